Context: an optimization exercise on an open-source flow, tuned for small area, a short achievable clock period and few clock cycles per item. The choices shown serve that exercise and are no tape-out recipe.
At most, simulation tests tie the RTL to the original design; equivalence was not proved.
Runs are listed by start time; runs that overlapped did not see each other's results, and the first one shown may already differ from the original design.
The series may have gaps, and a smaller design here may also do less where the tests do not look.
For runs 1 and 2, only the layout was checked, not whether the RTL still works.
Power and IR drop assume default switching activity.

[flow/design.v]
module md5_core (
    input  wire         clk,
    input  wire         rst,       
    input  wire         start,     
    input  wire         first,     
    input  wire [511:0] block,     
    output wire         ready,
    output reg          done,
    output wire [127:0] digest     
);
    localparam [31:0] IV0 = 32'h67452301;
    localparam [31:0] IV1 = 32'hefcdab89;
    localparam [31:0] IV2 = 32'h98badcfe;
    localparam [31:0] IV3 = 32'h10325476;
    reg [31:0] h0, h1, h2, h3;
    reg [31:0] a, b, c, d;
    reg [31:0] x [0:15];
    reg  [5:0] round;
    reg        busy;      
    reg        fin;       
    assign ready  = !busy && !fin;
    assign digest = {h3, h2, h1, h0};
    wire [1:0] grp = round[5:4];
    reg [3:0] k;
    always @(*) begin
        case (grp)
            2'd0: k = round[3:0];
            2'd1: k = round[3:0] * 4'd5 + 4'd1;
            2'd2: k = round[3:0] * 4'd3 + 4'd5;
            default: k = round[3:0] * 4'd7;
        endcase
    end
    reg [4:0] s;
    always @(*) begin
        case ({grp, round[1:0]})
            4'h0: s = 5'd7;   4'h1: s = 5'd12;  4'h2: s = 5'd17;  4'h3: s = 5'd22;
            4'h4: s = 5'd5;   4'h5: s = 5'd9;   4'h6: s = 5'd14;  4'h7: s = 5'd20;
            4'h8: s = 5'd4;   4'h9: s = 5'd11;  4'ha: s = 5'd16;  4'hb: s = 5'd23;
            4'hc: s = 5'd6;   4'hd: s = 5'd10;  4'he: s = 5'd15;  default: s = 5'd21;
        endcase
    end
    reg [31:0] t;
    always @(*) begin
        case (round)
            6'd0:  t = 32'hd76aa478;  6'd1:  t = 32'he8c7b756;
            6'd2:  t = 32'h242070db;  6'd3:  t = 32'hc1bdceee;
            6'd4:  t = 32'hf57c0faf;  6'd5:  t = 32'h4787c62a;
            6'd6:  t = 32'ha8304613;  6'd7:  t = 32'hfd469501;
            6'd8:  t = 32'h698098d8;  6'd9:  t = 32'h8b44f7af;
            6'd10: t = 32'hffff5bb1;  6'd11: t = 32'h895cd7be;
            6'd12: t = 32'h6b901122;  6'd13: t = 32'hfd987193;
            6'd14: t = 32'ha679438e;  6'd15: t = 32'h49b40821;
            6'd16: t = 32'hf61e2562;  6'd17: t = 32'hc040b340;
            6'd18: t = 32'h265e5a51;  6'd19: t = 32'he9b6c7aa;
            6'd20: t = 32'hd62f105d;  6'd21: t = 32'h02441453;
            6'd22: t = 32'hd8a1e681;  6'd23: t = 32'he7d3fbc8;
            6'd24: t = 32'h21e1cde6;  6'd25: t = 32'hc33707d6;
            6'd26: t = 32'hf4d50d87;  6'd27: t = 32'h455a14ed;
            6'd28: t = 32'ha9e3e905;  6'd29: t = 32'hfcefa3f8;
            6'd30: t = 32'h676f02d9;  6'd31: t = 32'h8d2a4c8a;
            6'd32: t = 32'hfffa3942;  6'd33: t = 32'h8771f681;
            6'd34: t = 32'h6d9d6122;  6'd35: t = 32'hfde5380c;
            6'd36: t = 32'ha4beea44;  6'd37: t = 32'h4bdecfa9;
            6'd38: t = 32'hf6bb4b60;  6'd39: t = 32'hbebfbc70;
            6'd40: t = 32'h289b7ec6;  6'd41: t = 32'heaa127fa;
            6'd42: t = 32'hd4ef3085;  6'd43: t = 32'h04881d05;
            6'd44: t = 32'hd9d4d039;  6'd45: t = 32'he6db99e5;
            6'd46: t = 32'h1fa27cf8;  6'd47: t = 32'hc4ac5665;
            6'd48: t = 32'hf4292244;  6'd49: t = 32'h432aff97;
            6'd50: t = 32'hab9423a7;  6'd51: t = 32'hfc93a039;
            6'd52: t = 32'h655b59c3;  6'd53: t = 32'h8f0ccc92;
            6'd54: t = 32'hffeff47d;  6'd55: t = 32'h85845dd1;
            6'd56: t = 32'h6fa87e4f;  6'd57: t = 32'hfe2ce6e0;
            6'd58: t = 32'ha3014314;  6'd59: t = 32'h4e0811a1;
            6'd60: t = 32'hf7537e82;  6'd61: t = 32'hbd3af235;
            6'd62: t = 32'h2ad7d2bb;  default: t = 32'heb86d391;
        endcase
    end
    reg [31:0] f;
    always @(*) begin
        case (grp)
            2'd0: f = (b & c) | (~b & d);
            2'd1: f = (b & d) | (c & ~d);
            2'd2: f = b ^ c ^ d;
            default: f = c ^ (b | ~d);
        endcase
    end
    wire [31:0] tmp = a + f + x[k] + t;
    wire [31:0] rot = (tmp << s) | (tmp >> (6'd32 - {1'b0, s}));
    wire [31:0] b_next = b + rot;
    integer i;
    always @(posedge clk) begin
        if (rst) begin
            busy  <= 1'b0;
            fin   <= 1'b0;
            done  <= 1'b0;
            round <= 6'd0;
        end else begin
            done <= 1'b0;
            if (start && ready) begin
                for (i = 0; i < 16; i = i + 1)
                    x[i] <= block[32*i +: 32];
                if (first) begin
                    h0 <= IV0; h1 <= IV1; h2 <= IV2; h3 <= IV3;
                    a  <= IV0; b  <= IV1; c  <= IV2; d  <= IV3;
                end else begin
                    a  <= h0;  b  <= h1;  c  <= h2;  d  <= h3;
                end
                round <= 6'd0;
                busy  <= 1'b1;
            end else if (busy) begin
                a <= d;
                b <= b_next;
                c <= b;
                d <= c;
                round <= round + 6'd1;
                if (round == 6'd63) begin
                    busy <= 1'b0;
                    fin  <= 1'b1;
                end
            end else if (fin) begin
                h0 <= h0 + a;
                h1 <= h1 + b;
                h2 <= h2 + c;
                h3 <= h3 + d;
                fin  <= 1'b0;
                done <= 1'b1;
            end
        end
    end
endmodule
[flow/run.sh]
#!/bin/bash
# synth_recipe.tcl (not shown) runs the flow's synth.tcl, then flattens the netlist and writes it again
# the make line also repeats each setting of config.mk as NAME=value (left out here)
make -C /OpenROAD-flow-scripts/flow DESIGN_CONFIG=/design/flow/config.mk WORK_HOME=/design/flow/orfs CLKGATE_MAP_FILE= SYNTH_SCRIPT=/design/flow/synth_recipe.tcl finish
[flow/config.mk]
export PLATFORM = sky130hd
export DESIGN_NAME = md5_core
export DESIGN_NICKNAME = md5_core
export VERILOG_FILES = /design/flow/design.v
export SDC_FILE = /design/flow/constraint.sdc
export NUM_CORES = 4
export LEC_CHECK = 0
export CAP_MARGIN = 20
export CORE_MARGIN = 2
export CORE_UTILIZATION = 40
export SLEW_MARGIN = 20
[flow/constraint.sdc]
create_clock -name core_clock -period 12.0 [get_ports {clk}]
set_input_delay 2.4000 -clock core_clock [delete_from_list [all_inputs] [get_ports {clk}]]
set_output_delay 2.4000 -clock core_clock [all_outputs]
set_load 0.01 [all_outputs]
==> out/results.txt, run 1 <==
IO Port Bufs = 645
Synth cell types = 104
dpl hpwl = 160000 um
CTS H-Tree Depth = 3
clock sink count = 814
pwr dens = 255 nW/um^2
Lkg Pwr = 22.1 nW
io pins = 646
cell row count = 128
status = finished clean
synthesized area per cell = 10.3 um^2
ys async rst share = 0%
HP Class = reg -> reg
CTS clk-pin slew, worst paths = 0.06 ns
CP max stage delay = 0.54 ns
Die ar. = 126000 um^2
CP Launch Type = flip-flop
initial antenna violation count = 36
final setup vio count = 0
post-route ant nets = 0
Root Driver = clkbuf_16
first-pass GRT wire length = 296000 um
Seq/Total Area, Yosys = 48.8%
CP Data Arrival Time = 11.83 ns
CP max FO = 21
CTS buffer count = 94
Yosys reg bits = 814
Hold Fails Final Rpt = 0
GRT Overall Usage = 32.5%
NumNets Final = 6142
Fmax achieved = 87.7 MHz
Max-slew headroom = 22.3%
max_cap viols = 0
net count after synthesis = 5558
drt first pass iters = 10
vias in the first global route = 41300
Avg WL per Cell = 29.7 um
Top FF cell, synth = edfxtp_1
pins over their slew limit = 0
GRT Residual Overflow = 0
EDFF count, synth = 768
CP max stage cell = fa_1
design area = 61000 um^2
final core utilization = 50.1%
worst-case clock buffer depth = 3
Residual DRC = 0
area growth from synthesis to layout = 24.1%
transition time of the tightest slew-check pin = 1.16 ns
share of cells above drive strength 1 = 7.13%
period utilization = 95.1%
routability cong. = 0.984
hold_buf cts = 0
yosys warns = 2
total power = 15.6 mW
die height = 355 um
largest net degree at the start of global routing = 178
CORE AREA = 122000 um^2
Tmin final = 11.41 ns
Mapped Cells = 4762
CTS tree = built
drt via density = 6.13
Routed WL = 210000 um
CP endpoint kind = flip-flop
1st-iter DRT viols = 5700
dpl cell area = 57700 um^2
via count = 43400
die width = 355 um
crit-path most repeated cell = a21o_1
Starting Density = 40.3%
crit path kind = reg -> reg
Req. time, crit path = 12.43 ns
synthesized area = 49200 um^2
worst skew pair latency = 0.72 ns
worst vdd ir = 0.193 mV
Final Skew = 0.0557 ns
[area by class of cell]
cell class | instances | area (um^2)
antenna | 27 | 67.6
clock buffer | 117 | 2510
clock inverter | 59 | 706
fill | 11000 | 60900
inverter | 126 | 473
multi-input combinational | 3553 | 23800
sequential | 814 | 24000
tap | 1625 | 2030
timing repair buffer | 757 | 7380
[cell usage in the layout, fill, tap and decap left out, types with 89 or more instances in the layout]
cell type        count
edfxtp_1           768
clkdlybuf4s50_1    644
nand2_1            493
a21oi_1            463
o21ai_0            432
nor2_1             365
ha_1               211
inv_1              119
xnor2_1            104
buf_4              104
xor2_1              96
clkbuf_16           95
nand3_1             93
a22oi_1             92
mux2i_1             89
[final timing paths]
kind              slack [ns]    end  depth (start not counted)  startpoint
setup / recovery        0.59  b[29]                         44    round[0]
hold / removal          0.51    fin                          2         fin
setup reg to reg        0.59  b[29]                         44    round[0]
hold reg to reg         0.51    fin                          2         fin
[layer usage]
layer,wire [um],vias to the layer above,track usage [%]
li1,-,19300,-
met1,84400,21400,43.1
met2,96400,2269,51.2
met3,20600,417,7.67
met4,8880,6,12.9
met5,38,-,0
[worst max-delay path: cells and delay by family (launching register included)]
family	cells	cell delay (ns)
AO/OA/AOI/OAI	19	4.85
adder cells (fa/ha/maj)	6	2.26
AND/OR/NAND/NOR	7	1.24
multiplexers	4	0.92
buffers and inverters	5	0.89
XOR/XNOR	3	0.49
flip-flops	1	0.47
[through the flow]
stage	TNS, ns	hold WS, ns	std cells	setup slack (ns)
final	0	0.507	7078	0.591
after global routing	-0.0258	0.538	7076	-0.0258
after CTS	0	0.500	7051	0.572
after detailed placement	0	0.479	6875	0.614
after global placement	0	0.478	6875	0.850
after floorplan	0	0.452	4762	0.977
[registers in the layout, indices dropped and copies added (netlist names), 5 cells and up]
name,cells
x,512
c,32
b,32
h3,32
round,6
h1,32
a,32
s,5
d,32
t,32
h2,32
h0,32
[cells in the mapped netlist, drive strengths merged, types with 13 or more instances]
| master | instances | area share (%) |
|---|---|---|
| edfxtp | 768 | 47 |
| nand2 | 497 | 3.8 |
| a21oi | 467 | 4.8 |
| o21ai | 444 | 4.5 |
| nor2 | 381 | 2.9 |
| clkbuf | 218 | 1.7 |
| ha | 211 | 5.4 |
| inv | 123 | 0.94 |
| xnor2 | 108 | 2.0 |
| xor2 | 99 | 1.8 |
| nand3 | 94 | 0.97 |
| a22oi | 92 | 1.4 |
| mux2i | 91 | 1.9 |
| a21o | 85 | 1.3 |
| nor3 | 80 | 0.82 |
| a31oi | 77 | 0.98 |
| fa | 69 | 2.8 |
| buf | 51 | 0.51 |
| dfxtp | 46 | 1.9 |
| nand2b | 46 | 0.59 |
| a221oi | 45 | 0.80 |
| a211oi | 44 | 0.68 |
| o211ai | 41 | 0.64 |
| o21a | 36 | 0.55 |
| o22ai | 35 | 0.46 |
| a22o | 34 | 0.61 |
| o31ai | 33 | 0.52 |
| mux2 | 29 | 0.66 |
| a221o | 28 | 0.57 |
| and3 | 28 | 0.36 |
| nor3b | 25 | 0.38 |
| o22a | 25 | 0.45 |
| a222oi | 22 | 0.45 |
| or3 | 22 | 0.28 |
| nor2b | 21 | 0.28 |
| and2 | 20 | 0.26 |
| o21bai | 18 | 0.27 |
| a211o | 17 | 0.30 |
| o221ai | 17 | 0.32 |
| nand4 | 16 | 0.22 |
| o311ai | 13 | 0.23 |
[logic make-up after synthesis]
family	after synthesis	synth area share (%)
compound gates	1661	21.6
flops	814	48.8
buf+inv	395	3.14
xor+xnor	208	3.79
simple gates	1272	11.5
mux	130	2.97
fa+ha+maj	282	8.22
[power by group]
group / switching (mW) / internal, mW / total, mW
combinational: 5.10 / 3.50 / 8.60
clock: 1.29 / 1.72 / 3.01
sequential: 0.428 / 3.53 / 3.96
[repair_timing]
action                     in CTS  in global routing
gates resized for setup         0                 10
setup buffers                   0                  0
setup endpoints to repair       0                  4
==> run 2: changes to the inputs <==
==> flow/design.v (replaced) <==
module md5_core (
    input  wire         clk,
    input  wire         rst,       
    input  wire         start,     
    input  wire         first,     
    input  wire [511:0] block,     
    output wire         ready,
    output reg          done,
    output wire [127:0] digest     
);
    localparam [31:0] IV0 = 32'h67452301;
    localparam [31:0] IV1 = 32'hefcdab89;
    localparam [31:0] IV2 = 32'h98badcfe;
    localparam [31:0] IV3 = 32'h10325476;
    localparam [31:0] T0  = 32'hd76aa478;
    reg [31:0] x [0:15];           
    reg [31:0] b, c, d;            
    reg [31:0] p;                  
    reg [31:0] h0, h1, h2, h3;     
    reg  [5:0] r;                  
    reg        busy;
    assign ready = !busy;
    reg [31:0] tn;
    always @(*) begin
        case (r)
            6'd0: tn = 32'he8c7b756;
            6'd1: tn = 32'h242070db;
            6'd2: tn = 32'hc1bdceee;
            6'd3: tn = 32'hf57c0faf;
            6'd4: tn = 32'h4787c62a;
            6'd5: tn = 32'ha8304613;
            6'd6: tn = 32'hfd469501;
            6'd7: tn = 32'h698098d8;
            6'd8: tn = 32'h8b44f7af;
            6'd9: tn = 32'hffff5bb1;
            6'd10: tn = 32'h895cd7be;
            6'd11: tn = 32'h6b901122;
            6'd12: tn = 32'hfd987193;
            6'd13: tn = 32'ha679438e;
            6'd14: tn = 32'h49b40821;
            6'd15: tn = 32'hf61e2562;
            6'd16: tn = 32'hc040b340;
            6'd17: tn = 32'h265e5a51;
            6'd18: tn = 32'he9b6c7aa;
            6'd19: tn = 32'hd62f105d;
            6'd20: tn = 32'h02441453;
            6'd21: tn = 32'hd8a1e681;
            6'd22: tn = 32'he7d3fbc8;
            6'd23: tn = 32'h21e1cde6;
            6'd24: tn = 32'hc33707d6;
            6'd25: tn = 32'hf4d50d87;
            6'd26: tn = 32'h455a14ed;
            6'd27: tn = 32'ha9e3e905;
            6'd28: tn = 32'hfcefa3f8;
            6'd29: tn = 32'h676f02d9;
            6'd30: tn = 32'h8d2a4c8a;
            6'd31: tn = 32'hfffa3942;
            6'd32: tn = 32'h8771f681;
            6'd33: tn = 32'h6d9d6122;
            6'd34: tn = 32'hfde5380c;
            6'd35: tn = 32'ha4beea44;
            6'd36: tn = 32'h4bdecfa9;
            6'd37: tn = 32'hf6bb4b60;
            6'd38: tn = 32'hbebfbc70;
            6'd39: tn = 32'h289b7ec6;
            6'd40: tn = 32'heaa127fa;
            6'd41: tn = 32'hd4ef3085;
            6'd42: tn = 32'h04881d05;
            6'd43: tn = 32'hd9d4d039;
            6'd44: tn = 32'he6db99e5;
            6'd45: tn = 32'h1fa27cf8;
            6'd46: tn = 32'hc4ac5665;
            6'd47: tn = 32'hf4292244;
            6'd48: tn = 32'h432aff97;
            6'd49: tn = 32'hab9423a7;
            6'd50: tn = 32'hfc93a039;
            6'd51: tn = 32'h655b59c3;
            6'd52: tn = 32'h8f0ccc92;
            6'd53: tn = 32'hffeff47d;
            6'd54: tn = 32'h85845dd1;
            6'd55: tn = 32'h6fa87e4f;
            6'd56: tn = 32'hfe2ce6e0;
            6'd57: tn = 32'ha3014314;
            6'd58: tn = 32'h4e0811a1;
            6'd59: tn = 32'hf7537e82;
            6'd60: tn = 32'hbd3af235;
            6'd61: tn = 32'h2ad7d2bb;
            6'd62: tn = 32'heb86d391;
            6'd63: tn = 32'h00000000;
            default: tn = 32'h0;
        endcase
    end
    reg [3:0] kn;
    always @(*) begin
        case (r)
            6'd0: kn = 4'd1;
            6'd1: kn = 4'd2;
            6'd2: kn = 4'd3;
            6'd3: kn = 4'd4;
            6'd4: kn = 4'd5;
            6'd5: kn = 4'd6;
            6'd6: kn = 4'd7;
            6'd7: kn = 4'd8;
            6'd8: kn = 4'd9;
            6'd9: kn = 4'd10;
            6'd10: kn = 4'd11;
            6'd11: kn = 4'd12;
            6'd12: kn = 4'd13;
            6'd13: kn = 4'd14;
            6'd14: kn = 4'd15;
            6'd15: kn = 4'd1;
            6'd16: kn = 4'd6;
            6'd17: kn = 4'd11;
            6'd18: kn = 4'd0;
            6'd19: kn = 4'd5;
            6'd20: kn = 4'd10;
            6'd21: kn = 4'd15;
            6'd22: kn = 4'd4;
            6'd23: kn = 4'd9;
            6'd24: kn = 4'd14;
            6'd25: kn = 4'd3;
            6'd26: kn = 4'd8;
            6'd27: kn = 4'd13;
            6'd28: kn = 4'd2;
            6'd29: kn = 4'd7;
            6'd30: kn = 4'd12;
            6'd31: kn = 4'd5;
            6'd32: kn = 4'd8;
            6'd33: kn = 4'd11;
            6'd34: kn = 4'd14;
            6'd35: kn = 4'd1;
            6'd36: kn = 4'd4;
            6'd37: kn = 4'd7;
            6'd38: kn = 4'd10;
            6'd39: kn = 4'd13;
            6'd40: kn = 4'd0;
            6'd41: kn = 4'd3;
            6'd42: kn = 4'd6;
            6'd43: kn = 4'd9;
            6'd44: kn = 4'd12;
            6'd45: kn = 4'd15;
            6'd46: kn = 4'd2;
            6'd47: kn = 4'd0;
            6'd48: kn = 4'd7;
            6'd49: kn = 4'd14;
            6'd50: kn = 4'd5;
            6'd51: kn = 4'd12;
            6'd52: kn = 4'd3;
            6'd53: kn = 4'd10;
            6'd54: kn = 4'd1;
            6'd55: kn = 4'd8;
            6'd56: kn = 4'd15;
            6'd57: kn = 4'd6;
            6'd58: kn = 4'd13;
            6'd59: kn = 4'd4;
            6'd60: kn = 4'd11;
            6'd61: kn = 4'd2;
            6'd62: kn = 4'd9;
            6'd63: kn = 4'd0;
            default: kn = 4'd0;
        endcase
    end
    reg [31:0] u, v;
    always @(*) begin
        if (!busy) begin
            u = 32'h0;      v = 32'h0;
        end else begin
            case (r[5:4])
                2'd0: begin u = c;          v = d;           end
                2'd1: begin u = c | d;      v = c & ~d;      end
                2'd2: begin u = ~(c ^ d);   v = c ^ d;       end
                default: begin u = ~c;      v = ~(c ^ d);    end
            endcase
        end
    end
    wire [31:0] f = (b & u) | (~b & v);
    wire [31:0] pop = busy ? p : {h1[6:0], h1[31:7]};
    wire [31:0] tmp = pop + f;
    reg [31:0] rot;
    always @(*) begin
        case ({r[5:4], r[1:0]})
            4'd0: rot = {tmp[24:0], tmp[31:25]};
            4'd1: rot = {tmp[19:0], tmp[31:20]};
            4'd2: rot = {tmp[14:0], tmp[31:15]};
            4'd3: rot = {tmp[9:0], tmp[31:10]};
            4'd4: rot = {tmp[26:0], tmp[31:27]};
            4'd5: rot = {tmp[22:0], tmp[31:23]};
            4'd6: rot = {tmp[17:0], tmp[31:18]};
            4'd7: rot = {tmp[11:0], tmp[31:12]};
            4'd8: rot = {tmp[27:0], tmp[31:28]};
            4'd9: rot = {tmp[20:0], tmp[31:21]};
            4'd10: rot = {tmp[15:0], tmp[31:16]};
            4'd11: rot = {tmp[8:0], tmp[31:9]};
            4'd12: rot = {tmp[25:0], tmp[31:26]};
            4'd13: rot = {tmp[21:0], tmp[31:22]};
            4'd14: rot = {tmp[16:0], tmp[31:17]};
            4'd15: rot = {tmp[10:0], tmp[31:11]};
            default: rot = tmp;
        endcase
    end
    wire [31:0] sum_b = b + rot;       
    wire [31:0] sum_c = h2 + c;
    wire [31:0] sum_d = h3 + d;
    wire [31:0] pa = busy ? d : (first ? IV0 : p);
    wire [31:0] pm = busy ? ((r == 6'd63) ? h0 : x[kn]) : block[31:0];
    wire [31:0] pk = busy ? tn : T0;
    wire [31:0] psum = pa + pm + pk;
    assign digest = {sum_d, sum_c, sum_b, p};
    integer i;
    always @(posedge clk) begin
        if (!busy)
            for (i = 0; i < 16; i = i + 1)
                x[i] <= block[32*i +: 32];
    end
    always @(posedge clk) begin
        if (rst) begin
            busy <= 1'b0;
            done <= 1'b0;
            r    <= 6'd0;
        end else begin
            done <= busy && (r == 6'd63);
            if (busy) begin
                b <= sum_b;
                c <= b;
                d <= c;
                p <= psum;
                r <= r + 6'd1;
                if (r == 6'd63)
                    busy <= 1'b0;
            end else if (start) begin
                busy <= 1'b1;
                p    <= psum;
                if (first) begin
                    h0 <= IV0; h1 <= IV1; h2 <= IV2; h3 <= IV3;
                    b  <= IV1; c  <= IV2; d  <= IV3;
                end else begin
                    h0 <= p;   h1 <= sum_b; h2 <= sum_c; h3 <= sum_d;
                    b  <= sum_b; c <= sum_c; d <= sum_d;
                end
            end
        end
    end
endmodule
==> out/results.txt, run 2 <==
Final Skew = 0.0570 ns (was 0.0557 ns)
RSZ-0062 raised after global routing = no
Final Hold Slack = 0.714 ns (was 0.507 ns)
CTS tree = built (unchanged)
vias in the first global route = 41700 (was 41300)
EDFF count, synth = 768 (unchanged)
Max-slew headroom = 26.1% (was 22.3%)
area growth from synthesis to layout = 24.7% (was 24.1%)
worst r2r src = d[3] (was round[0])
Setup WS post-layout = 0.333 ns (was 0.591 ns)
HP Class = reg -> reg (unchanged)
post-CTS setup buffers = 0 (unchanged)
CP max stage delay = 0.99 ns (was 0.54 ns)
period utilization = 97.2% (was 95.1%)
CP Data Arrival Time = 9.27 ns (was 11.83 ns)
Mapped Cells = 4635 (was 4762)
share of cells above drive strength 1 = 9.68% (was 7.13%)
die height = 353 um (was 355 um)
yosys warns = 2 (unchanged)
GRT Residual Overflow = 0 (unchanged)
clock sink count = 812 (was 814)
CP Launch Type = flip-flop (unchanged)
max_cap viols = 0 (unchanged)
leading area contributor after synthesis = edfxtp_1 (unchanged)
Largest register FFs = 512 (unchanged)
NumNets Final = 6003 (was 6142)
worst skew pair latency = 0.73 ns (was 0.72 ns)
DP Cell Count = 6742 (was 6875)
GRT Overall Usage = 35.4% (was 32.5%)
first-pass GRT wire length = 319000 um (was 296000 um)
crit path kind = reg -> out (was reg -> reg)
Tmin final = 11.67 ns (was 11.41 ns)
Req. time, crit path = 9.60 ns (was 12.43 ns)
ys async rst share = 0% (unchanged)
post-synth top area share = 47.3% (was 46.9%)
total power = 14.4 mW (was 15.6 mW)
initial antenna violation count = 62 (was 36)
Fmax achieved = 85.7 MHz (was 87.7 MHz)
dpl hpwl = 169000 um (was 160000 um)
via count = 43900 (was 43400)
worst hold path stage count = 1 (was 2)
Hold Startpoint = b[21] (was fin)
met3 Use GR = 8.78% (was 7.67%)
Internal Power = 8.32 mW (was 8.75 mW)
Residual DRC = 0 (unchanged)
Crit Reg-Reg Endpoint = h1[25] (was b[29])
CTS clk-pin slew, worst paths = 0.06 ns (about the same)
io pins = 646 (unchanged)
routability cong. = 1.01 (was 0.984)
Top Usage Layer GRT = met2 (unchanged)
Layout Cells excl Fill = 6936 (was 7078)
CTS H-Tree Depth = 3 (unchanged)
most frequent cells after synthesis = edfxtp_1, nand2_1, a21oi_1 (unchanged)
met1 GRT Util = 44.5% (was 43.1%)
Psw = 6.10 mW (was 6.82 mW)
synth top area cells = edfxtp_1, ha_1, a21oi_1 (unchanged)
synthesized area = 48800 um^2 (was 49200 um^2)
pre-CTS setup slack = 0.587 ns (was 0.614 ns)
Starting Density = 40.2% (was 40.3%)
Reg power frac = 29.0% (was 25.4%)
Top reg by flops = x (unchanged)
CTS buffer count = 92 (was 94)
Yosys reg bits = 812 (was 814)
CORE AREA = 121000 um^2 (was 122000 um^2)
CP max FO = 6 (was 21)
Net Sw Frac = 42.3% (was 43.8%)
CP max stage cell = a221oi_1 (was fa_1)
count leader, synth = edfxtp_1 (unchanged)
hold_buf cts = 0 (unchanged)
final setup vio count = 0 (unchanged)
setup_tns = 0 ns (unchanged)
Avg WL per Cell = 32.9 um (was 29.7 um)
Synth cell types = 99 (was 104)
commonest non-fill, non-tap cells in the layout = edfxtp_1, clkdlybuf4s50_1, nand2_1 (unchanged)
Root Driver = clkbuf_16 (unchanged)
IO Port Bufs = 645 (unchanged)
Hold Crit Endpoint = c[21] (was fin)
Hold Fails Final Rpt = 0 (unchanged)
Top FF cell, synth = edfxtp_1 (unchanged)
transition time of the tightest slew-check pin = 1.11 ns (was 1.16 ns)
worst reg2reg path depth = 27 (was 44)
Comb pwr share = 50.2% (was 55.2%)
Clk network pwr share = 20.8% (was 19.4%)
worst vdd ir = 0.374 mV (was 0.193 mV)
r2r setup slk = 3.64 ns (was 0.59 ns)
crit-path most repeated cell = ha_1 (was a21o_1)
commonest non-fill, non-tap cell in the layout = edfxtp_1 (unchanged)
Seq/Total Area, Yosys = 49.1% (was 48.8%)
die width = 353 um (was 355 um)
drt via density = 6.33 (was 6.13)
net count after synthesis = 5426 (was 5558)
Fillers = 11100 (was 11000)
pwr dens = 237 nW/um^2 (was 255 nW/um^2)
worst-case clock buffer depth = 3 (unchanged)
CP endpoint kind = output pin (was flip-flop)
cell row count = 128 (unchanged)
Die ar. = 125000 um^2 (was 126000 um^2)
Lkg Pwr = 22.2 nW (was 22.1 nW)
pins over their slew limit = 0 (unchanged)
met2 usage = 57.3% (was 51.2%)
Routed WL = 228000 um (was 210000 um)
synthesized area per cell = 10.5 um^2 (was 10.3 um^2)
1st-iter DRT viols = 6376 (was 5700)
largest net degree at the start of global routing = 198 (was 178)
status = finished clean (unchanged)
drt first pass iters = 10 (unchanged)
post-route ant nets = 0 (unchanged)
run 2: how the worst max path moves through the flow:
stage / start / end / slack (ns) / depth (start not counted)
5_1_grt: d[17] / digest[62] / 0.002 / 34
3_5_place_dp: d[20] / digest[57] / 0.59 / 27
3_3_place_gp: r[5] / digest[57] / 0.56 / 26
2_1_floorplan: busy / digest[57] / 0.81 / 27
6_report: d[3] / digest[57] / 0.33 / 27
4_1_cts: d[20] / digest[57] / 0.18 / 27
run 2: layout make-up:
type	count	area (um^2)	share of cell area [%]
multi-input combinational	3309	23200	38.1
clock buffer	118	2420	3.98
sequential	812	24000	39.4
tap	1625	2030	3.34
clock inverter	52	733	1.20
inverter	187	711	1.17
antenna	23	57.6	0.0946
timing repair buffer	810	7790	12.8
run 2: cell families (layout without fill, tap and decap cells):
group,after synthesis,after routing,share of synthesized area [%]
AND/OR/NAND/NOR,1193,1193,11.8
XOR/XNOR,170,170,3.07
multiplexers,109,109,2.42
buffers and inverters,514,1167,4.02
flip-flops,812,812,49.1
other,0,23,0
AO/OA/AOI/OAI,1562,1562,22.0
adder cells (fa/ha/maj),275,275,7.60
run 2: critical path: cells and delay by family (launching register included):
kind	cells	cell delay, ns
buf+inv	4	1.12
compound gates	13	4.40
xor+xnor	2	0.58
flops	1	0.49
simple gates	5	1.05
fa+ha+maj	3	0.91
run 2: stage by stage:
stage	cell area, um^2	utilization, %
after floorplan	48800	-
after global placement	57500	47.4
after detailed placement	57500	47.4
after CTS	60700	50.0
after global routing	60800	50.1
final	60900	50.1
run 2: per-layer routing:
| metal | vias up | routed length (um) |
|---|---|---|
| li1 | 19100 | - |
| met1 | 21600 | 86600 |
| met2 | 2635 | 106000 |
| met3 | 550 | 23200 |
| met4 | 40 | 12000 |
| met5 | - | 267 |
run 2: power groups by stage:
| stage | Clock (mW) | Sequential (mW) | Combinational [mW] |
|---|---|---|---|
| 4_1_cts | 3.03 | 4.16 | 7.08 |
| 6_report | 3.00 | 4.18 | 7.24 |
| 3_3_place_gp | 0 | 4.22 | 7.05 |
| 5_1_grt | 3.13 | 4.19 | 7.64 |
| 3_5_place_dp | 0 | 4.22 | 7.01 |
| 2_1_floorplan | 0 | 3.88 | 3.80 |
run 2: repair_timing:
item | CTS | global route
gates cloned | 0 | 0
gates resized for setup | 2 | 16
setup endpoints to repair | 2 | 5
==> run 3: changes to the inputs <==
--- a/flow/design.v
+++ b/flow/design.v
@@ -18,8 +18,15 @@
     reg [31:0] p;                  
     reg [31:0] h0, h1, h2, h3;     
     reg  [5:0] r;                  
-    reg        busy;
-    assign ready = !busy;
+    reg        busy;               
+    reg        fin;                
+    reg        iv;                 
+    reg  [4:0] m;                  
+    reg [16:0] rs;                 
+    reg        last;               
+    assign ready  = !busy;
+    assign digest = {h3, h2, h1, h0};
+    wire accept = start && !busy;
     reg [31:0] tn;
     always @(*) begin
         case (r)
@@ -160,82 +167,85 @@
             default: kn = 4'd0;
         endcase
     end
-    reg [31:0] u, v;
-    always @(*) begin
-        if (!busy) begin
-            u = 32'h0;      v = 32'h0;
-        end else begin
-            case (r[5:4])
-                2'd0: begin u = c;          v = d;           end
-                2'd1: begin u = c | d;      v = c & ~d;      end
-                2'd2: begin u = ~(c ^ d);   v = c ^ d;       end
-                default: begin u = ~c;      v = ~(c ^ d);    end
-            endcase
-        end
-    end
+    wire [31:0] u = ({32{m[0]}} & c) | ({32{m[1]}} & (c | d)) |
+                    ({32{m[2]}} & ~(c ^ d)) | ({32{m[3]}} & ~c) | ({32{m[4]}} & c);
+    wire [31:0] v = ({32{m[0]}} & d) | ({32{m[1]}} & (c & ~d)) |
+                    ({32{m[2]}} & (c ^ d)) | ({32{m[3]}} & ~(c ^ d)) | ({32{m[4]}} & c);
     wire [31:0] f = (b & u) | (~b & v);
-    wire [31:0] pop = busy ? p : {h1[6:0], h1[31:7]};
+    wire [31:0] pop = m[4] ? h2 : p;
     wire [31:0] tmp = pop + f;
-    reg [31:0] rot;
-    always @(*) begin
-        case ({r[5:4], r[1:0]})
-            4'd0: rot = {tmp[24:0], tmp[31:25]};
-            4'd1: rot = {tmp[19:0], tmp[31:20]};
-            4'd2: rot = {tmp[14:0], tmp[31:15]};
-            4'd3: rot = {tmp[9:0], tmp[31:10]};
-            4'd4: rot = {tmp[26:0], tmp[31:27]};
-            4'd5: rot = {tmp[22:0], tmp[31:23]};
-            4'd6: rot = {tmp[17:0], tmp[31:18]};
-            4'd7: rot = {tmp[11:0], tmp[31:12]};
-            4'd8: rot = {tmp[27:0], tmp[31:28]};
-            4'd9: rot = {tmp[20:0], tmp[31:21]};
-            4'd10: rot = {tmp[15:0], tmp[31:16]};
-            4'd11: rot = {tmp[8:0], tmp[31:9]};
-            4'd12: rot = {tmp[25:0], tmp[31:26]};
-            4'd13: rot = {tmp[21:0], tmp[31:22]};
-            4'd14: rot = {tmp[16:0], tmp[31:17]};
-            4'd15: rot = {tmp[10:0], tmp[31:11]};
-            default: rot = tmp;
-        endcase
-    end
+    wire [31:0] rot =
+        ({32{rs[0]}} & {tmp[24:0], tmp[31:25]}) |
+        ({32{rs[1]}} & {tmp[19:0], tmp[31:20]}) |
+        ({32{rs[2]}} & {tmp[14:0], tmp[31:15]}) |
+        ({32{rs[3]}} & {tmp[9:0], tmp[31:10]}) |
+        ({32{rs[4]}} & {tmp[26:0], tmp[31:27]}) |
+        ({32{rs[5]}} & {tmp[22:0], tmp[31:23]}) |
+        ({32{rs[6]}} & {tmp[17:0], tmp[31:18]}) |
+        ({32{rs[7]}} & {tmp[11:0], tmp[31:12]}) |
+        ({32{rs[8]}} & {tmp[27:0], tmp[31:28]}) |
+        ({32{rs[9]}} & {tmp[20:0], tmp[31:21]}) |
+        ({32{rs[10]}} & {tmp[15:0], tmp[31:16]}) |
+        ({32{rs[11]}} & {tmp[8:0], tmp[31:9]}) |
+        ({32{rs[12]}} & {tmp[25:0], tmp[31:26]}) |
+        ({32{rs[13]}} & {tmp[21:0], tmp[31:22]}) |
+        ({32{rs[14]}} & {tmp[16:0], tmp[31:17]}) |
+        ({32{rs[15]}} & {tmp[10:0], tmp[31:11]}) |
+        ({32{rs[16]}} & h1);
     wire [31:0] sum_b = b + rot;       
-    wire [31:0] sum_c = h2 + c;
+    wire [31:0] sum_c = tmp;           
     wire [31:0] sum_d = h3 + d;
-    wire [31:0] pa = busy ? d : (first ? IV0 : p);
-    wire [31:0] pm = busy ? ((r == 6'd63) ? h0 : x[kn]) : block[31:0];
+    wire [31:0] pa = busy ? d : (first ? IV0 : h0);
+    wire [31:0] pm = busy ? (last ? h0 : x[kn]) : block[31:0];
     wire [31:0] pk = busy ? tn : T0;
     wire [31:0] psum = pa + pm + pk;
-    assign digest = {sum_d, sum_c, sum_b, p};
     integer i;
     always @(posedge clk) begin
         if (!busy)
             for (i = 0; i < 16; i = i + 1)
                 x[i] <= block[32*i +: 32];
     end
+    wire       busy_n = !rst && (busy ? (r != 6'd63) : start);
+    wire [5:0] r_n    = (rst || !busy) ? 6'd0 : r + 6'd1;
+    always @(posedge clk) begin
+        m    <= busy_n ? (5'b00001 << r_n[5:4]) : 5'b10000;
+        rs   <= busy_n ? (17'd1 << {r_n[5:4], r_n[1:0]}) : 17'h10000;
+        last <= busy_n && (r_n == 6'd63);
+    end
     always @(posedge clk) begin
         if (rst) begin
             busy <= 1'b0;
+            fin  <= 1'b0;
             done <= 1'b0;
             r    <= 6'd0;
         end else begin
-            done <= busy && (r == 6'd63);
+            done <= fin;
+            fin  <= busy && (r == 6'd63);
             if (busy) begin
                 b <= sum_b;
                 c <= b;
                 d <= c;
                 p <= psum;
                 r <= r + 6'd1;
-                if (r == 6'd63)
+                if (r == 6'd63) begin
                     busy <= 1'b0;
-            end else if (start) begin
-                busy <= 1'b1;
-                p    <= psum;
-                if (first) begin
+                    h0   <= psum;
+                end
+                if (r == 6'd0 && iv) begin
                     h0 <= IV0; h1 <= IV1; h2 <= IV2; h3 <= IV3;
-                    b  <= IV1; c  <= IV2; d  <= IV3;
-                end else begin
-                    h0 <= p;   h1 <= sum_b; h2 <= sum_c; h3 <= sum_d;
-                    b  <= sum_b; c <= sum_c; d <= sum_d;
+                end
+            end else begin
+                if (fin) begin
+                    h1 <= sum_b; h2 <= sum_c; h3 <= sum_d;
+                    b  <= sum_b; c  <= sum_c; d  <= sum_d;
+                end
+                if (accept) begin
+                    busy <= 1'b1;
+                    iv   <= first;
+                    p    <= psum;
+                    if (first) begin
+                        b <= IV1; c <= IV2; d <= IV3;
+                    end
                 end
             end
         end
--- a/flow/config.mk
+++ b/flow/config.mk
@@ -7,5 +7,7 @@
 export LEC_CHECK = 0
 export CAP_MARGIN = 20
 export CORE_MARGIN = 2
-export CORE_UTILIZATION = 40
+export CORE_UTILIZATION = 55
+export PLACE_DENSITY = 0.7
+export SETUP_SLACK_MARGIN = 5
 export SLEW_MARGIN = 20
==> out/results.txt, run 3 <==
final setup vio count = 0 (unchanged)
cell row count = 108 (was 128)
synthesized area = 48100 um^2 (was 48800 um^2)
Routed WL = 214000 um (was 228000 um)
via count = 44800 (was 43900)
1st-iter DRT viols = 7575 (was 6376)
worst vdd ir = 0.320 mV (was 0.374 mV)
Synth cell types = 105 (was 99)
DP Cell Count = 6080 (was 6742)
first-pass GRT wire length = 300000 um (was 319000 um)
Comb pwr share = 40.0% (was 50.2%)
routability cong. = 1.04 (was 1.01)
NumNets Final = 5871 (was 6003)
Hold Fails Final Rpt = 0 (unchanged)
CTS H-Tree Depth = 3 (unchanged)
Avg WL per Cell = 33.6 um (was 32.9 um)
Req. time, crit path = 12.40 ns (was 9.60 ns)
Psw = 4.27 mW (was 6.10 mW)
GRT Residual Overflow = 0 (unchanged)
commonest non-fill, non-tap cell in the layout = edfxtp_1 (unchanged)
post-route ant nets = 0 (unchanged)
Fmax achieved = 142 MHz (was 85.7 MHz)
r2r setup slk = 4.97 ns (was 3.64 ns)
leading area contributor after synthesis = edfxtp_1 (unchanged)
Clk network pwr share = 24.7% (was 20.8%)
synthesized area per cell = 10.7 um^2 (was 10.5 um^2)
CP endpoint kind = flip-flop (was output pin)
GRT Overall Usage = 46.2% (was 35.4%)
Tmin final = 7.03 ns (was 11.67 ns)
dpl hpwl = 151000 um (was 169000 um)
Residual DRC = 0 (unchanged)
Max-slew headroom = 18.4% (was 26.1%)
IO Port Bufs = 645 (unchanged)
die height = 300 um (was 353 um)
final core utilization = 69.5% (was 50.1%)
status = finished clean (unchanged)
worst-case clock buffer depth = 3 (unchanged)
vias in the first global route = 42400 (was 41700)
worst r2r src = c[0] (was d[3])
Final Hold Slack = 0.647 ns (was 0.714 ns)
transition time of the tightest slew-check pin = 1.22 ns (was 1.11 ns)
initial antenna violation count = 36 (was 62)
count leader, synth = edfxtp_1 (unchanged)
synth top area cells = edfxtp_1, ha_1, a22oi_1 (was edfxtp_1, ha_1, a21oi_1)
hold_buf cts = 0 (unchanged)
clock sink count = 836 (was 812)
EDFF count, synth = 769 (was 768)
CP max stage delay = 0.49 ns (was 0.99 ns)
CP Data Arrival Time = 7.43 ns (was 9.27 ns)
CP Launch Point = c[0] (was d[3])
Starting Density = 55.5% (was 40.2%)
Mapped Cells = 4500 (was 4635)
net count after synthesis = 5257 (was 5426)
max_cap viols = 0 (unchanged)
CORE AREA = 86800 um^2 (was 121000 um^2)
CP max stage cell = o41a_1 (was a221oi_1)
Internal Power = 6.71 mW (was 8.32 mW)
io pins = 646 (unchanged)
CP max FO = 5 (was 6)
crit-path most repeated cell = a221o_1 (was ha_1)
Crit Reg-Reg Endpoint = h1[28] (was h1[25])
CP Launch Type = flip-flop (unchanged)
crit path kind = reg -> reg (was reg -> out)
share of cells above drive strength 1 = 12.1% (was 9.68%)
CTS tree = built (unchanged)
Seq/Total Area, Yosys = 50.8% (was 49.1%)
worst skew pair latency = 0.70 ns (was 0.73 ns)
Top FF cell, synth = edfxtp_1 (unchanged)
worst reg2reg path depth = 30 (was 27)
Largest register FFs = 512 (unchanged)
ys async rst share = 0% (unchanged)
setup_tns = 0 ns (unchanged)
commonest non-fill, non-tap cells in the layout = edfxtp_1, clkdlybuf4s50_1, nand2_1 (unchanged)
HP Class = reg -> reg (unchanged)
post-synth top area share = 48.0% (was 47.3%)
Yosys reg bits = 836 (was 812)
pwr dens = 182 nW/um^2 (was 237 nW/um^2)
pins over their slew limit = 0 (unchanged)
Reg power frac = 35.4% (was 29.0%)
CTS buffer count = 89 (was 92)
area growth from synthesis to layout = 25.4% (was 24.7%)
Top reg by flops = x (unchanged)
CTS clk-pin slew, worst paths = 0.07 ns (was 0.06 ns)
period utilization = 58.6% (was 97.2%)
Layout Cells excl Fill = 6371 (was 6936)
Root Driver = clkbuf_16 (unchanged)
RSZ-0062 raised after global routing = yes (was no)
Lkg Pwr = 22.0 nW (was 22.2 nW)
Final Skew = 0.0531 ns (was 0.0570 ns)
Die ar. = 89900 um^2 (was 125000 um^2)
most frequent cells after synthesis = edfxtp_1, nand2_1, a21oi_1 (unchanged)
die width = 300 um (was 353 um)
CP Capture Point = h1[28] (was digest[57])
yosys warns = 2 (unchanged)
Net Sw Frac = 38.9% (was 42.3%)
largest net degree at the start of global routing = 137 (was 198)
drt via density = 7.04 (was 6.33)
drt first pass iters = 13 (was 10)
## run 3: logic make-up (layout without fill, tap and decap cells)
logic type	count (synthesis)	in the layout	share of synthesized area, %
other cells	0	29	0
flops	836	836	50.8
simple gates	1218	1218	12.2
mux	120	120	2.74
xor+xnor	115	115	2.23
fa+ha+maj	241	241	6.81
buf+inv	516	1203	4.09
compound gates	1454	1454	21.2
## run 3: power by group through the flow
stage	Sequential, mW	Clock, mW	Combinational [mW]
6_report	3.88	2.71	4.39
5_1_grt	3.87	2.80	4.57
4_1_cts	3.85	2.71	3.94
3_5_place_dp	3.92	0	3.69
3_3_place_gp	3.91	0	3.66
2_1_floorplan	3.75	0	2.33
## run 3: per-stage QoR
stage          total power [mW]  area, um^2  setup slack [ns]
2_1_floorplan              6.08       48100              4.97
5_1_grt                    11.2       60300              4.67
6_report                   11.0       60300              4.97
3_5_place_dp               7.61       55800              3.79
3_3_place_gp               7.57       55800              3.87
4_1_cts                    10.5       59400              5.01
## run 3: worst min path at each step
stage	cells past startpoint	from	to
final	2	c[1]	d[1]
after global routing	2	c[1]	d[1]
after CTS	2	c[1]	d[1]
after detailed placement	2	c[1]	d[1]
after global placement	2	c[1]	d[1]
after floorplan	2	r[5]	fin
## run 3: timing repair
item                       4_1_cts  5_1_grt
setup endpoints to repair       51       41
pin swaps                       30       72
setup buffers                   52       44
gates resized for setup         96      111
gates cloned                     0        2
## run 3: layout make-up
| cell class | instances | area [um^2] |
|---|---|---|
| fillers | 6205 | 26400 |
| flip-flops and latches | 836 | 24500 |
| multi-input cells | 3148 | 22600 |
| repair buffers | 861 | 8240 |
| clock buffers | 114 | 2370 |
| well taps | 1155 | 1450 |
| inverters | 178 | 684 |
| clock inverters | 50 | 425 |
| diodes | 29 | 72.6 |
## run 3: layer usage
layer / GRT usage (%) / share of wire [%] / up-vias
li1: - / - / 18600
met1: 56.3 / 33 / 21400
met2: 71.3 / 45 / 3891
met3: 12.8 / 13 / 883
met4: 32.2 / 8.7 / 8
met5: 0 / 0.021 / -
## run 3: worst max-delay path, delay by kind of cell, from the launching register on
| family | cells | cell delay (ns) |
|---|---|---|
| xor+xnor | 2 | 0.39 |
| flops | 1 | 0.41 |
| mux | 1 | 0.18 |
| fa+ha+maj | 4 | 1.09 |
| buf+inv | 4 | 0.41 |
| simple gates | 4 | 0.61 |
| compound gates | 15 | 3.64 |
Testbench counts for the RTL of run 3, summed over its fixed seeds: cycles 52,203, blocks 803.
==> run 4: changes to the inputs <==
==> flow/design.v (replaced) <==
module md5_core (
    input  wire         clk,
    input  wire         rst,       
    input  wire         start,     
    input  wire         first,     
    input  wire [511:0] block,     
    output wire         ready,
    output reg          done,
    output wire [127:0] digest     
);
    localparam [31:0] IV0 = 32'h67452301;
    localparam [31:0] IV1 = 32'hefcdab89;
    localparam [31:0] IV2 = 32'h98badcfe;
    localparam [31:0] IV3 = 32'h10325476;
    localparam [31:0] T0  = 32'hd76aa478;
    reg [31:0] x [0:15];           
    reg [31:0] b, c, d;            
    reg [31:0] p;                  
    reg [31:0] u, v;               
    reg [31:0] h0, h1, h2, h3;     
    reg  [5:0] r;                  
    reg        busy;               
    reg        fin;                
    reg        iv;                 
    reg  [3:0] gn;                 
    reg  [3:0] ra;                 
    reg  [3:0] rb;                 
    reg        rh;                 
    reg        last;               
    reg  [3:0] kn;                 
    assign ready  = !busy;
    assign digest = {h3, h2, h1, h0};
    wire accept = start && !busy;
    reg [31:0] tn;
    always @(*) begin
        case (r)
            6'd0: tn = 32'he8c7b756;
            6'd1: tn = 32'h242070db;
            6'd2: tn = 32'hc1bdceee;
            6'd3: tn = 32'hf57c0faf;
            6'd4: tn = 32'h4787c62a;
            6'd5: tn = 32'ha8304613;
            6'd6: tn = 32'hfd469501;
            6'd7: tn = 32'h698098d8;
            6'd8: tn = 32'h8b44f7af;
            6'd9: tn = 32'hffff5bb1;
            6'd10: tn = 32'h895cd7be;
            6'd11: tn = 32'h6b901122;
            6'd12: tn = 32'hfd987193;
            6'd13: tn = 32'ha679438e;
            6'd14: tn = 32'h49b40821;
            6'd15: tn = 32'hf61e2562;
            6'd16: tn = 32'hc040b340;
            6'd17: tn = 32'h265e5a51;
            6'd18: tn = 32'he9b6c7aa;
            6'd19: tn = 32'hd62f105d;
            6'd20: tn = 32'h02441453;
            6'd21: tn = 32'hd8a1e681;
            6'd22: tn = 32'he7d3fbc8;
            6'd23: tn = 32'h21e1cde6;
            6'd24: tn = 32'hc33707d6;
            6'd25: tn = 32'hf4d50d87;
            6'd26: tn = 32'h455a14ed;
            6'd27: tn = 32'ha9e3e905;
            6'd28: tn = 32'hfcefa3f8;
            6'd29: tn = 32'h676f02d9;
            6'd30: tn = 32'h8d2a4c8a;
            6'd31: tn = 32'hfffa3942;
            6'd32: tn = 32'h8771f681;
            6'd33: tn = 32'h6d9d6122;
            6'd34: tn = 32'hfde5380c;
            6'd35: tn = 32'ha4beea44;
            6'd36: tn = 32'h4bdecfa9;
            6'd37: tn = 32'hf6bb4b60;
            6'd38: tn = 32'hbebfbc70;
            6'd39: tn = 32'h289b7ec6;
            6'd40: tn = 32'heaa127fa;
            6'd41: tn = 32'hd4ef3085;
            6'd42: tn = 32'h04881d05;
            6'd43: tn = 32'hd9d4d039;
            6'd44: tn = 32'he6db99e5;
            6'd45: tn = 32'h1fa27cf8;
            6'd46: tn = 32'hc4ac5665;
            6'd47: tn = 32'hf4292244;
            6'd48: tn = 32'h432aff97;
            6'd49: tn = 32'hab9423a7;
            6'd50: tn = 32'hfc93a039;
            6'd51: tn = 32'h655b59c3;
            6'd52: tn = 32'h8f0ccc92;
            6'd53: tn = 32'hffeff47d;
            6'd54: tn = 32'h85845dd1;
            6'd55: tn = 32'h6fa87e4f;
            6'd56: tn = 32'hfe2ce6e0;
            6'd57: tn = 32'ha3014314;
            6'd58: tn = 32'h4e0811a1;
            6'd59: tn = 32'hf7537e82;
            6'd60: tn = 32'hbd3af235;
            6'd61: tn = 32'h2ad7d2bb;
            6'd62: tn = 32'heb86d391;
            6'd63: tn = 32'h00000000;
            default: tn = 32'h0;
        endcase
    end
    reg [3:0] kn2;
    always @(*) begin
        case (r)
            6'd0: kn2 = 4'd2;
            6'd1: kn2 = 4'd3;
            6'd2: kn2 = 4'd4;
            6'd3: kn2 = 4'd5;
            6'd4: kn2 = 4'd6;
            6'd5: kn2 = 4'd7;
            6'd6: kn2 = 4'd8;
            6'd7: kn2 = 4'd9;
            6'd8: kn2 = 4'd10;
            6'd9: kn2 = 4'd11;
            6'd10: kn2 = 4'd12;
            6'd11: kn2 = 4'd13;
            6'd12: kn2 = 4'd14;
            6'd13: kn2 = 4'd15;
            6'd14: kn2 = 4'd1;
            6'd15: kn2 = 4'd6;
            6'd16: kn2 = 4'd11;
            6'd17: kn2 = 4'd0;
            6'd18: kn2 = 4'd5;
            6'd19: kn2 = 4'd10;
            6'd20: kn2 = 4'd15;
            6'd21: kn2 = 4'd4;
            6'd22: kn2 = 4'd9;
            6'd23: kn2 = 4'd14;
            6'd24: kn2 = 4'd3;
            6'd25: kn2 = 4'd8;
            6'd26: kn2 = 4'd13;
            6'd27: kn2 = 4'd2;
            6'd28: kn2 = 4'd7;
            6'd29: kn2 = 4'd12;
            6'd30: kn2 = 4'd5;
            6'd31: kn2 = 4'd8;
            6'd32: kn2 = 4'd11;
            6'd33: kn2 = 4'd14;
            6'd34: kn2 = 4'd1;
            6'd35: kn2 = 4'd4;
            6'd36: kn2 = 4'd7;
            6'd37: kn2 = 4'd10;
            6'd38: kn2 = 4'd13;
            6'd39: kn2 = 4'd0;
            6'd40: kn2 = 4'd3;
            6'd41: kn2 = 4'd6;
            6'd42: kn2 = 4'd9;
            6'd43: kn2 = 4'd12;
            6'd44: kn2 = 4'd15;
            6'd45: kn2 = 4'd2;
            6'd46: kn2 = 4'd0;
            6'd47: kn2 = 4'd7;
            6'd48: kn2 = 4'd14;
            6'd49: kn2 = 4'd5;
            6'd50: kn2 = 4'd12;
            6'd51: kn2 = 4'd3;
            6'd52: kn2 = 4'd10;
            6'd53: kn2 = 4'd1;
            6'd54: kn2 = 4'd8;
            6'd55: kn2 = 4'd15;
            6'd56: kn2 = 4'd6;
            6'd57: kn2 = 4'd13;
            6'd58: kn2 = 4'd4;
            6'd59: kn2 = 4'd11;
            6'd60: kn2 = 4'd2;
            6'd61: kn2 = 4'd9;
            6'd62: kn2 = 4'd0;
            6'd63: kn2 = 4'd0;
            default: kn2 = 4'd0;
        endcase
    end
    wire [31:0] f = (b & u) | (~b & v);
    wire [31:0] tmp;
    md5_add32 u_tmp (.a(p), .b(f), .s(tmp));
    wire [31:0] rot;
    md5_rot u_rot (.t(tmp), .h(h1), .ra(ra), .rb(rb), .rh(rh), .y(rot));
    wire [31:0] sum_b;                 
    md5_add32 u_sb (.a(b), .b(rot), .s(sum_b));
    wire [31:0] sum_c = tmp;           
    wire [31:0] sum_d = h3 + d;        
    wire [31:0] pa = busy ? d : (first ? IV0 : h0);
    wire [31:0] pm = busy ? (last ? h0 : x[kn]) : block[31:0];
    wire [31:0] pk = busy ? tn : T0;
    wire [31:0] psum = pa + pm + pk;
    wire [31:0] un = ({32{gn[0]}} & b) | ({32{gn[1]}} & (b | c)) |
                     ({32{gn[2]}} & ~(b ^ c)) | ({32{gn[3]}} & ~b);
    wire [31:0] vn = ({32{gn[0]}} & c) | ({32{gn[1]}} & (b & ~c)) |
                     ({32{gn[2]}} & (b ^ c)) | ({32{gn[3]}} & ~(b ^ c));
    wire [31:0] c0 = first ? IV2 : (fin ? sum_c : c);
    wire [31:0] d0 = first ? IV3 : (fin ? sum_d : d);
    integer i;
    always @(posedge clk) begin
        if (!busy)
            for (i = 0; i < 16; i = i + 1)
                x[i] <= block[32*i +: 32];
    end
    wire       busy_n = !rst && (busy ? !last : start);
    wire [5:0] r_n    = (rst || !busy) ? 6'd0 : r + 6'd1;
    wire [5:0] r_n1   = r_n + 6'd1;
    reg [3:0] ra_n, rb_n;
    always @(*) begin
        case ({r_n[5:4], r_n[1:0]})
            4'd0: begin ra_n = 4'b1000; rb_n = 4'b0001; end
            4'd1: begin ra_n = 4'b1000; rb_n = 4'b0010; end
            4'd2: begin ra_n = 4'b1000; rb_n = 4'b0100; end
            4'd3: begin ra_n = 4'b0100; rb_n = 4'b1000; end
            4'd4: begin ra_n = 4'b0010; rb_n = 4'b0001; end
            4'd5: begin ra_n = 4'b0001; rb_n = 4'b0010; end
            4'd6: begin ra_n = 4'b0001; rb_n = 4'b0100; end
            4'd7: begin ra_n = 4'b0001; rb_n = 4'b1000; end
            4'd8: begin ra_n = 4'b0001; rb_n = 4'b0001; end
            4'd9: begin ra_n = 4'b0100; rb_n = 4'b0010; end
            4'd10: begin ra_n = 4'b0100; rb_n = 4'b0100; end
            4'd11: begin ra_n = 4'b1000; rb_n = 4'b1000; end
            4'd12: begin ra_n = 4'b0100; rb_n = 4'b0001; end
            4'd13: begin ra_n = 4'b0010; rb_n = 4'b0010; end
            4'd14: begin ra_n = 4'b0010; rb_n = 4'b0100; end
            4'd15: begin ra_n = 4'b0010; rb_n = 4'b1000; end
        endcase
    end
    always @(posedge clk) begin
        gn   <= 4'b0001 << r_n1[5:4];
        ra   <= busy_n ? ra_n : 4'd0;
        rb   <= busy_n ? rb_n : 4'd0;
        rh   <= !busy_n;
        last <= busy_n && (r_n == 6'd63);
        kn   <= busy ? kn2 : 4'd1;
    end
    always @(posedge clk) begin
        if (busy) begin
            if (last) begin
                u <= b;  v <= b;
            end else begin
                u <= un; v <= vn;
            end
        end else begin
            u <= c0; v <= d0;
        end
    end
    always @(posedge clk) begin
        if (rst) begin
            busy <= 1'b0;
            fin  <= 1'b0;
            done <= 1'b0;
            r    <= 6'd0;
        end else begin
            done <= fin;
            fin  <= busy && last;
            if (busy) begin
                r <= r + 6'd1;
                if (last) begin
                    busy <= 1'b0;
                    h0   <= psum;
                end
                if (r == 6'd0 && iv) begin
                    h0 <= IV0; h1 <= IV1; h2 <= IV2; h3 <= IV3;
                end
            end else begin
                if (fin) begin
                    h1 <= sum_b; h2 <= sum_c; h3 <= sum_d;
                end
                if (accept) begin
                    busy <= 1'b1;
                    iv   <= first;
                end
            end
        end
    end
    always @(posedge clk) begin
        if (busy) begin
            b <= sum_b;
            c <= b;
            d <= c;
        end else if (fin && !(accept && first)) begin
            b <= sum_b;
            c <= sum_c;
            d <= sum_d;
        end else if (accept && first) begin
            b <= IV1;
            c <= IV2;
            d <= IV3;
        end else begin
            b <= h1;
            c <= h2;
            d <= h3;
        end
        p <= (busy && last) ? h2 : psum;
    end
endmodule
module md5_add32 (
    input  wire [31:0] a,
    input  wire [31:0] b,
    output wire [31:0] s
);
    wire g0_0 = a[0] & b[0];
    wire p0_0 = a[0] ^ b[0];
    wire g0_1 = a[1] & b[1];
    wire p0_1 = a[1] ^ b[1];
    wire g0_2 = a[2] & b[2];
    wire p0_2 = a[2] ^ b[2];
    wire g0_3 = a[3] & b[3];
    wire p0_3 = a[3] ^ b[3];
    wire g0_4 = a[4] & b[4];
    wire p0_4 = a[4] ^ b[4];
    wire g0_5 = a[5] & b[5];
    wire p0_5 = a[5] ^ b[5];
    wire g0_6 = a[6] & b[6];
    wire p0_6 = a[6] ^ b[6];
    wire g0_7 = a[7] & b[7];
    wire p0_7 = a[7] ^ b[7];
    wire g0_8 = a[8] & b[8];
    wire p0_8 = a[8] ^ b[8];
    wire g0_9 = a[9] & b[9];
    wire p0_9 = a[9] ^ b[9];
    wire g0_10 = a[10] & b[10];
    wire p0_10 = a[10] ^ b[10];
    wire g0_11 = a[11] & b[11];
    wire p0_11 = a[11] ^ b[11];
    wire g0_12 = a[12] & b[12];
    wire p0_12 = a[12] ^ b[12];
    wire g0_13 = a[13] & b[13];
    wire p0_13 = a[13] ^ b[13];
    wire g0_14 = a[14] & b[14];
    wire p0_14 = a[14] ^ b[14];
    wire g0_15 = a[15] & b[15];
    wire p0_15 = a[15] ^ b[15];
    wire g0_16 = a[16] & b[16];
    wire p0_16 = a[16] ^ b[16];
    wire g0_17 = a[17] & b[17];
    wire p0_17 = a[17] ^ b[17];
    wire g0_18 = a[18] & b[18];
    wire p0_18 = a[18] ^ b[18];
    wire g0_19 = a[19] & b[19];
    wire p0_19 = a[19] ^ b[19];
    wire g0_20 = a[20] & b[20];
    wire p0_20 = a[20] ^ b[20];
    wire g0_21 = a[21] & b[21];
    wire p0_21 = a[21] ^ b[21];
    wire g0_22 = a[22] & b[22];
    wire p0_22 = a[22] ^ b[22];
    wire g0_23 = a[23] & b[23];
    wire p0_23 = a[23] ^ b[23];
    wire g0_24 = a[24] & b[24];
    wire p0_24 = a[24] ^ b[24];
    wire g0_25 = a[25] & b[25];
    wire p0_25 = a[25] ^ b[25];
    wire g0_26 = a[26] & b[26];
    wire p0_26 = a[26] ^ b[26];
    wire g0_27 = a[27] & b[27];
    wire p0_27 = a[27] ^ b[27];
    wire g0_28 = a[28] & b[28];
    wire p0_28 = a[28] ^ b[28];
    wire g0_29 = a[29] & b[29];
    wire p0_29 = a[29] ^ b[29];
    wire g0_30 = a[30] & b[30];
    wire p0_30 = a[30] ^ b[30];
    wire g0_31 = a[31] & b[31];
    wire p0_31 = a[31] ^ b[31];
    wire gn0 = g0_1 | (p0_1 & g0_0);
    wire pn0 = p0_1 & p0_0;
    wire gn1 = g0_3 | (p0_3 & g0_2);
    wire pn1 = p0_3 & p0_2;
    wire gn2 = g0_5 | (p0_5 & g0_4);
    wire pn2 = p0_5 & p0_4;
    wire gn3 = g0_7 | (p0_7 & g0_6);
    wire pn3 = p0_7 & p0_6;
    wire gn4 = g0_9 | (p0_9 & g0_8);
    wire pn4 = p0_9 & p0_8;
    wire gn5 = g0_11 | (p0_11 & g0_10);
    wire pn5 = p0_11 & p0_10;
    wire gn6 = g0_13 | (p0_13 & g0_12);
    wire pn6 = p0_13 & p0_12;
    wire gn7 = g0_15 | (p0_15 & g0_14);
    wire pn7 = p0_15 & p0_14;
    wire gn8 = g0_17 | (p0_17 & g0_16);
    wire pn8 = p0_17 & p0_16;
    wire gn9 = g0_19 | (p0_19 & g0_18);
    wire pn9 = p0_19 & p0_18;
    wire gn10 = g0_21 | (p0_21 & g0_20);
    wire pn10 = p0_21 & p0_20;
    wire gn11 = g0_23 | (p0_23 & g0_22);
    wire pn11 = p0_23 & p0_22;
    wire gn12 = g0_25 | (p0_25 & g0_24);
    wire pn12 = p0_25 & p0_24;
    wire gn13 = g0_27 | (p0_27 & g0_26);
    wire pn13 = p0_27 & p0_26;
    wire gn14 = g0_29 | (p0_29 & g0_28);
    wire pn14 = p0_29 & p0_28;
    wire gn15 = g0_31 | (p0_31 & g0_30);
    wire pn15 = p0_31 & p0_30;
    wire gn16 = g0_2 | (p0_2 & gn0);
    wire pn16 = p0_2 & pn0;
    wire gn17 = gn1 | (pn1 & gn0);
    wire pn17 = pn1 & pn0;
    wire gn18 = g0_6 | (p0_6 & gn2);
    wire pn18 = p0_6 & pn2;
    wire gn19 = gn3 | (pn3 & gn2);
    wire pn19 = pn3 & pn2;
    wire gn20 = g0_10 | (p0_10 & gn4);
    wire pn20 = p0_10 & pn4;
    wire gn21 = gn5 | (pn5 & gn4);
    wire pn21 = pn5 & pn4;
    wire gn22 = g0_14 | (p0_14 & gn6);
    wire pn22 = p0_14 & pn6;
    wire gn23 = gn7 | (pn7 & gn6);
    wire pn23 = pn7 & pn6;
    wire gn24 = g0_18 | (p0_18 & gn8);
    wire pn24 = p0_18 & pn8;
    wire gn25 = gn9 | (pn9 & gn8);
    wire pn25 = pn9 & pn8;
    wire gn26 = g0_22 | (p0_22 & gn10);
    wire pn26 = p0_22 & pn10;
    wire gn27 = gn11 | (pn11 & gn10);
    wire pn27 = pn11 & pn10;
    wire gn28 = g0_26 | (p0_26 & gn12);
    wire pn28 = p0_26 & pn12;
    wire gn29 = gn13 | (pn13 & gn12);
    wire pn29 = pn13 & pn12;
    wire gn30 = g0_30 | (p0_30 & gn14);
    wire pn30 = p0_30 & pn14;
    wire gn31 = gn15 | (pn15 & gn14);
    wire pn31 = pn15 & pn14;
    wire gn32 = g0_4 | (p0_4 & gn17);
    wire pn32 = p0_4 & pn17;
    wire gn33 = gn2 | (pn2 & gn17);
    wire pn33 = pn2 & pn17;
    wire gn34 = gn18 | (pn18 & gn17);
    wire pn34 = pn18 & pn17;
    wire gn35 = gn19 | (pn19 & gn17);
    wire pn35 = pn19 & pn17;
    wire gn36 = g0_12 | (p0_12 & gn21);
    wire pn36 = p0_12 & pn21;
    wire gn37 = gn6 | (pn6 & gn21);
    wire pn37 = pn6 & pn21;
    wire gn38 = gn22 | (pn22 & gn21);
    wire pn38 = pn22 & pn21;
    wire gn39 = gn23 | (pn23 & gn21);
    wire pn39 = pn23 & pn21;
    wire gn40 = g0_20 | (p0_20 & gn25);
    wire pn40 = p0_20 & pn25;
    wire gn41 = gn10 | (pn10 & gn25);
    wire pn41 = pn10 & pn25;
    wire gn42 = gn26 | (pn26 & gn25);
    wire pn42 = pn26 & pn25;
    wire gn43 = gn27 | (pn27 & gn25);
    wire pn43 = pn27 & pn25;
    wire gn44 = g0_28 | (p0_28 & gn29);
    wire pn44 = p0_28 & pn29;
    wire gn45 = gn14 | (pn14 & gn29);
    wire pn45 = pn14 & pn29;
    wire gn46 = gn30 | (pn30 & gn29);
    wire pn46 = pn30 & pn29;
    wire gn47 = gn31 | (pn31 & gn29);
    wire pn47 = pn31 & pn29;
    wire gn48 = g0_8 | (p0_8 & gn35);
    wire pn48 = p0_8 & pn35;
    wire gn49 = gn4 | (pn4 & gn35);
    wire pn49 = pn4 & pn35;
    wire gn50 = gn20 | (pn20 & gn35);
    wire pn50 = pn20 & pn35;
    wire gn51 = gn21 | (pn21 & gn35);
    wire pn51 = pn21 & pn35;
    wire gn52 = gn36 | (pn36 & gn35);
    wire pn52 = pn36 & pn35;
    wire gn53 = gn37 | (pn37 & gn35);
    wire pn53 = pn37 & pn35;
    wire gn54 = gn38 | (pn38 & gn35);
    wire pn54 = pn38 & pn35;
    wire gn55 = gn39 | (pn39 & gn35);
    wire pn55 = pn39 & pn35;
    wire gn56 = g0_24 | (p0_24 & gn43);
    wire pn56 = p0_24 & pn43;
    wire gn57 = gn12 | (pn12 & gn43);
    wire pn57 = pn12 & pn43;
    wire gn58 = gn28 | (pn28 & gn43);
    wire pn58 = pn28 & pn43;
    wire gn59 = gn29 | (pn29 & gn43);
    wire pn59 = pn29 & pn43;
    wire gn60 = gn44 | (pn44 & gn43);
    wire pn60 = pn44 & pn43;
    wire gn61 = gn45 | (pn45 & gn43);
    wire pn61 = pn45 & pn43;
    wire gn62 = gn46 | (pn46 & gn43);
    wire pn62 = pn46 & pn43;
    wire gn63 = gn47 | (pn47 & gn43);
    wire pn63 = pn47 & pn43;
    wire gn64 = g0_16 | (p0_16 & gn55);
    wire pn64 = p0_16 & pn55;
    wire gn65 = gn8 | (pn8 & gn55);
    wire pn65 = pn8 & pn55;
    wire gn66 = gn24 | (pn24 & gn55);
    wire pn66 = pn24 & pn55;
    wire gn67 = gn25 | (pn25 & gn55);
    wire pn67 = pn25 & pn55;
    wire gn68 = gn40 | (pn40 & gn55);
    wire pn68 = pn40 & pn55;
    wire gn69 = gn41 | (pn41 & gn55);
    wire pn69 = pn41 & pn55;
    wire gn70 = gn42 | (pn42 & gn55);
    wire pn70 = pn42 & pn55;
    wire gn71 = gn43 | (pn43 & gn55);
    wire pn71 = pn43 & pn55;
    wire gn72 = gn56 | (pn56 & gn55);
    wire pn72 = pn56 & pn55;
    wire gn73 = gn57 | (pn57 & gn55);
    wire pn73 = pn57 & pn55;
    wire gn74 = gn58 | (pn58 & gn55);
    wire pn74 = pn58 & pn55;
    wire gn75 = gn59 | (pn59 & gn55);
    wire pn75 = pn59 & pn55;
    wire gn76 = gn60 | (pn60 & gn55);
    wire pn76 = pn60 & pn55;
    wire gn77 = gn61 | (pn61 & gn55);
    wire pn77 = pn61 & pn55;
    wire gn78 = gn62 | (pn62 & gn55);
    wire pn78 = pn62 & pn55;
    wire gn79 = gn63 | (pn63 & gn55);
    wire pn79 = pn63 & pn55;
    assign s = {p0_31 ^ gn78, p0_30 ^ gn77, p0_29 ^ gn76, p0_28 ^ gn75, p0_27 ^ gn74, p0_26 ^ gn73, p0_25 ^ gn72, p0_24 ^ gn71, p0_23 ^ gn70, p0_22 ^ gn69, p0_21 ^ gn68, p0_20 ^ gn67, p0_19 ^ gn66, p0_18 ^ gn65, p0_17 ^ gn64, p0_16 ^ gn55, p0_15 ^ gn54, p0_14 ^ gn53, p0_13 ^ gn52, p0_12 ^ gn51, p0_11 ^ gn50, p0_10 ^ gn49, p0_9 ^ gn48, p0_8 ^ gn35, p0_7 ^ gn34, p0_6 ^ gn33, p0_5 ^ gn32, p0_4 ^ gn17, p0_3 ^ gn16, p0_2 ^ gn0, p0_1 ^ g0_0, p0_0};
endmodule
module md5_rot (
    input  wire [31:0] t,
    input  wire [31:0] h,
    input  wire  [3:0] ra,
    input  wire  [3:0] rb,
    input  wire        rh,
    output wire [31:0] y
);
    wire [31:0] y1 = ({32{ra[0]}} & t) | ({32{ra[1]}} & {t[30:0], t[31:31]}) |
                     ({32{ra[2]}} & {t[29:0], t[31:30]}) | ({32{ra[3]}} & {t[28:0], t[31:29]});
    assign y = ({32{rb[0]}} & {y1[27:0], y1[31:28]}) | ({32{rb[1]}} & {y1[22:0], y1[31:23]}) |
               ({32{rb[2]}} & {y1[17:0], y1[31:18]}) | ({32{rb[3]}} & {y1[11:0], y1[31:12]}) | ({32{rh}} & h);
endmodule
==> flow/flow/run.sh (new file) <==
#!/bin/bash
# Layout flow: the standard ORFS flow (standard.sh) with two changes.
#  - Ports are buffered with sky130_fd_sc_hd__buf_1 instead of the default
#    clkdlybuf4s50_1 (every input and output still gets its own buffer).
#  - Timing repair aims at a setup slack margin of 6.5 ns at the design's
#    12 ns clock (the SDC is unchanged).
# make's output goes to make.log; each ORFS step writes its own log under
# orfs/logs/.
set -euo pipefail
export BUFFER_PORTS_ARGS="-buffer_cell sky130_fd_sc_hd__buf_1"
bash standard.sh SETUP_SLACK_MARGIN=6.5 finish > make.log 2>&1
==> flow/standard.sh (new file) <==
#!/bin/bash
# synth_recipe.tcl (not shown) runs the flow's synth.tcl, then flattens the netlist and writes it again
# the make line also repeats each setting of config.mk as NAME=value (left out here)
make -C /OpenROAD-flow-scripts/flow DESIGN_CONFIG=/design/flow/config.mk WORK_HOME=/design/flow/orfs CLKGATE_MAP_FILE= SYNTH_SCRIPT=/design/flow/synth_recipe.tcl "${@:-finish}"
--- a/flow/config.mk
+++ b/flow/config.mk
@@ -7,7 +7,8 @@
 export LEC_CHECK = 0
 export CAP_MARGIN = 20
 export CORE_MARGIN = 2
-export CORE_UTILIZATION = 55
-export PLACE_DENSITY = 0.7
-export SETUP_SLACK_MARGIN = 5
+export CORE_UTILIZATION = 50
+export CTS_BUF_LIST = sky130_fd_sc_hd__clkbuf_4 sky130_fd_sc_hd__clkbuf_8
+export PLACE_DENSITY = 0.62
 export SLEW_MARGIN = 20
+export SYNTH_HIERARCHICAL = 1
removed: flow/run.sh
==> out/results.txt, run 4 <==
status = finished clean (unchanged)
worst skew pair latency = 0.87 ns (was 0.70 ns)
setup_tns = 0 ns (unchanged)
Synth cell types = 91 (was 105)
hold_buf cts = 0 (unchanged)
pins over their slew limit = 0 (unchanged)
ys async rst share = 0% (unchanged)
1st-iter DRT viols = 5945 (was 7575)
complex-gate fraction of the synthesized area = 22.1% (was 21.2%)
area growth from synthesis to layout = 20.3% (was 25.4%)
Max-slew headroom = 24.8% (was 18.4%)
worst vdd ir = 0.124 mV (was 0.320 mV)
Avg WL per Cell = 31.2 um (was 33.6 um)
vias in the first global route = 40500 (was 42400)
Req. time, crit path = 12.61 ns (was 12.40 ns)
Setup WS post-layout = 6.24 ns (was 4.97 ns)
drt first pass iters = 12 (was 13)
Residual DRC = 0 (unchanged)
most frequent cells after synthesis = edfxtp_1, nand2_1, a22oi_1 (was edfxtp_1, nand2_1, a21oi_1)
cell row count = 113 (was 108)
synth top area cells = edfxtp_1, dfxtp_1, ha_1 (was edfxtp_1, ha_1, a22oi_1)
HP Class = reg -> reg (unchanged)
Largest register FFs = 512 (unchanged)
synthesized area per cell = 10.5 um^2 (was 10.7 um^2)
CORE AREA = 94600 um^2 (was 86800 um^2)
largest family of logic cells by synthesized area = compound AO/OA/AOI/OAI gates (unchanged)
post-synth top area share = 40.5% (was 48.0%)
clock sink count = 892 (was 836)
CP Launch Type = flip-flop (unchanged)
CP endpoint kind = flip-flop (unchanged)
synthesized area = 47500 um^2 (was 48100 um^2)
CTS H-Tree Depth = 4 (was 3)
share of cells above drive strength 1 = 17.3% (was 12.1%)
EDFF count, synth = 641 (was 769)
CP max FO = 5 (unchanged)
NumNets Final = 5993 (was 5871)
total power = 11.1 mW (was 11.0 mW)
post-route ant nets = 0 (unchanged)
final setup vio count = 0 (unchanged)
Routed WL = 207000 um (was 214000 um)
commonest non-fill, non-tap cell in the layout = buf_1 (was edfxtp_1)
Lkg Pwr = 21.2 nW (was 22.0 nW)
initial antenna violation count = 40 (was 36)
max_cap viols = 0 (unchanged)
Seq/Total Area, Yosys = 51.1% (was 50.8%)
leading area contributor after synthesis = edfxtp_1 (unchanged)
crit path kind = reg -> reg (unchanged)
die width = 312 um (was 300 um)
dpl hpwl = 147000 um (was 151000 um)
RSZ-0062 raised after global routing = yes (unchanged)
largest net degree at the start of global routing = 175 (was 137)
transition time of the tightest slew-check pin = 1.13 ns (was 1.22 ns)
final core utilization = 60.4% (was 69.5%)
pwr dens = 195 nW/um^2 (was 182 nW/um^2)
period utilization = 48.0% (was 58.6%)
net count after synthesis = 5297 (was 5257)
routability cong. = 1.01 (was 1.04)
commonest non-fill, non-tap cells in the layout = buf_1, edfxtp_1, nand2_1 (was edfxtp_1, clkdlybuf4s50_1, nand2_1)
first-pass GRT wire length = 290000 um (was 300000 um)
Mapped Cells = 4521 (was 4500)
DP Cell Count = 6201 (was 6080)
mux cell area share after synthesis = 1.95% (was 2.74%)
Starting Density = 50.2% (was 55.5%)
die height = 312 um (was 300 um)
Layout Cells excl Fill = 6641 (was 6371)
Fmax achieved = 174 MHz (was 142 MHz)
io pins = 646 (unchanged)
CP Data Arrival Time = 6.37 ns (was 7.43 ns)
Tmin final = 5.76 ns (was 7.03 ns)
post-synthesis xor/xnor area fraction = 2.08% (was 2.23%)
GRT Residual Overflow = 0 (unchanged)
CTS tree = built (unchanged)
Top reg by flops = x (unchanged)
Final Skew = 0.0498 ns (was 0.0531 ns)
Die ar. = 97500 um^2 (was 89900 um^2)
drt via density = 6.47 (was 7.04)
Simple-Gate Fraction of Synth Area = 11.1% (was 12.2%)
via count = 43000 (was 44800)
Hold Fails Final Rpt = 0 (unchanged)
CTS clk-pin slew, worst paths = 0.06 ns (was 0.07 ns)
worst-case clock buffer depth = 3 (unchanged)
Top FF cell, synth = edfxtp_1 (unchanged)
count leader, synth = edfxtp_1 (unchanged)
Root Driver = clkbuf_8 (was clkbuf_16)
GRT Overall Usage = 41.3% (was 46.2%)
Yosys reg bits = 892 (was 836)
synthesized-area fraction occupied by adder cells = 7.53% (was 6.81%)
IO Port Bufs = 645 (unchanged)
CTS buffer count = 153 (was 89)
yosys warns = 8 (was 2)
pre-CTS setup slack = 5.15 ns (was 3.79 ns)
## run 4: changes by cell type after synthesis, moves of 26 or more
cell      previous run  this run
clkbuf_1           279       245
a221o_1             56         4
nand2_1            425       477
mux2i_1             80        36
o22ai_1             65       109
o21ai_0            210       236
dfxtp_1             67       251
a22oi_1            253       311
edfxtp_1           769       641
a221oi_1            98        61
nand4_1             85        43
## run 4: cells by family (layout without fill, tap and decap cells)
kind of cell             count (synthesis)  count (layout)
AO/OA/AOI/OAI                         1514            1514
XOR/XNOR                               113             113
adder cells (fa/ha/maj)                260             260
buffers and inverters                  502            1322
flip-flops                             892             892
multiplexers                            84              84
other                                    0              33
AND/OR/NAND/NOR                       1156            1158
## run 4: final cells by class
class,instances,area (um^2)
Fill cell,8117,37400
Sequential cell,892,24400
Multi-Input combinational cell,3129,22900
Timing Repair Buffer,848,4310
Clock buffer,239,2860
Tap cell,1265,1580
Inverter,193,732
Clock inverter,42,290
Antenna cell,33,82.6
## run 4: path summary, 6_finish.rpt
kind	startpoint	endpoint	slack, ns	depth (start not counted)
worst max-delay path	b[0]	h1[19]	6.24	24
worst min-delay path	h1[8]	b[8]	0.53	2
worst max register to register	b[0]	h1[19]	6.24	24
worst min register to register	h1[8]	b[8]	0.53	2
## run 4: per-stage QoR
stage	area, um^2	hold WS, ns
3_3_place_gp	51200	0.514
2_1_floorplan	47700	0.469
4_1_cts	55900	0.544
3_5_place_dp	51200	0.522
5_1_grt	57100	0.578
6_report	57200	0.534
## run 4: where the power goes
part	total, mW	switching (mW)	leakage (nW)	internal, mW
Sequential	4.04	0.284	8.48	3.76
Clock	2.88	1.35	1.67	1.53
Combinational	4.21	2.52	11.0	1.69
## run 4: worst max-delay path, stage by stage (launching register included)
cell	delay [ns]
dfxtp_4	0.35
mux2_4	0.21
ha_4	0.12
inv_2	0.03
fa_2	0.35
nand2b_4	0.17
a211oi_4	0.34
o211ai_4	0.21
a211oi_4	0.40
nor3_2	0.08
o32a_4	0.28
a22oi_2	0.18
nand2_2	0.10
a222oi_1	0.53
nand2_1	0.19
ha_1	0.33
o211ai_1	0.15
a211oi_4	0.27
o211ai_4	0.19
buf_4	0.18
buf_6	0.12
a21boi_4	0.18
a31oi_1	0.14
xnor2_1	0.17
or2_4	0.23
## run 4: metal layers
layer	global-route usage (%)	up-vias	wire [um]
met5	0	-	74
met4	23.1	12	13000
met1	52.5	20900	77800
met3	9.54	608	21400
li1	-	18600	-
met2	65.1	2815	95000
## run 4: repair_timing
action / CTS / global route
resized for setup: 223 / 166
gates cloned: 4 / 0
pin swaps: 72 / 120
setup buffers: 64 / 57
endpoints found under the setup margin: 99 / 74
endpoints found under the hold margin: 0 / 0
## run 4: modules after synthesis (local to each module, per instance)
| module | flops+latches | area (um^2) |
|---|---|---|
| md5_add32 | 0 | 1550 |
| md5_core | 892 | 42900 |
| md5_rot | 0 | 1540 |
Testbench counts for the RTL of run 4, summed over its fixed seeds: cycles 52,203, blocks 803.
==> run 5: changes to the inputs <==
--- a/flow/config.mk
+++ b/flow/config.mk
@@ -6,9 +6,10 @@
 export NUM_CORES = 4
 export LEC_CHECK = 0
 export CAP_MARGIN = 20
+export CELL_PAD_IN_SITES_DETAIL_PLACEMENT = 1
 export CORE_MARGIN = 2
-export CORE_UTILIZATION = 50
+export CORE_UTILIZATION = 45
 export CTS_BUF_LIST = sky130_fd_sc_hd__clkbuf_4 sky130_fd_sc_hd__clkbuf_8
-export PLACE_DENSITY = 0.62
+export PLACE_DENSITY = 0.55
 export SLEW_MARGIN = 20
 export SYNTH_HIERARCHICAL = 1
==> out/results.txt, run 5 <==
status = finished clean (unchanged)
IO Port Bufs = 645 (unchanged)
Max-slew headroom = 19.8% (was 24.8%)
pwr dens = 198 nW/um^2 (was 195 nW/um^2)
die width = 329 um (was 312 um)
GRT Overall Usage = 39.5% (was 41.3%)
post-route ant nets = 0 (unchanged)
transition time of the tightest slew-check pin = 1.20 ns (was 1.13 ns)
Top FF cell, synth = edfxtp_1 (unchanged)
Routed WL = 224000 um (was 207000 um)
Fillers = 11700 (was 8117)
Die ar. = 108000 um^2 (was 97500 um^2)
period utilization = 49.8% (was 48.0%)
Root Driver = clkbuf_8 (unchanged)
1st-iter DRT viols = 5576 (was 5945)
Internal Power = 7.04 mW (was 6.98 mW)
clock sink count = 892 (unchanged)
Final Skew = 0.0520 ns (was 0.0498 ns)
largest net degree at the start of global routing = 181 (was 175)
worst skew pair latency = 0.89 ns (was 0.87 ns)
CTS clk-pin slew, worst paths = 0.08 ns (was 0.06 ns)
CP max FO = 5 (unchanged)
initial antenna violation count = 65 (was 40)
Seq/Total Area, Yosys = 51.1% (unchanged)
dpl hpwl = 156000 um (was 147000 um)
post-synth top area share = 40.5% (unchanged)
Mapped Cells = 4521 (unchanged)
CTS H-Tree Depth = 4 (unchanged)
pre-CTS setup slack = 5.25 ns (was 5.15 ns)
GRT Residual Overflow = 0 (unchanged)
Psw = 4.34 mW (was 4.15 mW)
Fmax achieved = 167 MHz (was 174 MHz)
Starting Density = 45.3% (was 50.2%)
CTS tree = built (unchanged)
final core utilization = 54.8% (was 60.4%)
CP Capture Point = h1[8] (was h1[19])
CP endpoint kind = flip-flop (unchanged)
EDFF count, synth = 641 (unchanged)
Tmin final = 5.97 ns (was 5.76 ns)
worst r2r src = b[19] (was b[0])
Crit Reg-Reg Endpoint = h1[8] (was h1[19])
hold_buf cts = 0 (unchanged)
CTS buffer count = 158 (was 153)
cell row count = 119 (was 113)
commonest non-fill, non-tap cells in the layout = buf_1, edfxtp_1, nand2_1 (unchanged)
CP max stage cell = a222oi_1 (unchanged)
first-pass GRT wire length = 309000 um (was 290000 um)
Residual DRC = 0 (unchanged)
CP Launch Point = b[19] (was b[0])
ys async rst share = 0% (unchanged)
synthesized area per cell = 10.5 um^2 (unchanged)
io pins = 646 (unchanged)
CORE AREA = 105000 um^2 (was 94600 um^2)
routability cong. = 0.941 (was 1.01)
net count after synthesis = 5297 (unchanged)
share of cells above drive strength 1 = 17.0% (was 17.3%)
Lkg Pwr = 21.3 nW (was 21.2 nW)
drt via density = 6.45 (was 6.47)
via count = 43900 (was 43000)
worst path cell trace = mux2_4, ha_4, a21o_1, a221oi_4, a22oi_4, a31o_4, o21a_1, o32a_4, a22oi_2, nand2_2, a222oi_1, nand2_1, ha_4, o211ai_1, buf_4, a21oi_2, nor2b_2, nor2b_1, o21a_1, nor2_2, fa_2, inv_2, or2_4 (was mux2_4, ha_4, inv_2, fa_2, nand2b_4, a211oi_4, o211ai_4, a211oi_4, nor3_2, o32a_4, a22oi_2, nand2_2, a222oi_1, nand2_1, ha_1, o211ai_1, a211oi_4, o211ai_4, buf_4, buf_6, a21boi_4, a31oi_1, xnor2_1, or2_4)
worst hold path stage count = 2 (unchanged)
crit path kind = reg -> reg (unchanged)
total power = 11.4 mW (was 11.1 mW)
Setup WS post-layout = 6.03 ns (was 6.24 ns)
worst vdd ir = 0.109 mV (was 0.124 mV)
DP Cell Count = 6327 (was 6201)
Synth cell types = 91 (unchanged)
drt first pass iters = 10 (was 12)
Top reg by flops = x (unchanged)
Req. time, crit path = 12.62 ns (was 12.61 ns)
CP Launch Type = flip-flop (unchanged)
commonest non-fill, non-tap cell in the layout = buf_1 (unchanged)
setup_tns = 0 ns (unchanged)
sequential cell area = 24400 um^2 (about the same)
yosys warns = 8 (unchanged)
CP max stage delay = 0.61 ns (was 0.53 ns)
most frequent cells after synthesis = edfxtp_1, nand2_1, a22oi_1 (unchanged)
Comb pwr share = 37.4% (was 37.8%)
area growth from synthesis to layout = 21.1% (was 20.3%)
Clk network pwr share = 26.7% (was 25.8%)
Net Sw Frac = 38.1% (was 37.3%)
Yosys reg bits = 892 (unchanged)
max_cap viols = 0 (unchanged)
die height = 329 um (was 312 um)
NumNets Final = 6001 (was 5993)
leading area contributor after synthesis = edfxtp_1 (unchanged)
synthesized area = 47500 um^2 (unchanged)
Layout Cells excl Fill = 6797 (was 6641)
synth top area cells = edfxtp_1, dfxtp_1, ha_1 (unchanged)
vias in the first global route = 43300 (was 40500)
RSZ-0062 raised after global routing = yes (unchanged)
Multi-input gate area = 22800 um^2 (was 22900 um^2)
r2r setup slk = 6.03 ns (was 6.24 ns)
count leader, synth = edfxtp_1 (unchanged)
Largest register FFs = 512 (unchanged)
worst reg2reg path depth = 23 (was 24)
Avg WL per Cell = 33.0 um (was 31.2 um)
Reg power frac = 35.9% (was 36.3%)
pins over their slew limit = 0 (unchanged)
HP Class = reg -> reg (unchanged)
Hold Fails Final Rpt = 0 (unchanged)
CP Data Arrival Time = 6.59 ns (was 6.37 ns)
worst-case clock buffer depth = 3 (unchanged)
final setup vio count = 0 (unchanged)
[run 5: cell counts after synthesis]
Identical to the previous run, type by type.
[run 5: modules after synthesis, one instance, submodules excluded]
module | flops+latches | times used | cell area, um^2
md5_core | 892 | 1 | 42900
md5_rot | 0 | 1 | 1540
md5_add32 | 0 | 2 | 1550
[run 5: area by class of cell]
cell class,count,area share [%]
diodes,51,0.222
well taps,1391,3.02
inverters,193,1.28
clock inverters,68,0.913
flip-flops and latches,892,42.4
multi-input cells,3128,39.6
repair buffers,852,7.78
clock buffers,222,4.79
[run 5: how the worst min path moves through the flow]
| stage | startpoint | to | slack (ns) |
|---|---|---|---|
| after global placement | h1[9] | b[9] | 0.54 |
| after global routing | h1[8] | b[8] | 0.57 |
| final | h1[8] | b[8] | 0.56 |
| after floorplan | c[31] | d[31] | 0.47 |
| after detailed placement | h1[9] | b[9] | 0.54 |
| after CTS | c[30] | d[30] | 0.54 |
[run 5: repair_timing]
action / CTS / global route
pin swaps: 62 / 105
gates cloned: 4 / 4
setup endpoints to repair: 104 / 73
setup buffers: 59 / 62
gates resized for setup: 212 / 160
[run 5: power groups by stage]
stage               clock (mW)  sequential, mW  combinational (mW)
floorplan                    0            3.94                2.29
global placement             0            4.10                3.35
detailed placement           0            4.10                3.42
CTS                       3.05            4.06                3.82
global route              3.19            4.09                4.52
finish                    3.04            4.08                4.26
[run 5: logic make-up after synthesis]
logic type	after synthesis	synth area share (%)
AO/OA/AOI/OAI	1514	22.1
XOR/XNOR	113	2.08
adder cells (fa/ha/maj)	260	7.53
buffers and inverters	502	4.11
flip-flops	892	51.1
multiplexers	84	1.95
AND/OR/NAND/NOR	1156	11.1
[run 5: metal layers]
layer  GRT usage, %  part of all wire, %  vias up
met5              0                0.069        -
met4           21.5                  5.8       22
met3           8.93                  9.7      580
met2           63.0                   47     2533
met1           50.0                   38    22100
li1               -                    -    18600
[run 5: critical path, delay by kind of cell, from the launching register on]
| kind | cells | cell delay [ns] |
|---|---|---|
| flops | 1 | 0.37 |
| compound gates | 11 | 2.83 |
| simple gates | 6 | 0.80 |
| mux | 1 | 0.32 |
| buf+inv | 2 | 0.21 |
| fa+ha+maj | 3 | 1.16 |
[run 5: per-stage QoR]
step / instance area (um^2) / hold slack, ns
after floorplan: 47700 / 0.469
after global placement: 51400 / 0.541
after detailed placement: 51400 / 0.539
after CTS: 56100 / 0.538
after global routing: 57500 / 0.572
final: 57500 / 0.555
==> run 6: changes to the inputs <==
==> flow/config.mk (replaced) <==
export PLATFORM = sky130hd
export DESIGN_NAME = md5_core
export DESIGN_NICKNAME = md5_core
export VERILOG_FILES = /design/flow/design.v
export SDC_FILE = /design/flow/constraint.sdc
export NUM_CORES = 4
export LEC_CHECK = 0
export ABC_AREA = 1
export CAP_MARGIN = 20
export CELL_PAD_IN_SITES_DETAIL_PLACEMENT = 1
export CORE_MARGIN = 2
export CORE_UTILIZATION = 45
export CTS_BUF_LIST = sky130_fd_sc_hd__clkbuf_16
export CTS_CLUSTER_DIAMETER = 60
export CTS_CLUSTER_SIZE = 30
export PLACE_DENSITY = 0.55
export SLEW_MARGIN = 20
export SYNTH_HIERARCHICAL = 1
==> out/results.txt, run 6 <==
status = finished clean (unchanged)
DR top layer = met5 (unchanged)
EDFF count, synth = 641 (unchanged)
Lkg Pwr = 24.1 nW (was 21.3 nW)
worst vdd ir = 0.131 mV (was 0.109 mV)
final setup vio count = 0 (unchanged)
yosys warns = 8 (unchanged)
post-synth top area share = 39.2% (was 40.5%)
count leader, synth = nand2_1 (was edfxtp_1)
Mapped Cells = 5807 (was 4521)
synthesized area = 49100 um^2 (was 47500 um^2)
Synth cell types = 58 (was 91)
drt via density = 5.96 (was 6.45)
RSZ-0062 raised after global routing = yes (unchanged)
Layout Cells excl Fill = 7929 (was 6797)
sequential cell area = 24300 um^2 (was 24400 um^2)
Root Driver = clkbuf_16 (was clkbuf_8)
most frequent cells after synthesis = nand2_1, edfxtp_1, inv_1 (was edfxtp_1, nand2_1, a22oi_1)
CP Data Arrival Time = 5.79 ns (was 6.59 ns)
Clk network pwr share = 29.2% (was 26.7%)
synthesized area per cell = 8.46 um^2 (was 10.5 um^2)
area growth from synthesis to layout = 16.1% (was 21.1%)
Setup WS post-layout = 6.65 ns (was 6.03 ns)
total power = 11.0 mW (was 11.4 mW)
Starting Density = 45.3% (about the same)
CP max stage delay = 0.50 ns (was 0.61 ns)
leading area contributor after synthesis = edfxtp_1 (unchanged)
synth top area cells = edfxtp_1, nand2_1, dfxtp_1 (was edfxtp_1, dfxtp_1, ha_1)
Die ar. = 112000 um^2 (was 108000 um^2)
Residual DRC = 0 (unchanged)
CTS tree = built (unchanged)
dpl hpwl = 173000 um (was 156000 um)
ys async rst share = 0% (unchanged)
hold_buf cts = 0 (unchanged)
DP Cell Count = 7682 (was 6327)
Req. time, crit path = 12.44 ns (was 12.62 ns)
Top reg by flops = x (unchanged)
Yosys reg bits = 892 (unchanged)
Tmin final = 5.35 ns (was 5.97 ns)
initial antenna violation count = 66 (was 65)
Final Skew = 0.0452 ns (was 0.0520 ns)
worst-case clock buffer depth = 3 (unchanged)
crit path kind = reg -> reg (unchanged)
WL met2 = 106000 um (was 104000 um)
largest net degree at the start of global routing = 196 (was 181)
setup_tns = 0 ns (unchanged)
worst skew pair latency = 0.73 ns (was 0.89 ns)
CORE AREA = 109000 um^2 (was 105000 um^2)
CTS H-Tree Depth = 3 (was 4)
die height = 334 um (was 329 um)
drt first pass iters = 6 (was 10)
GRT Residual Overflow = 0 (unchanged)
routability cong. = 0.984 (was 0.941)
NumNets Final = 7162 (was 6001)
CP Launch Type = flip-flop (unchanged)
transition time of the tightest slew-check pin = 1.26 ns (was 1.20 ns)
crit-path most repeated cell = nand2_1
vias in the first global route = 46600 (was 43300)
max_cap viols = 0 (unchanged)
period utilization = 44.6% (was 49.8%)
pins over their slew limit = 0 (unchanged)
CTS buffer count = 90 (was 158)
share of cells above drive strength 1 = 7.39% (was 17.0%)
via count = 47200 (was 43900)
commonest non-fill, non-tap cell in the layout = nand2_1 (was buf_1)
Fillers = 13000 (was 11700)
HP Class = reg -> reg (unchanged)
io pins = 646 (unchanged)
Hold Fails Final Rpt = 0 (unchanged)
Net Sw Frac = 41.0% (was 38.1%)
Multi-input gate area = 22100 um^2 (was 22800 um^2)
Routed WL = 233000 um (was 224000 um)
Psw = 4.49 mW (was 4.34 mW)
CTS clk-pin slew, worst paths = 0.08 ns (about the same)
worst path cell trace = nor2_4, nand2_4, buf_4, nand4_1, nor3_1, a31oi_1, o21bai_2, fa_1, inv_1, ha_1, a21oi_1, o21ai_0, nor2_1, o21ai_1, nand2_1, nand2_1, nand2_1, nand3b_1, nand2_1, nor2_1 (was mux2_4, ha_4, a21o_1, a221oi_4, a22oi_4, a31o_4, o21a_1, o32a_4, a22oi_2, nand2_2, a222oi_1, nand2_1, ha_4, o211ai_1, buf_4, a21oi_2, nor2b_2, nor2b_1, o21a_1, nor2_2, fa_2, inv_2, or2_4)
commonest non-fill, non-tap cells in the layout = nand2_1, buf_1, edfxtp_1 (was buf_1, edfxtp_1, nand2_1)
pre-CTS setup slack = 5.25 ns (about the same)
cell row count = 121 (was 119)
post-route ant nets = 0 (unchanged)
Internal Power = 6.47 mW (was 7.04 mW)
CP endpoint kind = flip-flop (unchanged)
Reg power frac = 36.8% (was 35.9%)
die width = 334 um (was 329 um)
Seq/Total Area, Yosys = 49.4% (was 51.1%)
DR WL met3 = 22300 um (was 21800 um)
Comb pwr share = 34.0% (was 37.4%)
pwr dens = 192 nW/um^2 (was 198 nW/um^2)
IO Port Bufs = 645 (unchanged)
first-pass GRT wire length = 328000 um (was 309000 um)
M1 WL = 90600 um (was 84700 um)
Avg WL per Cell = 29.4 um (was 33.0 um)
Largest register FFs = 512 (unchanged)
1st-iter DRT viols = 5200 (was 5576)
Max-slew headroom = 16.3% (was 19.8%)
clock sink count = 892 (unchanged)
GRT Overall Usage = 40.2% (was 39.5%)
CP max FO = 34 (was 5)
Fmax achieved = 187 MHz (was 167 MHz)
CP max stage cell = nor3_1 (was a222oi_1)
net count after synthesis = 6583 (was 5297)
Top FF cell, synth = edfxtp_1 (unchanged)
==> run 6: cell types whose count changed in the layout (fill, tap and decap cells not counted), moves of 48 or more <==
| cell | previous run | this run |
|---|---|---|
| buf_4 | 157 | 76 |
| nand2_1 | 464 | 1662 |
| clkbuf_8 | 176 | 0 |
| clkbuf_16 | 4 | 91 |
| inv_1 | 176 | 532 |
| a22oi_1 | 300 | 14 |
| nand3_1 | 102 | 251 |
| o21ai_0 | 221 | 372 |
| nor2_1 | 229 | 497 |
| clkbuf_4 | 48 | 0 |
==> run 6: cells by family (layout without fill, tap and decap cells) <==
group	count (synthesis)	count (layout)	share of synthesized area, %
compound gates	1054	1054	12.8
xor+xnor	66	66	1.19
fa+ha+maj	260	260	7.28
buf+inv	811	1467	6.55
flops	892	892	49.4
other cells	0	51	0
simple gates	2724	2725	22.8
==> run 6: worst max-delay path: cells and delay by family (launching register included) <==
family	cells	cell delay [ns]
flops	1	0.47
simple gates	11	1.92
fa+ha+maj	2	0.77
buf+inv	2	0.56
compound gates	5	1.27
==> run 6: repair_timing <==
action | 4_1_cts | 5_1_grt
cloned | 2 | 1
resized for setup | 41 | 62
hold endpoints to repair | 0 | 0
endpoints found under the setup margin | 78 | 81
setup buffers | 17 | 6
pin swaps | 11 | 5
==> run 6: modules after synthesis (local to each module, per instance) <==
module	cells	times used
md5_add32	310	2
md5_rot	549	1
md5_core	4638	1
==> run 6: per-layer routing <==
| metal | GRT usage (%) | vias up |
|---|---|---|
| met5 | 0.217 | - |
| met4 | 22.2 | 32 |
| met3 | 9.44 | 513 |
| met2 | 63.2 | 2354 |
| met1 | 51.1 | 23400 |
| li1 | - | 20900 |
==> run 6: power by group through the flow <==
stage	Combinational, mW	Sequential (mW)	Clock (mW)
6_report	3.73	4.03	3.20
5_1_grt	4.05	4.04	3.32
4_1_cts	3.56	4.02	3.22
3_5_place_dp	3.45	4.08	0
3_3_place_gp	3.34	4.07	0
2_1_floorplan	2.23	3.94	0
==> run 6: final timing paths <==
kind,from,cells past startpoint,slack (ns),to
hold / removal,h2[1],2,0.54,p[1]
hold reg to reg,h2[1],2,0.54,p[1]
setup / recovery,kn[2],20,6.65,h0[28]
setup reg to reg,kn[2],20,6.65,h0[28]
==> run 6: final cells by class <==
cell class,count,area share [%]
timing repair buffer,735,5.65
antenna,51,0.224
sequential,892,42.6
multi-input combinational,4105,38.7
timing repair inverter,1,0.00878
clock inverter,79,1.95
clock buffer,91,3.99
inverter,561,3.71
tap,1414,3.10
==> run 6: through the flow <==
step | util, % | hold slack [ns] | cell area [um^2]
global route | 52.5 | 0.546 | 57000
global placement | 48.8 | 0.514 | 52900
finish | 52.5 | 0.543 | 57000
CTS | 52.2 | 0.531 | 56600
floorplan | - | 0.426 | 49100
detailed placement | 48.8 | 0.512 | 52900
==> run 7: changes to the inputs <==
--- a/flow/design.v
+++ b/flow/design.v
@@ -25,7 +25,6 @@
     reg  [3:0] gn;                 
     reg  [3:0] ra;                 
     reg  [3:0] rb;                 
-    reg        rh;                 
     reg        last;               
     reg  [3:0] kn;                 
     assign ready  = !busy;
@@ -175,9 +174,10 @@
     wire [31:0] tmp;
     md5_add32 u_tmp (.a(p), .b(f), .s(tmp));
     wire [31:0] rot;
-    md5_rot u_rot (.t(tmp), .h(h1), .ra(ra), .rb(rb), .rh(rh), .y(rot));
+    md5_rot u_rot (.t(tmp), .ra(ra), .rb(rb), .y(rot));
     wire [31:0] sum_b;                 
     md5_add32 u_sb (.a(b), .b(rot), .s(sum_b));
+    wire [31:0] sum_a = h1 + b;        
     wire [31:0] sum_c = tmp;           
     wire [31:0] sum_d = h3 + d;        
     wire [31:0] pa = busy ? d : (first ? IV0 : h0);
@@ -224,7 +224,6 @@
         gn   <= 4'b0001 << r_n1[5:4];
         ra   <= busy_n ? ra_n : 4'd0;
         rb   <= busy_n ? rb_n : 4'd0;
-        rh   <= !busy_n;
         last <= busy_n && (r_n == 6'd63);
         kn   <= busy ? kn2 : 4'd1;
     end
@@ -259,7 +258,7 @@
                 end
             end else begin
                 if (fin) begin
-                    h1 <= sum_b; h2 <= sum_c; h3 <= sum_d;
+                    h1 <= sum_a; h2 <= sum_c; h3 <= sum_d;
                 end
                 if (accept) begin
                     busy <= 1'b1;
@@ -274,7 +273,7 @@
             c <= b;
             d <= c;
         end else if (fin && !(accept && first)) begin
-            b <= sum_b;
+            b <= sum_a;
             c <= sum_c;
             d <= sum_d;
         end else if (accept && first) begin
@@ -522,14 +521,12 @@
 endmodule
 module md5_rot (
     input  wire [31:0] t,
-    input  wire [31:0] h,
     input  wire  [3:0] ra,
     input  wire  [3:0] rb,
-    input  wire        rh,
     output wire [31:0] y
 );
     wire [31:0] y1 = ({32{ra[0]}} & t) | ({32{ra[1]}} & {t[30:0], t[31:31]}) |
                      ({32{ra[2]}} & {t[29:0], t[31:30]}) | ({32{ra[3]}} & {t[28:0], t[31:29]});
     assign y = ({32{rb[0]}} & {y1[27:0], y1[31:28]}) | ({32{rb[1]}} & {y1[22:0], y1[31:23]}) |
-               ({32{rb[2]}} & {y1[17:0], y1[31:18]}) | ({32{rb[3]}} & {y1[11:0], y1[31:12]}) | ({32{rh}} & h);
+               ({32{rb[2]}} & {y1[17:0], y1[31:18]}) | ({32{rb[3]}} & {y1[11:0], y1[31:12]});
 endmodule
==> out/results.txt, run 7 <==
Top FF cell, synth = edfxtp_1 (unchanged)
CP max stage delay = 0.48 ns (was 0.50 ns)
commonest non-fill, non-tap cell in the layout = nand2_1 (unchanged)
status = finished clean (unchanged)
first-pass GRT wire length = 342000 um (was 328000 um)
HP Class = reg -> reg (unchanged)
total power = 10.8 mW (was 11.0 mW)
CP max FO = 12 (was 34)
synthesized-area fraction occupied by adder cells = 7.77% (was 7.28%)
Top reg by flops = x (unchanged)
complex-gate fraction of the synthesized area = 12.8% (about the same)
via count = 49700 (was 47200)
EDFF count, synth = 641 (unchanged)
post-synthesis xor/xnor area fraction = 1.45% (was 1.19%)
Lkg Pwr = 25.0 nW (was 24.1 nW)
CP endpoint kind = flip-flop (unchanged)
Routed WL = 241000 um (was 233000 um)
final core utilization = 52.4% (was 52.5%)
NumNets Final = 7586 (was 7162)
routability cong. = 0.988 (was 0.984)
crit path kind = reg -> reg (unchanged)
Max-slew headroom = 20.4% (was 16.3%)
Req. time, crit path = 12.51 ns (was 12.44 ns)
count leader, synth = nand2_1 (unchanged)
transition time of the tightest slew-check pin = 1.19 ns (was 1.26 ns)
clock sink count = 891 (was 892)
pins over their slew limit = 0 (unchanged)
Starting Density = 45.5% (was 45.3%)
Hold Fails Final Rpt = 0 (unchanged)
yosys warns = 8 (unchanged)
Seq/Total Area, Yosys = 47.3% (was 49.4%)
leading area contributor after synthesis = edfxtp_1 (unchanged)
net count after synthesis = 7008 (was 6583)
GRT Overall Usage = 40.2% (about the same)
GRT Residual Overflow = 0 (unchanged)
Synth cell types = 63 (was 58)
largest family of logic cells by synthesized area = simple AND/OR/NAND/NOR gates (unchanged)
CP max stage cell = fa_1 (was nor3_1)
area growth from synthesis to layout = 15.1% (was 16.1%)
dpl hpwl = 183000 um (was 173000 um)
mux cell area share after synthesis = 0% (unchanged)
post-route ant nets = 0 (unchanged)
max_cap viols = 0 (unchanged)
commonest non-fill, non-tap cells in the layout = nand2_1, buf_1, edfxtp_1 (unchanged)
die height = 341 um (was 334 um)
CORE AREA = 113000 um^2 (was 109000 um^2)
Crit Reg-Reg Endpoint = b[16] (was h0[28])
dpl cell area = 55100 um^2 (was 52900 um^2)
CP Launch Point = b[0] (was kn[2])
pwr dens = 182 nW/um^2 (was 192 nW/um^2)
drt via density = 5.92 (was 5.96)
CTS buffer count = 91 (was 90)
Yosys reg bits = 891 (was 892)
Largest register FFs = 512 (unchanged)
1st-iter DRT viols = 5259 (was 5200)
cell row count = 123 (was 121)
vias in the first global route = 48600 (was 46600)
post-synth top area share = 37.6% (was 39.2%)
most frequent cells after synthesis = nand2_1, edfxtp_1, nor2_1 (was nand2_1, edfxtp_1, inv_1)
Mapped Cells = 6200 (was 5807)
IO Port Bufs = 645 (unchanged)
synthesized area = 51200 um^2 (was 49100 um^2)
r2r setup slk = 6.58 ns (was 6.65 ns)
setup_tns = 0 ns (unchanged)
drt first pass iters = 9 (was 6)
Multi-input gate area = 24100 um^2 (was 22100 um^2)
period utilization = 45.1% (was 44.6%)
Hold Startpoint = c[2] (was h2[1])
Fillers = 13800 (was 13000)
initial antenna violation count = 48 (was 66)
synth top area cells = edfxtp_1, nand2_1, dfxtp_1 (unchanged)
worst skew pair latency = 0.71 ns (was 0.73 ns)
die width = 341 um (was 334 um)
Fmax achieved = 185 MHz (was 187 MHz)
io pins = 646 (unchanged)
Root Driver = clkbuf_16 (unchanged)
Avg WL per Cell = 28.8 um (was 29.4 um)
worst r2r src = b[0] (was kn[2])
worst vdd ir = 0.146 mV (was 0.131 mV)
CTS tree = built (unchanged)
share of cells above drive strength 1 = 7.76% (was 7.39%)
largest net degree at the start of global routing = 195 (was 196)
Final Skew = 0.0568 ns (was 0.0452 ns)
Die ar. = 117000 um^2 (was 112000 um^2)
CTS clk-pin slew, worst paths = 0.07 ns (was 0.08 ns)
design area = 59000 um^2 (was 57000 um^2)
CTS H-Tree Depth = 3 (unchanged)
final setup vio count = 0 (unchanged)
sequential cell area = 24300 um^2 (about the same)
CP Data Arrival Time = 5.93 ns (was 5.79 ns)
ys async rst share = 0% (unchanged)
RSZ-0062 raised after global routing = yes (unchanged)
CP Capture Point = b[16] (was h0[28])
Simple-Gate Fraction of Synth Area = 24.0% (was 22.8%)
synthesized area per cell = 8.26 um^2 (was 8.46 um^2)
worst-case clock buffer depth = 3 (unchanged)
crit-path most repeated cell = nand2_1 (unchanged)
Tmin final = 5.42 ns (was 5.35 ns)
CP Launch Type = flip-flop (unchanged)
Residual DRC = 0 (unchanged)
worst reg2reg path depth = 35 (was 20)
[run 7: changes by cell type in the layout (fill, tap and decap cells not counted), moves of 19 or more]
cell | previous run | this run
a21oi_1 | 254 | 273
ha_1 | 215 | 247
nor3_1 | 58 | 36
nand2_1 | 1662 | 1800
o21ai_0 | 372 | 337
a31oi_1 | 23 | 45
inv_1 | 532 | 554
o21ai_1 | 26 | 49
nor2_1 | 497 | 610
[run 7: area by class of cell]
class / instances / area share, %
clock inverter: 79 / 1.49
multi-input combinational: 4471 / 40.8
timing repair buffer: 742 / 5.57
sequential: 891 / 41.2
antenna: 41 / 0.174
tap: 1500 / 3.18
clock buffer: 91 / 3.86
inverter: 581 / 3.73
[run 7: worst max-delay path: cells and delay by family (launching register included)]
kind | cells | cell delay, ns
xor gates and xnor gates | 1 | 0.17
adders and majority gates | 5 | 1.83
and+or+nand+nor | 21 | 2.19
buffers and inverters | 7 | 0.56
AOI/OAI and AO/OA | 1 | 0.06
DFF | 1 | 0.39
[run 7: cell families (layout without fill, tap and decap cells)]
| group | after synthesis | after routing |
|---|---|---|
| adder cells (fa/ha/maj) | 292 | 292 |
| XOR/XNOR | 84 | 84 |
| buffers and inverters | 838 | 1493 |
| AO/OA/AOI/OAI | 1099 | 1099 |
| AND/OR/NAND/NOR | 2996 | 2996 |
| flip-flops | 891 | 891 |
| other | 0 | 41 |
[run 7: what timing repair did]
item,CTS,global route
hold buffers,0,0
pin swaps,5,9
resized for setup,33,77
endpoints found under the setup margin,64,62
setup buffers,2,16
gates cloned,1,0
[run 7: Yosys stat by module (local to each module, per instance)]
module     cells inside  times used
md5_add32           310           2
md5_core           5104           1
md5_rot             476           1
[run 7: how the worst min path moves through the flow]
| stage | endpoint | slack, ns | depth (start not counted) |
|---|---|---|---|
| floorplan | d[26] | 0.43 | 2 |
| global placement | d[2] | 0.46 | 2 |
| detailed placement | d[2] | 0.47 | 2 |
| CTS | d[2] | 0.49 | 2 |
| global route | d[2] | 0.52 | 2 |
| finish | d[2] | 0.49 | 2 |
[run 7: through the flow]
step / cells / hold WS (ns) / setup WS, ns
finish: 8396 / 0.495 / 6.58
detailed placement: 8165 / 0.474 / 5.33
global route: 8376 / 0.517 / 6.34
floorplan: 6200 / 0.426 / 6.36
global placement: 8165 / 0.458 / 5.39
CTS: 8338 / 0.490 / 6.37
[run 7: metal layers]
| layer | vias up | share of wire [%] | global-route usage (%) |
|---|---|---|---|
| li1 | 22200 | - | - |
| met4 | 30 | 5.8 | 20.9 |
| met1 | 24600 | 40 | 52.7 |
| met5 | - | 0.086 | 0 |
| met3 | 518 | 9.3 | 8.55 |
| met2 | 2411 | 45 | 62.4 |
[run 7: report_power, final]
group / internal, mW / switching [mW]
registers: 3.72 / 0.302
clock network: 1.53 / 1.51
logic: 1.09 / 2.59
Testbench counts for the RTL of run 7, summed over its fixed seeds: cycles 52,203, blocks 803.
==> run 8: changes to the inputs <==
--- a/flow/design.v
+++ b/flow/design.v
@@ -25,81 +25,46 @@
     reg  [3:0] gn;                 
     reg  [3:0] ra;                 
     reg  [3:0] rb;                 
+    reg        rh;                 
     reg        last;               
     reg  [3:0] kn;                 
     assign ready  = !busy;
     assign digest = {h3, h2, h1, h0};
     wire accept = start && !busy;
-    reg [31:0] tn;
-    always @(*) begin
-        case (r)
-            6'd0: tn = 32'he8c7b756;
-            6'd1: tn = 32'h242070db;
-            6'd2: tn = 32'hc1bdceee;
-            6'd3: tn = 32'hf57c0faf;
-            6'd4: tn = 32'h4787c62a;
-            6'd5: tn = 32'ha8304613;
-            6'd6: tn = 32'hfd469501;
-            6'd7: tn = 32'h698098d8;
-            6'd8: tn = 32'h8b44f7af;
-            6'd9: tn = 32'hffff5bb1;
-            6'd10: tn = 32'h895cd7be;
-            6'd11: tn = 32'h6b901122;
-            6'd12: tn = 32'hfd987193;
-            6'd13: tn = 32'ha679438e;
-            6'd14: tn = 32'h49b40821;
-            6'd15: tn = 32'hf61e2562;
-            6'd16: tn = 32'hc040b340;
-            6'd17: tn = 32'h265e5a51;
-            6'd18: tn = 32'he9b6c7aa;
-            6'd19: tn = 32'hd62f105d;
-            6'd20: tn = 32'h02441453;
-            6'd21: tn = 32'hd8a1e681;
-            6'd22: tn = 32'he7d3fbc8;
-            6'd23: tn = 32'h21e1cde6;
-            6'd24: tn = 32'hc33707d6;
-            6'd25: tn = 32'hf4d50d87;
-            6'd26: tn = 32'h455a14ed;
-            6'd27: tn = 32'ha9e3e905;
-            6'd28: tn = 32'hfcefa3f8;
-            6'd29: tn = 32'h676f02d9;
-            6'd30: tn = 32'h8d2a4c8a;
-            6'd31: tn = 32'hfffa3942;
-            6'd32: tn = 32'h8771f681;
-            6'd33: tn = 32'h6d9d6122;
-            6'd34: tn = 32'hfde5380c;
-            6'd35: tn = 32'ha4beea44;
-            6'd36: tn = 32'h4bdecfa9;
-            6'd37: tn = 32'hf6bb4b60;
-            6'd38: tn = 32'hbebfbc70;
-            6'd39: tn = 32'h289b7ec6;
-            6'd40: tn = 32'heaa127fa;
-            6'd41: tn = 32'hd4ef3085;
-            6'd42: tn = 32'h04881d05;
-            6'd43: tn = 32'hd9d4d039;
-            6'd44: tn = 32'he6db99e5;
-            6'd45: tn = 32'h1fa27cf8;
-            6'd46: tn = 32'hc4ac5665;
-            6'd47: tn = 32'hf4292244;
-            6'd48: tn = 32'h432aff97;
-            6'd49: tn = 32'hab9423a7;
-            6'd50: tn = 32'hfc93a039;
-            6'd51: tn = 32'h655b59c3;
-            6'd52: tn = 32'h8f0ccc92;
-            6'd53: tn = 32'hffeff47d;
-            6'd54: tn = 32'h85845dd1;
-            6'd55: tn = 32'h6fa87e4f;
-            6'd56: tn = 32'hfe2ce6e0;
-            6'd57: tn = 32'ha3014314;
-            6'd58: tn = 32'h4e0811a1;
-            6'd59: tn = 32'hf7537e82;
-            6'd60: tn = 32'hbd3af235;
-            6'd61: tn = 32'h2ad7d2bb;
-            6'd62: tn = 32'heb86d391;
-            6'd63: tn = 32'h00000000;
-            default: tn = 32'h0;
-        endcase
-    end
+    wire [63:0] rdec = 64'd1 << r;
+    wire [31:0] tn;
+    assign tn[0] = |(rdec & 64'h74ef5e112e3a536a);
+    assign tn[1] = |(rdec & 64'h289b0182c394bd3f);
+    assign tn[2] = |(rdec & 64'h12a3d68c0f88250d);
+    assign tn[3] = |(rdec & 64'h20a42914744c259e);
+    assign tn[4] = |(rdec & 64'h72752940311a16a3);
+    assign tn[5] = |(rdec & 64'h352679721484cf1c);
+    assign tn[6] = |(rdec & 64'h01e8f1e8b5db8087);
+    assign tn[7] = |(rdec & 64'h6d5b339177e4378e);
+    assign tn[8] = |(rdec & 64'h464b15329bc5bf49);
+    assign tn[9] = |(rdec & 64'h7b83c1b93167273d);
+    assign tn[10] = |(rdec & 64'h09f165d147b4857d);
+    assign tn[11] = |(rdec & 64'h08d934fccac2428c);
+    assign tn[12] = |(rdec & 64'h7ce97ec5845b1fc3);
+    assign tn[13] = |(rdec & 64'h19a7a3cf98619103);
+    assign tn[14] = |(rdec & 64'h7bf968bb48e63736);
+    assign tn[15] = |(rdec & 64'h7135185918e505d5);
+    assign tn[16] = |(rdec & 64'h2a2c93e73be82215);
+    assign tn[17] = |(rdec & 64'h782d32f8fd4e8251);
+    assign tn[18] = |(rdec & 64'h61724a5e331ec75d);
+    assign tn[19] = |(rdec & 64'h15b9d6faf40ab60c);
+    assign tn[20] = |(rdec & 64'h380e18fb8746fe2c);
+    assign tn[21] = |(rdec & 64'h11a1e36df9ac622e);
+    assign tn[22] = |(rdec & 64'h28281a15bed32749);
+    assign tn[23] = |(rdec & 64'h60e67ffe9ae45a95);
+    assign tn[24] = |(rdec & 64'h5afb2817edc45fdc);
+    assign tn[25] = |(rdec & 64'h6fb33171a15aab10);
+    assign tn[26] = |(rdec & 64'h1dfcf66ff64ab25a);
+    assign tn[27] = |(rdec & 64'h75b629d6d8245fe1);
+    assign tn[28] = |(rdec & 64'h1924aa6492289248);
+    assign tn[29] = |(rdec & 64'h7bae91eebac6baeb);
+    assign tn[30] = |(rdec & 64'h4daddb36b76ddadd);
+    assign tn[31] = |(rdec & 64'h5b76db6ddb6db76d);
     reg [3:0] kn2;
     always @(*) begin
         case (r)
@@ -174,10 +139,9 @@
     wire [31:0] tmp;
     md5_add32 u_tmp (.a(p), .b(f), .s(tmp));
     wire [31:0] rot;
-    md5_rot u_rot (.t(tmp), .ra(ra), .rb(rb), .y(rot));
+    md5_rot u_rot (.t(tmp), .h(h1), .ra(ra), .rb(rb), .rh(rh), .y(rot));
     wire [31:0] sum_b;                 
     md5_add32 u_sb (.a(b), .b(rot), .s(sum_b));
-    wire [31:0] sum_a = h1 + b;        
     wire [31:0] sum_c = tmp;           
     wire [31:0] sum_d = h3 + d;        
     wire [31:0] pa = busy ? d : (first ? IV0 : h0);
@@ -224,6 +188,7 @@
         gn   <= 4'b0001 << r_n1[5:4];
         ra   <= busy_n ? ra_n : 4'd0;
         rb   <= busy_n ? rb_n : 4'd0;
+        rh   <= !busy_n;
         last <= busy_n && (r_n == 6'd63);
         kn   <= busy ? kn2 : 4'd1;
     end
@@ -258,7 +223,7 @@
                 end
             end else begin
                 if (fin) begin
-                    h1 <= sum_a; h2 <= sum_c; h3 <= sum_d;
+                    h1 <= sum_b; h2 <= sum_c; h3 <= sum_d;
                 end
                 if (accept) begin
                     busy <= 1'b1;
@@ -273,7 +238,7 @@
             c <= b;
             d <= c;
         end else if (fin && !(accept && first)) begin
-            b <= sum_a;
+            b <= sum_b;
             c <= sum_c;
             d <= sum_d;
         end else if (accept && first) begin
@@ -521,12 +486,14 @@
 endmodule
 module md5_rot (
     input  wire [31:0] t,
+    input  wire [31:0] h,
     input  wire  [3:0] ra,
     input  wire  [3:0] rb,
+    input  wire        rh,
     output wire [31:0] y
 );
     wire [31:0] y1 = ({32{ra[0]}} & t) | ({32{ra[1]}} & {t[30:0], t[31:31]}) |
                      ({32{ra[2]}} & {t[29:0], t[31:30]}) | ({32{ra[3]}} & {t[28:0], t[31:29]});
     assign y = ({32{rb[0]}} & {y1[27:0], y1[31:28]}) | ({32{rb[1]}} & {y1[22:0], y1[31:23]}) |
-               ({32{rb[2]}} & {y1[17:0], y1[31:18]}) | ({32{rb[3]}} & {y1[11:0], y1[31:12]});
+               ({32{rb[2]}} & {y1[17:0], y1[31:18]}) | ({32{rb[3]}} & {y1[11:0], y1[31:12]}) | ({32{rh}} & h);
 endmodule
==> out/results.txt, run 8 <==
1st-iter DRT viols = 5482 (was 5259)
first-pass GRT wire length = 335000 um (was 342000 um)
worst-case clock buffer depth = 3 (unchanged)
Root Driver = clkbuf_16 (unchanged)
drt via density = 6.11 (was 5.92)
hold_buf cts = 0 (unchanged)
Psw = 5.26 mW (was 4.41 mW)
io pins = 646 (unchanged)
GRT Residual Overflow = 0 (unchanged)
Hold Crit Endpoint = d[29] (was d[2])
Multi-input gate area = 22100 um^2 (was 24100 um^2)
total power = 11.9 mW (was 10.8 mW)
most frequent cells after synthesis = nand2_1, edfxtp_1, inv_1 (was nand2_1, edfxtp_1, nor2_1)
yosys warns = 8 (unchanged)
post-route ant nets = 0 (unchanged)
worst hold path stage count = 2 (unchanged)
Hold Startpoint = c[29] (was c[2])
Req. time, crit path = 12.42 ns (was 12.51 ns)
CORE AREA = 106000 um^2 (was 113000 um^2)
r2r setup slk = 6.47 ns (was 6.58 ns)
dpl hpwl = 184000 um (was 183000 um)
Fmax achieved = 181 MHz (was 185 MHz)
Avg WL per Cell = 31.2 um (was 28.8 um)
leading area contributor after synthesis = edfxtp_1 (unchanged)
via count = 48000 (was 49700)
ys async rst share = 0% (unchanged)
design area = 56300 um^2 (was 59000 um^2)
Largest register FFs = 512 (unchanged)
Clk network pwr share = 24.7% (was 28.3%)
Fillers = 12800 (was 13800)
Seq/Total Area, Yosys = 49.2% (was 47.3%)
pwr dens = 212 nW/um^2 (was 182 nW/um^2)
CTS H-Tree Depth = 3 (unchanged)
Comb pwr share = 40.3% (was 34.3%)
Setup WS post-layout = 6.47 ns (was 6.58 ns)
Routed WL = 245000 um (was 241000 um)
die width = 331 um (was 341 um)
worst reg2reg path depth = 24 (was 35)
Starting Density = 45.5% (about the same)
HP Class = reg -> reg (unchanged)
Crit Reg-Reg Endpoint = h0[20] (was b[16])
drt first pass iters = 6 (was 9)
synth top area cells = edfxtp_1, nand2_1, dfxtp_1 (unchanged)
Residual DRC = 0 (unchanged)
setup_tns = 0 ns (unchanged)
RSZ-0062 raised after global routing = yes (unchanged)
sequential cell area = 23700 um^2 (was 24300 um^2)
crit path kind = reg -> reg (unchanged)
Final Skew = 0.0532 ns (was 0.0568 ns)
die height = 331 um (was 341 um)
Top reg by flops = x (unchanged)
EDFF count, synth = 641 (unchanged)
largest net degree at the start of global routing = 182 (was 195)
worst path cell trace = inv_1, nand2_2, nor2_4, buf_4, nand2_1, nand2_1, a221oi_2, nand3_1, o22ai_2, nand2_1, o211ai_1, fa_1, inv_1, ha_1, nand3_1, nand3_1, a21boi_4, o21bai_2, nand2_1, nand2_1, a21o_1, or2_2, nand2_1, nor2_1
Mapped Cells = 5728 (was 6200)
Max-slew headroom = 17.6% (was 20.4%)
post-synth top area share = 40.0% (was 37.6%)
net count after synthesis = 6486 (was 7008)
count leader, synth = nand2_1 (unchanged)
pins over their slew limit = 0 (unchanged)
Reg power frac = 35.0% (was 37.4%)
Synth cell types = 62 (was 63)
worst r2r src = kn[2] (was b[0])
CP max FO = 32 (was 12)
status = finished clean (unchanged)
DP Cell Count = 7609 (was 8165)
CP Data Arrival Time = 5.94 ns (was 5.93 ns)
commonest non-fill, non-tap cell in the layout = nand2_1 (unchanged)
synthesized area per cell = 8.39 um^2 (was 8.26 um^2)
CP max stage cell = fa_1 (unchanged)
synthesized area = 48100 um^2 (was 51200 um^2)
share of cells above drive strength 1 = 8.53% (was 7.76%)
NumNets Final = 7088 (was 7586)
Lkg Pwr = 24.4 nW (was 25.0 nW)
period utilization = 46.1% (was 45.1%)
cell row count = 119 (was 123)
Yosys reg bits = 860 (was 891)
Hold Fails Final Rpt = 0 (unchanged)
initial antenna violation count = 71 (was 48)
transition time of the tightest slew-check pin = 1.23 ns (was 1.19 ns)
clock sink count = 860 (was 891)
Die ar. = 109000 um^2 (was 117000 um^2)
CP max stage delay = 0.52 ns (was 0.48 ns)
Tmin final = 5.53 ns (was 5.42 ns)
Net Sw Frac = 44.0% (was 41.0%)
CTS buffer count = 85 (was 91)
CP Launch Type = flip-flop (unchanged)
pre-CTS setup slack = 5.16 ns (was 5.33 ns)
CTS clk-pin slew, worst paths = 0.08 ns (was 0.07 ns)
Final Hold Slack = 0.459 ns (was 0.495 ns)
max_cap viols = 0 (unchanged)
vias in the first global route = 47300 (was 48600)
GRT Overall Usage = 42.7% (was 40.2%)
Layout Cells excl Fill = 7868 (was 8396)
worst skew pair latency = 0.73 ns (was 0.71 ns)
final core utilization = 53.3% (was 52.4%)
commonest non-fill, non-tap cells in the layout = nand2_1, buf_1, edfxtp_1 (unchanged)
dpl cell area = 52000 um^2 (was 55100 um^2)
crit-path most repeated cell = nand2_1 (unchanged)
area growth from synthesis to layout = 17.1% (was 15.1%)
IO Port Bufs = 645 (unchanged)
final setup vio count = 0 (unchanged)
worst vdd ir = 0.180 mV (was 0.146 mV)
CP endpoint kind = flip-flop (unchanged)
Top FF cell, synth = edfxtp_1 (unchanged)
CTS tree = built (unchanged)
Internal Power = 6.69 mW (was 6.34 mW)
routability cong. = 1.04 (was 0.988)
[run 8: cell types whose count changed after synthesis, moves of 31 or more]
| cell | change |
|---|---|
| nand2_1 | -204 |
| nor3_1 | +71 |
| ha_1 | -49 |
| nor2_1 | -45 |
| o21ai_1 | -45 |
| a21oi_1 | -43 |
| inv_1 | +41 |
| o21ai_0 | -40 |
| dfxtp_1 | -31 |
| nor4_1 | +31 |
[run 8: cells by family after synthesis]
group / after synthesis / share of synthesized area (%)
flip-flops: 860 / 49.2
AND/OR/NAND/NOR: 2822 / 24.5
multiplexers: 2 / 0.0416
XOR/XNOR: 66 / 1.20
adder cells (fa/ha/maj): 242 / 6.97
AO/OA/AOI/OAI: 899 / 11.3
buffers and inverters: 837 / 6.80
[run 8: Yosys stat by module, one instance, submodules excluded]
module	cells inside	cell area, um^2
md5_rot	549	2260
md5_core	4559	42400
md5_add32	310	1700
[run 8: power groups by stage]
| stage | clock network [mW] | registers, mW | logic (mW) |
|---|---|---|---|
| 6_report | 2.95 | 4.18 | 4.81 |
| 5_1_grt | 3.05 | 4.18 | 5.20 |
| 4_1_cts | 2.94 | 4.15 | 4.50 |
| 3_5_place_dp | 0 | 4.21 | 4.37 |
| 3_3_place_gp | 0 | 4.20 | 4.19 |
| 2_1_floorplan | 0 | 3.97 | 2.90 |
[run 8: worst max path at each step]
stage,startpoint,endpoint,depth (start not counted)
global route,b[0],h1[31],36
floorplan,busy,ready,4
CTS,first,h0[27],22
global placement,first,h0[31],17
finish,kn[2],h0[20],24
detailed placement,first,h0[27],22
[run 8: area by class of cell]
class                      count  share of cell area [%]
antenna                       75                   0.333
clock buffer                  86                    3.82
clock inverter                73                    1.54
inverter                     615                    4.16
multi-input combinational   4032                    39.3
sequential                   860                    42.0
tap                         1391                    3.09
timing repair buffer         736                    5.71
[run 8: timing repair]
item | in CTS | in global routing
setup buffers | 9 | 15
endpoints found under the hold margin | 0 | 0
pin swaps | 10 | 15
resized for setup | 73 | 138
endpoints found under the setup margin | 79 | 68
cloned | 0 | 1
[run 8: critical path, delay by kind of cell, from the launching register on]
kind                       cells  cell delay (ns)
buffers and inverters          3             0.53
and+or+nand+nor               13             1.77
adders and majority gates      2             0.74
AOI/OAI and AO/OA              6             1.68
DFF                            1             0.48
[run 8: per-layer routing]
| metal | up-vias | share of wire, % | track usage [%] |
|---|---|---|---|
| li1 | 20700 | - | - |
| met1 | 23700 | 36 | 50.3 |
| met2 | 2870 | 46 | 69.1 |
| met3 | 831 | 9.5 | 9.25 |
| met4 | 16 | 8.4 | 30.5 |
| met5 | - | 0.035 | 0 |
Testbench counts for the RTL of run 8, summed over its fixed seeds: cycles 52,203, blocks 803.
==> run 9: changes to the inputs <==
==> flow/design.v: back to that of run 4 <==
==> flow/flow/run.sh (replaced) <==
#!/bin/bash
# Layout flow: the standard ORFS flow (standard.sh) with two changes.
#  - Ports are buffered with sky130_fd_sc_hd__buf_1 instead of the default
#    clkdlybuf4s50_1 (every input and output still gets its own buffer).
#  - Timing repair aims at a setup slack margin of 7.2 ns at the design's
#    12 ns clock (the SDC is unchanged).
# make's output goes to make.log; each ORFS step writes its own log under
# orfs/logs/.
set -euo pipefail
export BUFFER_PORTS_ARGS="-buffer_cell sky130_fd_sc_hd__buf_1"
bash standard.sh SETUP_SLACK_MARGIN=7.2 finish > make.log 2>&1
==> out/results.txt, run 9 <==
status = finished clean (unchanged)
Req. time, crit path = 12.45 ns (was 12.42 ns)
EDFF count, synth = 641 (unchanged)
CTS clk-pin slew, worst paths = 0.07 ns (was 0.08 ns)
Tmin final = 5.17 ns (was 5.53 ns)
setup_tns = 0 ns (unchanged)
ys async rst share = 0% (unchanged)
Starting Density = 45.3% (was 45.5%)
worst reg2reg path depth = 34 (was 24)
die height = 334 um (was 331 um)
CTS H-Tree Depth = 3 (unchanged)
Residual DRC = 0 (unchanged)
drt first pass iters = 8 (was 6)
most frequent cells after synthesis = nand2_1, edfxtp_1, inv_1 (unchanged)
Fillers = 12800 (about the same)
GRT Residual Overflow = 0 (unchanged)
initial antenna violation count = 61 (was 71)
Top reg by flops = x (unchanged)
IO Port Bufs = 645 (unchanged)
Crit Reg-Reg Endpoint = h1[16] (was h0[20])
leading area contributor after synthesis = edfxtp_1 (unchanged)
Final Skew = 0.0429 ns (was 0.0532 ns)
GRT Overall Usage = 40.6% (was 42.7%)
Mapped Cells = 5807 (was 5728)
CP Launch Type = flip-flop (unchanged)
CP Capture Point = h1[16] (was h0[20])
final setup vio count = 0 (unchanged)
worst r2r src = b[10] (was kn[2])
crit path kind = reg -> reg (unchanged)
Lkg Pwr = 24.9 nW (was 24.4 nW)
transition time of the tightest slew-check pin = 1.12 ns (was 1.23 ns)
worst-case clock buffer depth = 3 (unchanged)
met2 usage = 64.8% (was 69.1%)
CTS buffer count = 94 (was 85)
Yosys reg bits = 892 (was 860)
pins over their slew limit = 0 (unchanged)
Seq/Total Area, Yosys = 49.4% (was 49.2%)
drt via density = 6.01 (was 6.11)
Top Usage Layer GRT = met2 (unchanged)
net count after synthesis = 6583 (was 6486)
CP max FO = 6 (was 32)
area growth from synthesis to layout = 21.8% (was 17.1%)
commonest non-fill, non-tap cells in the layout = nand2_1, buf_1, edfxtp_1 (unchanged)
r2r setup slk = 6.83 ns (was 6.47 ns)
Internal Power = 6.96 mW (was 6.69 mW)
1st-iter DRT viols = 5145 (was 5482)
Root Driver = clkbuf_16 (unchanged)
RSZ-0062 raised after global routing = yes (unchanged)
pwr dens = 197 nW/um^2 (was 212 nW/um^2)
Avg WL per Cell = 29.6 um (was 31.2 um)
CORE AREA = 109000 um^2 (was 106000 um^2)
routability cong. = 0.990 (was 1.04)
clock sink count = 892 (was 860)
DP Cell Count = 7680 (was 7609)
dpl hpwl = 173000 um (was 184000 um)
vias in the first global route = 47300 (about the same)
commonest non-fill, non-tap cell in the layout = nand2_1 (unchanged)
hold_buf cts = 0 (unchanged)
Reg power frac = 34.4% (was 35.0%)
post-route ant nets = 0 (unchanged)
synth top area cells = edfxtp_1, nand2_1, dfxtp_1 (unchanged)
Psw = 4.84 mW (was 5.26 mW)
period utilization = 43.1% (was 46.1%)
Fmax achieved = 194 MHz (was 181 MHz)
Clk network pwr share = 27.5% (was 24.7%)
met1 GRT Util = 51.4% (was 50.3%)
Top FF cell, synth = edfxtp_1 (unchanged)
first-pass GRT wire length = 331000 um (was 335000 um)
post-synth top area share = 39.2% (was 40.0%)
CTS tree = built (unchanged)
Net Sw Frac = 41.0% (was 44.0%)
synthesized area per cell = 8.46 um^2 (was 8.39 um^2)
design area = 59800 um^2 (was 56300 um^2)
Hold Fails Final Rpt = 0 (unchanged)
largest net degree at the start of global routing = 193 (was 182)
crit-path most repeated cell = nand2_2 (was nand2_1)
yosys warns = 8 (unchanged)
CP endpoint kind = flip-flop (unchanged)
Comb pwr share = 38.1% (was 40.3%)
worst vdd ir = 0.122 mV (was 0.180 mV)
dpl cell area = 53000 um^2 (was 52000 um^2)
synthesized area = 49100 um^2 (was 48100 um^2)
Routed WL = 236000 um (was 245000 um)
CP Data Arrival Time = 5.61 ns (was 5.94 ns)
CP Launch Point = b[10] (was kn[2])
Max-slew headroom = 25.4% (was 17.6%)
worst skew pair latency = 0.74 ns (was 0.73 ns)
Die ar. = 112000 um^2 (was 109000 um^2)
via count = 48000 (about the same)
share of cells above drive strength 1 = 13.8% (was 8.53%)
total power = 11.8 mW (was 11.9 mW)
Layout Cells excl Fill = 7998 (was 7868)
die width = 334 um (was 331 um)
Final Hold Slack = 0.536 ns (was 0.459 ns)
io pins = 646 (unchanged)
met3 Use GR = 9.30% (was 9.25%)
count leader, synth = nand2_1 (unchanged)
HP Class = reg -> reg (unchanged)
cell row count = 121 (was 119)
CP max stage delay = 0.52 ns (about the same)
Synth cell types = 58 (was 62)
CP max stage cell = fa_2 (was fa_1)
NumNets Final = 7243 (was 7088)
Largest register FFs = 512 (unchanged)
max_cap viols = 0 (unchanged)
## run 9: cell count changes in the layout (fill, tap and decap cells not counted), sizes merged, moves of 29 or more
cell and change:
nor2 -65, nand4 -31, inv -55, diode -39
nor4 -33, buf +75, a21oi +29, nand2 +61
nor3 -51, dfxtp +32, o21ai +101
## run 9: final cells by class
cell class | count | area, um^2 | share of cell area [%]
Multi-Input combinational cell | 4104 | 24000 | 40.0
Sequential cell | 892 | 24400 | 40.7
Clock inverter | 82 | 1090 | 1.82
Tap cell | 1414 | 1770 | 2.96
Timing Repair inverter | 1 | 5.00 | 0.00837
Antenna cell | 36 | 90.1 | 0.151
Timing Repair Buffer | 813 | 4040 | 6.75
Clock buffer | 95 | 2380 | 3.97
Inverter | 561 | 2150 | 3.59
## run 9: power by group through the flow
stage / registers (mW) / clock network, mW / logic [mW]
global placement: 4.08 / 0 / 3.36
detailed placement: 4.08 / 0 / 3.47
global route: 4.07 / 3.36 / 4.82
finish: 4.05 / 3.24 / 4.50
floorplan: 3.94 / 0 / 2.27
CTS: 4.02 / 3.26 / 3.94
## run 9: stage by stage
stage,setup WS [ns],utilization [%]
5_1_grt,6.70,55.1
3_5_place_dp,5.57,48.9
3_3_place_gp,5.63,48.8
4_1_cts,6.91,53.5
2_1_floorplan,6.48,-
6_report,6.83,55.1
## run 9: Yosys stat by module (local to each module, per instance)
module / flops+latches / copies in the design
md5_add32: 0 / 2
md5_core: 892 / 1
md5_rot: 0 / 1
## run 9: how the worst min path moves through the flow
| stage | to | cells after the start | slack (ns) | start |
|---|---|---|---|---|
| 2_1_floorplan | d[30] | 2 | 0.43 | c[30] |
| 3_3_place_gp | d[31] | 2 | 0.50 | c[31] |
| 3_5_place_dp | d[31] | 2 | 0.52 | c[31] |
| 4_1_cts | d[31] | 2 | 0.54 | c[31] |
| 5_1_grt | d[31] | 2 | 0.54 | c[31] |
| 6_report | d[31] | 2 | 0.54 | c[31] |
## run 9: per-layer routing
layer  wire, um  up-vias  part of all wire, %
met5        299        -                 0.13
met1      90600    23900                   38
met4      14600       50                  6.2
met2     108000     2428                   46
met3      22700      572                  9.6
li1           -    21100                    -
## run 9: cell families after synthesis
logic type | Yosys count | synth area share [%]
simple gates | 2724 | 22.8
compound gates | 1054 | 12.8
flops | 892 | 49.4
buf+inv | 811 | 6.55
fa+ha+maj | 260 | 7.28
xor+xnor | 66 | 1.19
## run 9: what timing repair did
| action | 4_1_cts | 5_1_grt |
|---|---|---|
| endpoints found under the setup margin | 185 | 136 |
| setup buffers | 52 | 47 |
| gates resized for setup | 265 | 298 |
| endpoints found under the hold margin | 0 | 0 |
| cloned | 5 | 0 |
| pin swaps | 62 | 102 |
## run 9: critical path: cells and delay by family, from the launching register on
kind                     cells  cell delay, ns
XOR/XNOR                     1            0.31
adder cells (fa/ha/maj)      5            1.70
buffers and inverters        8            0.51
flip-flops                   1            0.44
AND/OR/NAND/NOR             20            1.92
Testbench counts for the RTL of run 9, summed over its fixed seeds: cycles 52,203, blocks 803.
==> run 10: changes to the inputs <==
==> flow/design.v: back to that of run 8 <==
==> out/results.txt, run 10 <==
yosys warns = 8 (unchanged)
status = finished clean (unchanged)
commonest non-fill, non-tap cell in the layout = nand2_1 (unchanged)
CP Launch Type = flip-flop (unchanged)
Fmax achieved = 193 MHz (was 194 MHz)
Largest register FFs = 512 (unchanged)
Seq/Total Area, Yosys = 49.2% (was 49.4%)
complex-gate fraction of the synthesized area = 11.3% (was 12.8%)
cell row count = 119 (was 121)
CP max stage delay = 0.54 ns (was 0.52 ns)
dpl hpwl = 183000 um (was 173000 um)
ys async rst share = 0% (unchanged)
max_cap viols = 0 (unchanged)
WP buf/inv = 10 (was 8)
NumNets Final = 7197 (was 7243)
initial antenna violation count = 70 (was 61)
final setup vio count = 0 (unchanged)
Simple-Gate Fraction of Synth Area = 24.5% (was 22.8%)
post-synth top area share = 40.0% (was 39.2%)
largest net degree at the start of global routing = 156 (was 193)
CTS clk-pin slew, worst paths = 0.06 ns (was 0.07 ns)
net count after synthesis = 6486 (was 6583)
CP endpoint kind = flip-flop (unchanged)
crit path kind = reg -> reg (unchanged)
Req. time, crit path = 12.41 ns (was 12.45 ns)
Final Skew = 0.0684 ns (was 0.0429 ns)
CTS H-Tree Depth = 3 (unchanged)
Yosys reg bits = 860 (was 892)
period utilization = 43.1% (about the same)
via count = 49000 (was 48000)
commonest non-fill, non-tap cells in the layout = nand2_1, buf_1, edfxtp_1 (unchanged)
pins over their slew limit = 0 (unchanged)
HP Class = reg -> reg (unchanged)
pwr dens = 218 nW/um^2 (was 197 nW/um^2)
drt via density = 6.15 (was 6.01)
first-pass GRT wire length = 341000 um (was 331000 um)
routability cong. = 1.09 (was 0.990)
Tmin final = 5.17 ns (about the same)
worst-case clock buffer depth = 3 (unchanged)
CTS tree = built (unchanged)
largest family of logic cells by synthesized area = simple AND/OR/NAND/NOR gates (unchanged)
1st-iter DRT viols = 5717 (was 5145)
share of cells above drive strength 1 = 15.6% (was 13.8%)
die height = 331 um (was 334 um)
Routed WL = 253000 um (was 236000 um)
area growth from synthesis to layout = 24.3% (was 21.8%)
RSZ-0062 raised after global routing = yes (unchanged)
final core utilization = 56.6% (was 55.1%)
Hold Fails Final Rpt = 0 (unchanged)
CORE AREA = 106000 um^2 (was 109000 um^2)
hold_buf cts = 0 (unchanged)
synth top area cells = edfxtp_1, nand2_1, dfxtp_1 (unchanged)
mux cell area share after synthesis = 0.0416% (was 0%)
Synth cell types = 62 (was 58)
leading area contributor after synthesis = edfxtp_1 (unchanged)
setup_tns = 0 ns (unchanged)
synthesized area = 48100 um^2 (was 49100 um^2)
io pins = 646 (unchanged)
worst vdd ir = 0.154 mV (was 0.122 mV)
Avg WL per Cell = 31.8 um (was 29.6 um)
post-synthesis xor/xnor area fraction = 1.20% (was 1.19%)
drt first pass iters = 6 (was 8)
Lkg Pwr = 25.5 nW (was 24.9 nW)
vias in the first global route = 47800 (was 47300)
synthesized-area fraction occupied by adder cells = 6.97% (was 7.28%)
EDFF count, synth = 641 (unchanged)
Residual DRC = 0 (unchanged)
transition time of the tightest slew-check pin = 1.18 ns (was 1.12 ns)
CTS buffer count = 85 (was 94)
IO Port Bufs = 645 (unchanged)
Starting Density = 45.5% (was 45.3%)
Max-slew headroom = 20.8% (was 25.4%)
die width = 331 um (was 334 um)
CP max stage cell = fa_2 (unchanged)
worst skew pair latency = 0.76 ns (was 0.74 ns)
CP Data Arrival Time = 5.58 ns (was 5.61 ns)
synthesized area per cell = 8.39 um^2 (was 8.46 um^2)
CP max FO = 7 (was 6)
GRT Residual Overflow = 0 (unchanged)
Top reg by flops = x (unchanged)
Top FF cell, synth = edfxtp_1 (unchanged)
critical path's top delay family = adder cells (was simple AND/OR/NAND/NOR gates)
count leader, synth = nand2_1 (unchanged)
Mapped Cells = 5728 (was 5807)
Die ar. = 109000 um^2 (was 112000 um^2)
clock sink count = 860 (was 892)
Root Driver = clkbuf_16 (unchanged)
GRT Overall Usage = 43.5% (was 40.6%)
post-route ant nets = 0 (unchanged)
most frequent cells after synthesis = nand2_1, edfxtp_1, inv_1 (unchanged)
run 10: where the power goes:
group          leakage (nW)  internal [mW]  switching (mW)
Combinational          15.8           1.98            3.80
Sequential             8.19           3.76           0.445
Clock                  1.54           1.54            1.52
run 10: worst paths after layout:
| kind | startpoint | to | slack [ns] | cells past startpoint |
|---|---|---|---|---|
| worst min register to register | c[31] | d[31] | 0.47 | 2 |
| worst min-delay path | c[31] | d[31] | 0.47 | 2 |
| worst max register to register | b[15] | h1[16] | 6.83 | 34 |
| worst max-delay path | b[15] | h1[16] | 6.83 | 34 |
run 10: logic make-up (layout without fill, tap and decap cells):
kind of cell	count (synthesis)	after routing
compound gates	899	899
xor+xnor	66	66
fa+ha+maj	242	242
buf+inv	837	1618
flops	860	860
mux	2	2
other cells	0	59
simple gates	2822	2825
run 10: timing repair:
item	CTS	global route
gates resized for setup	422	347
setup buffers	58	69
pin swaps	69	118
cloned	7	2
setup endpoints to repair	122	106
run 10: routing by layer:
layer	part of all wire (%)	track usage, %	routed length [um]	vias to the layer above
met4	9.2	32.0	23300	30
li1	-	-	-	20900
met5	0.082	0	207	-
met1	35	51.4	88600	24200
met3	10	9.46	25400	878
met2	46	69.9	115000	3002
run 10: area by class of cell:
cell class	count	area (um^2)
Timing Repair Buffer	842	4350
Tap cell	1391	1740
Multi-Input combinational cell	4034	24200
Antenna cell	59	148
Sequential cell	860	23700
Clock buffer	89	2230
Timing Repair inverter	1	8.76
Clock inverter	71	967
Inverter	615	2370
Fill cell	12500	45800
run 10: tightest hold or removal path, cell delays in order, from the launching register on:
cell	delay, ns
dfxtp_1	0.32
nand2_1	0.06
nand2_1	0.05
run 10: metrics by stage:
step	cells	setup slack, ns	instance area [um^2]	hold slack, ns	power [mW]
final	7962	6.83	59800	0.471	13.0
after global routing	7952	6.72	59700	0.495	13.5
after CTS	7832	7.01	57600	0.476	12.1
after detailed placement	7607	4.76	52100	0.463	8.58
after global placement	7607	4.81	52100	0.458	8.40
after floorplan	5728	6.40	48200	0.426	6.88
run 10: Yosys stat by module, one instance, submodules excluded:
module	cells	area, um^2
md5_rot	549	2260
md5_core	4559	42400
md5_add32	310	1700
Testbench counts for the RTL of run 10, summed over its fixed seeds: cycles 52,203, blocks 803.

==> separate check: timing with driven ports <==
Ports are ideal in the flow. The routed layouts listed here were re-timed in OpenROAD. Step 1: set_driving_cell puts a clkbuf_16 on clk and a buf_2 on each other input, an assumption about the parent block. Step 2 also shifts input and output timing later by t, the mid clock arrival at the registers, as if the neighbouring blocks saw the same clock. Slacks: ideal ports / drivers / drivers and shift; pairs: ideal ports / drivers.
| run | shift t [ns] | slack for setup (ns) | cell pins on the clock port's net |
|---|---|---|---|
| run 1 | 0.767 | 0.591 / 0.591 / 0.591 | 1 |
| run 2 | 0.785 | 0.333 / 0.252 / 1.037 | 1 |
| run 3 | 0.754 | 4.972 / 4.972 / 4.592 | 1 |
| run 4 | 0.924 | 6.239 / 6.239 / 5.712 | 1 |
| run 5 | 0.944 | 6.026 / 6.026 / 5.622 | 1 |
| run 6 | 0.784 | 6.651 / 6.651 / 5.946 | 1 |
| run 7 | 0.763 | 6.584 / 6.584 / 5.922 | 1 |
| run 8 | 0.784 | 6.473 / 6.473 / 5.930 | 1 |
| run 9 | 0.803 | 6.834 / 6.834 / 6.426 | 1 |
| run 10 | 0.802 | 6.829 / 6.829 / 6.290 | 1 |
After both steps setup and hold are still met in every run listed. The setup slack of run 6, which loses most, moves by 0.000 ns with the drivers and by -0.705 ns with both steps.
